From an optimization exercise on the open Yosys and OpenROAD flow, aimed at small area and few clock cycles; shortcuts taken in it are not production practice.
At most, simulation tests tie the RTL to the original design; equivalence was not proved.
Runs are listed by start time; runs that overlapped did not see each other's results, and the first one shown may already differ from the original design.
The series may have gaps, and a smaller design here may also do less where the tests do not look.
For runs 3 to 5 and 10, only the layout was checked, not whether the RTL still works.
Power is estimated from default activity; no workload was simulated.

`flow/config.mk`:
```
export PLATFORM = sky130hd
export DESIGN_NAME = memory_card_protocol_engine
export DESIGN_NICKNAME = memory_card_protocol_engine
export VERILOG_FILES = /design/flow/design.v
export SDC_FILE = /design/flow/constraint.sdc
export NUM_CORES = 4
export LEC_CHECK = 0
export CAP_MARGIN = 20
export CORE_MARGIN = 2
export CORE_UTILIZATION = 40
export SLEW_MARGIN = 20
```
`flow/constraint.sdc`:
```
create_clock -name core_clock -period 6.0 [get_ports {clk}]
set_input_delay 1.2000 -clock core_clock [delete_from_list [all_inputs] [get_ports {clk}]]
set_output_delay 1.2000 -clock core_clock [all_outputs]
set_load 0.01 [all_outputs]
```
`flow/design.v`:
```
module memory_card_protocol_engine (
    input  wire        clk,
    input  wire        rst,          
    input  wire        op_valid,
    output wire        op_ready,
    input  wire [1:0]  op,           
    input  wire        cmd_v,        
    input  wire [7:0]  cmd,
    output reg         rsp_valid,
    output reg         rsp_ack,
    output reg         rsp_dat_v,    
    output reg  [7:0]  rsp_dat,
    output reg         rsp_result,   
    output wire        powered,
    output reg         mem_en,
    output reg         mem_we,
    output reg  [16:0] mem_addr,
    output reg  [7:0]  mem_wdata,
    input  wire [7:0]  mem_rdata
);
    localparam OP_XFER = 2'd0;
    localparam OP_PON  = 2'd1;
    localparam OP_POFF = 2'd2;
    localparam T_IDLE  = 3'd0;
    localparam T_AWAIT = 3'd1;
    localparam T_READ  = 3'd2;
    localparam T_WRITE = 3'd3;
    localparam T_IDENT = 3'd4;
    localparam C_WAIT   = 2'd0;   
    localparam C_EXEC   = 2'd1;   
    localparam C_RDATA  = 2'd2;   
    localparam C_COMMIT = 2'd3;   
    localparam [15:0] POISON = 16'hFFFF;
    reg  [1:0]  ctl;
    reg  [1:0]  op_r;
    reg         cmd_v_r;
    reg  [7:0]  cmd_r;
    reg         powered_on;
    reg  [7:0]  flag;
    reg  [2:0]  tag;
    reg  [7:0]  step;
    reg  [15:0] address;
    reg  [7:0]  checksum;
    reg  [7:0]  byte_counter;
    reg  [7:0]  wbuf [0:127];
    reg  [6:0]  commit_idx;
    assign op_ready = (ctl == C_WAIT);
    assign powered  = powered_on;
    wire [7:0]  cin = cmd_v_r ? cmd_r : 8'hFF;
    wire [15:0] raw_addr  = {address[15:8], cin};
    wire [15:0] dec_addr  = (raw_addr > 16'h03FF) ? POISON : raw_addr;
    wire        is_rd_data = (op_r == OP_XFER) && powered_on && (tag == T_READ) &&
                             (step >= 8'd8) && (step <= 8'd135);
    always @(*) begin
        mem_en    = 1'b0;
        mem_we    = 1'b0;
        mem_addr  = {address[9:0], byte_counter[6:0]};
        mem_wdata = 8'h00;
        if (ctl == C_EXEC && is_rd_data) begin
            mem_en = 1'b1;
        end else if (ctl == C_COMMIT) begin
            mem_en    = 1'b1;
            mem_we    = 1'b1;
            mem_addr  = {address[9:0], commit_idx};
            mem_wdata = wbuf[commit_idx];
        end
    end
    wire wbuf_we = (ctl == C_EXEC) && (op_r == OP_XFER) && powered_on &&
                   (tag == T_WRITE) && (step >= 8'd4) && (step <= 8'd131) &&
                   (address != POISON);
    always @(posedge clk) begin
        if (wbuf_we)
            wbuf[byte_counter[6:0]] <= cin;
    end
    always @(posedge clk) begin
        if (rst) begin
            ctl        <= C_WAIT;
            rsp_valid  <= 1'b0;
            rsp_ack    <= 1'b0;
            rsp_dat_v  <= 1'b0;
            rsp_dat    <= 8'h00;
            rsp_result <= 1'b0;
            powered_on <= 1'b0;
            flag       <= 8'h08;
            tag        <= T_IDLE;
            step       <= 8'd0;
        end else begin
            rsp_valid <= 1'b0;
            case (ctl)
            C_WAIT: begin
                if (op_valid) begin
                    op_r    <= op;
                    cmd_v_r <= cmd_v;
                    cmd_r   <= cmd;
                    ctl     <= C_EXEC;
                end
            end
            C_EXEC: begin
                ctl        <= C_WAIT;
                rsp_valid  <= 1'b1;
                rsp_ack    <= 1'b0;
                rsp_dat_v  <= 1'b0;
                rsp_dat    <= 8'h00;
                rsp_result <= 1'b0;
                case (op_r)
                OP_PON: begin
                    if (!powered_on) begin
                        powered_on <= 1'b1;
                        flag       <= 8'h08;
                        tag        <= T_IDLE;
                        step       <= 8'd0;
                        rsp_result <= 1'b1;
                    end
                end
                OP_POFF: begin
                    if (powered_on) begin
                        powered_on <= 1'b0;
                        rsp_result <= 1'b1;
                    end
                end
                OP_XFER: begin
                    if (powered_on) begin
                        case (tag)
                        T_IDLE: begin
                            if (cmd_v_r && cmd_r == 8'h81) begin
                                tag     <= T_AWAIT;
                                rsp_ack <= 1'b1;
                            end
                        end
                        T_AWAIT: begin
                            rsp_dat_v <= 1'b1;
                            rsp_dat   <= flag;
                            step      <= 8'd0;
                            if (cmd_v_r && cmd_r == 8'h52) begin
                                tag     <= T_READ;
                                rsp_ack <= 1'b1;
                            end else if (cmd_v_r && cmd_r == 8'h57) begin
                                tag     <= T_WRITE;
                                rsp_ack <= 1'b1;
                            end else if (cmd_v_r && cmd_r == 8'h53) begin
                                tag     <= T_IDENT;
                                rsp_ack <= 1'b1;
                            end else begin
                                tag     <= T_IDLE;
                            end
                        end
                        T_READ: begin
                            rsp_ack   <= 1'b1;
                            rsp_dat_v <= 1'b1;
                            step      <= step + 8'd1;
                            if (step == 8'd0) begin
                                rsp_dat <= 8'h5A;
                            end else if (step == 8'd1) begin
                                rsp_dat <= 8'h5D;
                            end else if (step == 8'd2) begin
                                address  <= {cin, 8'h00};
                                checksum <= cin;
                            end else if (step == 8'd3) begin
                                address      <= dec_addr;
                                checksum     <= checksum ^ cin;
                                byte_counter <= 8'd0;
                            end else if (step == 8'd4) begin
                                rsp_dat <= 8'h5C;
                            end else if (step == 8'd5) begin
                                rsp_dat <= 8'h5D;
                            end else if (step == 8'd6) begin
                                rsp_dat <= address[15:8];
                            end else if (step == 8'd7) begin
                                rsp_dat <= address[7:0];
                                if (address == POISON) begin
                                    rsp_ack <= 1'b0;
                                    tag     <= T_IDLE;
                                    step    <= 8'd0;
                                end
                            end else if (step <= 8'd135) begin
                                rsp_valid <= 1'b0;
                                step      <= step;
                                ctl       <= C_RDATA;
                            end else if (step == 8'd136) begin
                                rsp_dat <= checksum;
                            end else begin
                                rsp_dat <= 8'h47;
                                rsp_ack <= 1'b0;
                                tag     <= T_IDLE;
                                step    <= 8'd0;
                            end
                        end
                        T_WRITE: begin
                            rsp_ack   <= 1'b1;
                            rsp_dat_v <= 1'b1;
                            step      <= step + 8'd1;
                            if (step == 8'd0) begin
                                rsp_dat <= 8'h5A;
                            end else if (step == 8'd1) begin
                                rsp_dat <= 8'h5D;
                            end else if (step == 8'd2) begin
                                address  <= {cin, 8'h00};
                                checksum <= cin;
                            end else if (step == 8'd3) begin
                                address      <= dec_addr;
                                checksum     <= checksum ^ cin;
                                byte_counter <= 8'd0;
                            end else if (step <= 8'd131) begin
                                checksum     <= checksum ^ cin;
                                byte_counter <= byte_counter + 8'd1;
                            end else if (step == 8'd132) begin
                                checksum <= checksum ^ cin;
                            end else if (step == 8'd133) begin
                                rsp_dat <= 8'h5C;
                            end else if (step == 8'd134) begin
                                rsp_dat <= 8'h5D;
                            end else if (address != POISON) begin
                                rsp_valid  <= 1'b0;
                                step       <= step;
                                commit_idx <= 7'd0;
                                ctl        <= C_COMMIT;
                            end else begin
                                rsp_dat <= 8'hFF;
                                rsp_ack <= 1'b0;
                                tag     <= T_IDLE;
                                step    <= 8'd0;
                            end
                        end
                        T_IDENT: begin
                            rsp_ack   <= 1'b1;
                            rsp_dat_v <= 1'b1;
                            step      <= step + 8'd1;
                            case (step)
                            8'd0: rsp_dat <= 8'h5A;
                            8'd1: rsp_dat <= 8'h5D;
                            8'd2: rsp_dat <= 8'h5C;
                            8'd3: rsp_dat <= 8'h5D;
                            8'd4: rsp_dat <= 8'h04;
                            8'd5: rsp_dat <= 8'h00;
                            8'd6: rsp_dat <= 8'h00;
                            default: begin
                                rsp_dat <= 8'h80;
                                rsp_ack <= 1'b0;
                                tag     <= T_IDLE;
                                step    <= 8'd0;
                            end
                            endcase
                        end
                        default: begin
                            tag  <= T_IDLE;
                            step <= 8'd0;
                        end
                        endcase
                    end
                end
                default: ;
                endcase
            end
            C_RDATA: begin
                ctl          <= C_WAIT;
                rsp_valid    <= 1'b1;
                rsp_ack      <= 1'b1;
                rsp_dat_v    <= 1'b1;
                rsp_dat      <= mem_rdata;
                rsp_result   <= 1'b0;
                checksum     <= checksum ^ mem_rdata;
                byte_counter <= byte_counter + 8'd1;
                step         <= step + 8'd1;
            end
            C_COMMIT: begin
                commit_idx <= commit_idx + 7'd1;
                if (commit_idx == 7'd127) begin
                    ctl        <= C_WAIT;
                    rsp_valid  <= 1'b1;
                    rsp_ack    <= 1'b0;
                    rsp_dat_v  <= 1'b1;
                    rsp_dat    <= (checksum == 8'h00) ? 8'h47 : 8'h4E;
                    rsp_result <= 1'b0;
                    tag        <= T_IDLE;
                    step       <= 8'd0;
                end
            end
            endcase
        end
    end
endmodule
```
`flow/run.sh`:
```
#!/bin/bash
# synth_recipe.tcl (not shown) runs the flow's synth.tcl, then flattens the netlist and writes it again
# the make line also repeats each setting of config.mk as NAME=value (left out here)
make -C /OpenROAD-flow-scripts/flow DESIGN_CONFIG=/design/flow/config.mk WORK_HOME=/design/flow/orfs CLKGATE_MAP_FILE= SYNTH_SCRIPT=/design/flow/synth_recipe.tcl finish
```
==> results of run 1 <==
[sequential cells by signal, indices dropped and copies added, names as in the netlist, named ones only]
signal        count
rsp_dat           8
address          16
op_r              2
step              8
commit_idx        7
rsp_result        1
cmd_v_r           1
checksum          8
byte_counter      7
rsp_dat_v         1
wbuf           1024
tag               3
powered_on        1
rsp_valid         1
cmd_r             8
rsp_ack           1
ctl               2
[worst min path at each step]
stage / start / endpoint / slack [ns]
global route: ctl[1]$_SDFFE_PP0P_ / ctl[1]$_SDFFE_PP0P_ / 0.52
detailed placement: ctl[1]$_SDFFE_PP0P_ / ctl[1]$_SDFFE_PP0P_ / 0.49
floorplan: ctl[1]$_SDFFE_PP0P_ / ctl[1]$_SDFFE_PP0P_ / 0.46
global placement: ctl[1]$_SDFFE_PP0P_ / ctl[1]$_SDFFE_PP0P_ / 0.48
CTS: ctl[1]$_SDFFE_PP0P_ / ctl[1]$_SDFFE_PP0P_ / 0.50
finish: ctl[1]$_SDFFE_PP0P_ / ctl[1]$_SDFFE_PP0P_ / 0.51
[worst register-to-register path, cell delays in order (launching register included)]
cell and delay (ns):
dfxtp_1 0.73, inv_1 0.34, nand3_1 0.39, nand4_1 0.30, nor2_1 0.31, nand2_1 0.22, buf_4 0.32, nor2_1 0.76
[cell usage in the layout, fill, tap and decap left out, types with 14 or more instances in the layout]
cell type           n
edfxtp_1         1073
mux4_2            256
nor2_1            175
a22oi_1           133
a21oi_1           119
clkbuf_16         111
nand2_1            73
clkdlybuf4s50_1    62
buf_4              51
dfxtp_1            31
o21ai_0            30
clkinv_1           26
nor4_1             25
clkbuf_1           22
nand3_1            20
inv_1              19
nor2b_1            19
clkinv_2           17
nor3_1             14
[area by class of cell]
type                            instances  area [µm²]
Clock buffer                          138        2930
Multi-Input combinational cell       1080       10700
Antenna cell                            1        2.50
Fill cell                            9322       59800
Tap cell                             1488        1860
Timing Repair Buffer                  121        1160
Sequential cell                      1106       32900
Clock inverter                         70         724
Inverter                               28         125
[logic make-up after synthesis]
| group | count (synthesis) |
|---|---|
| flops | 1106 |
| mux | 271 |
| compound gates | 359 |
| simple gates | 412 |
| buf+inv | 175 |
| fa+ha+maj | 13 |
| xor+xnor | 25 |
[routing by layer]
layer,wire length (µm),track usage,vias to the layer above
met2,51100,0.300,962
met4,2560,0.0505,2
met1,46000,0.272,12300
met5,13,0,-
li1,-,-,9872
met3,8050,0.0408,186
[per-stage QoR]
stage | cells | cell area [µm²] | power, W | setup slack (ns) | utilization
after floorplan | 2361 | 44200 | 0.00945 | 2.35 | -
after global placement | 3823 | 46700 | 0.00988 | 0.824 | 0.424
after detailed placement | 3823 | 46700 | 0.00989 | 0.877 | 0.424
after CTS | 4031 | 50400 | 0.0167 | 0.0995 | 0.457
after global routing | 4031 | 50400 | 0.0171 | 0.0891 | 0.457
final | 4032 | 50400 | 0.0166 | 0.193 | 0.457
[power by group through the flow]
stage | clock network, W | logic, W | registers (W)
after CTS | 0.00701 | 0.00119 | 0.00855
after global routing | 0.00732 | 0.00125 | 0.00855
final | 0.00689 | 0.00117 | 0.00855
after detailed placement | 0 | 0.00118 | 0.00871
after floorplan | 0 | 0.000763 | 0.00869
after global placement | 0 | 0.00117 | 0.00871
==> summary.txt, run 1 <==
Run status
  • Status: no timing/DRC/antenna violations

Floorplanning
  • I/O pin cnt: 63
  • Die area: 113000 µm²
  • Starting Density: 0.401
  • Die Y: 337 µm
  • Num rows: around 120
  • Core area: 110000 µm²
  • Die Wd: about 340 µm

Placed design
  • Post-DP HPWL: slightly below 70000 µm
  • Port buffer count: 62
  • Placer Congestion: approximately 0.85

Timing
  • Relative max-transition margin: 0.300
  • Layout Skew: 0.0732 ns
  • Final min period: roughly 5.8 ns
  • Fin. max-slew vios: 0
  • Hold Violations, Final: 0
  • Setup TNS: 0 ns
  • Final setup viols: 0
  • Max Fclk: 172 MHz
  • Worst slew pin tran: 1.04 ns
  • Final hold slack: 0.509 ns
  • Period utilization: 0.968
  • RSZ-0062 raised after global routing: false

Critical path
  • CP Capture Type: primary output
  • Max incr delay on CP: 0.66 ns
  • Crit-path slowest cell: nor4_1
  • Most common cell on crit path: buf_4
  • Reg-to-reg setup timing slack: 2.24 ns
  • CP required: 4.80 ns
  • WP depth: 8
  • Crit path to: mem_wdata[1]
  • Worst R2R End: wbuf[51][3]$_DFFE_PP_
  • Crit path max-delay family: buffers and inverters
  • Critical path arrival: between 4 and 5 ns
  • CP Cell Sequence: buf_4, buf_4, mux4_2, a22oi_1, a21oi_1, nor4_1, o22ai_1, clkdlybuf4s50_1
  • Cells on worst reg2reg path: 7
  • Worst Path Buf+Inv: 3
  • CP max FO: 28
  • Reg2reg start: step[2]$_SDFFE_PP0P_
  • Crit start category: flip-flop
  • Kind of critical path: reg -> out

Worst hold path
  • Hold depth: 2
  • Hold Crit Class: reg -> reg

Pwr
  • Sw Share: 0.224
  • Power Density: roughly 330 nW/µm²
  • Logic pwr share: 0.071
  • Net Switching: roughly 0.0037 W
  • Clock Power Share: 0.415
  • Peak VDD IR: 0.230 mV
  • Sequential fraction of design power: 0.515
  • Power Internal: 0.0129 W
  • Pleak: around 15 nW

Route
  • DRT antenna net count: 0
  • WL final: roughly 110000 µm
  • DRC Markers: 0
  • Vias: ~23000
  • Vias per cell: 5.77
  • WL/cell: 26.7 µm
  • Initial DRC count: 2580
  • Detailed Routing Iterations Pass 1: 5

Global route
  • Largest net degree at the start of global routing: 94
  • First-pass GRT wire length: around 160000 µm
  • GR Overflow Total: 0
  • GR Util All Layers: 0.191
  • Initial antenna violation count: 1
  • Vias in the first global route: 23500

Yosys
  • Compound-Gate Fraction of Synth Area: 0.0530
  • Yosys cell types: 70
  • Synth warn: 1
  • Post-synthesis adder-cell area fraction: 0.00368
  • Yosys reg bits: ~1100
  • Post-synth top area share: 0.728
  • Avg Cell Area, Syn: about 19 µm²
  • Post-synthesis simple-gate area fraction: 0.0451
  • Post-synthesis sequential area ratio: 0.743
  • Mux contribution to synthesized area: 0.134
  • Asr flop ratio synth: 0
  • Mapped Cells: 2361
  • Post-synth EDFFs: 1073
  • Largest family of logic cells by synthesized area: multiplexers
  • Synth Net Count: 2396
  • Synth top area cells: edfxtp_1, mux4_2, a22oi_1
  • Post-synthesis xor/xnor area fraction: 0.00495
  • Post-Syn Area: between 40000 and 50000 µm²
  • Cell taking the most area after synthesis: edfxtp_1
  • Top_reg_cell synth: edfxtp_1
  • Most common cell in the netlist: edfxtp_1
  • Most instantiated cells after synthesis: edfxtp_1, mux4_2, nor2_1, a22oi_1, a21oi_1

CTS
  • Clock sinks: 1106
  • CTS buffer count: between 100 and 150
  • H-tree lvl count: 3
  • Clock Latency Late Sink: just over 0.7 ns
  • Post-CTS setup buffer count: 0
  • Hold_buf cts: 0
  • PostCTS Resize Cnt: 0
  • CTS Root Buffer Type: clkbuf_16
  • CTS tree: done
  • Reg clk slew, reported paths: ~0.060 ns
  • Clock buffer depth: 3

Finish
  • Final nets: 2483
  • Share of cells above drive strength 1: 0.206
  • Area grow syn2layout: 13.9%

Run
  • Total of max-cap violations: 0
Testbench counts, summed over its fixed seeds: cycles 72,236.
==> run 2: changes to the inputs <==
==> flow/design.v (replaced) <==
module memory_card_protocol_engine (
    input  wire        clk,
    input  wire        rst,          
    input  wire        op_valid,
    output wire        op_ready,
    input  wire [1:0]  op,           
    input  wire        cmd_v,        
    input  wire [7:0]  cmd,
    output reg         rsp_valid,
    output reg         rsp_ack,
    output reg         rsp_dat_v,    
    output wire [7:0]  rsp_dat,
    output reg         rsp_result,   
    output wire        powered,
    output wire        mem_en,
    output wire        mem_we,
    output wire [16:0] mem_addr,
    output wire [7:0]  mem_wdata,
    input  wire [7:0]  mem_rdata
);
    localparam [7:0] FLAG = 8'h08;    
    reg         powered_on;
    reg         t_await;              
    reg         t_rd;
    reg         t_wr;
    reg         t_id;
    reg  [7:0]  v;                    
    reg  [1:0]  addr_hi;              
    reg  [7:0]  addr_lo;
    reg         poison;               
    reg  [7:0]  checksum;
    reg  [6:0]  ph;                   
    reg         cbusy;                
    reg         rd_pend;              
    reg  [7:0]  rsp_dat_r;
    reg  [1023:0] ring;               
    assign powered = powered_on;
    wire [7:0] cin = cmd_v ? cmd : 8'hFF;
    wire in_frame = t_rd | t_wr | t_id;
    wire lock_ok  = (ph == v[6:0]);
    assign op_ready = !cbusy && (!in_frame || lock_ok);
    wire acc   = op_valid && op_ready;
    wire xfer  = (op == 2'd0);
    wire step  = acc && xfer && powered_on;       
    wire       hdr     = v[7] & v[6];              
    wire [2:0] s       = v[2:0];
    wire       body    = !v[7];                    
    wire       wr_tail = body && (v[6:2] == 5'b11111);    
    wire       rd_data = t_rd && body;
    wire       wr_data = t_wr && ((hdr && s[2]) || (body && !wr_tail));
    wire       wr_end  = t_wr && body && (v[6:0] == 7'd127);   
    wire commit_acc = op_valid && !rst && xfer && powered_on && !cbusy &&
                      wr_end && !poison && (ph == 7'd127);
    assign mem_we    = (cbusy && !rst) || commit_acc;
    assign mem_en    = (rd_data && !rst) || mem_we;
    assign mem_addr  = {addr_hi, addr_lo, ph};
    assign mem_wdata = ring[8*3 +: 8];             
    assign rsp_dat = rd_pend ? mem_rdata : rsp_dat_r;
    wire ck_set  = step && (t_rd || t_wr) && hdr && (s == 3'd2);
    wire ck_acc  = step && (t_rd || t_wr) && hdr && (s == 3'd3) ||
                   step && t_wr && body && (v[6:0] != 7'd125) &&
                       (v[6:0] != 7'd126) && (v[6:0] != 7'd127) ||
                   step && t_wr && hdr && s[2];
    wire [7:0] ck_in  = rd_pend ? mem_rdata : cin;
    wire [7:0] ck_nxt = (rd_pend || ck_acc) ? (checksum ^ ck_in) :
                        ck_set ? cin : checksum;
    reg        n_ack, n_dv, n_res, n_end;
    reg  [7:0] n_dat;
    always @(*) begin
        n_ack = 1'b0;
        n_dv  = 1'b0;
        n_res = 1'b0;
        n_dat = 8'h00;
        n_end = 1'b0;        
        case (op)
        2'd1: n_res = !powered_on;
        2'd2: n_res = powered_on;
        2'd0: if (powered_on) begin
            if (t_await) begin
                n_dv  = 1'b1;
                n_dat = FLAG;
                n_ack = cmd_v && (cmd == 8'h52 || cmd == 8'h57 || cmd == 8'h53);
            end else if (in_frame) begin
                n_ack = 1'b1;
                n_dv  = 1'b1;
                if (hdr) begin
                    case (s)
                    3'd0: n_dat = 8'h5A;
                    3'd1: n_dat = 8'h5D;
                    3'd2: n_dat = t_id ? 8'h5C : 8'h00;
                    3'd3: n_dat = t_id ? 8'h5D : 8'h00;
                    3'd4: n_dat = t_id ? 8'h04 : t_rd ? 8'h5C : 8'h00;
                    3'd5: n_dat = t_rd ? 8'h5D : 8'h00;
                    3'd6: n_dat = !t_rd ? 8'h00 : poison ? 8'hFF : {6'd0, addr_hi};
                    default: begin
                        n_dat = t_id ? 8'h80 : !t_rd ? 8'h00 : poison ? 8'hFF : addr_lo;
                        if (t_id || (t_rd && poison)) begin
                            n_ack = 1'b0;
                            n_end = 1'b1;
                        end
                    end
                    endcase
                end else if (t_rd) begin
                    if (v[7]) begin
                        if (!v[0]) begin
                            n_dat = ck_nxt;              
                        end else begin
                            n_dat = 8'h47;               
                            n_ack = 1'b0;
                            n_end = 1'b1;
                        end
                    end
                end else if (wr_tail) begin
                    case (v[1:0])
                    2'd1: n_dat = 8'h5C;
                    2'd2: n_dat = 8'h5D;
                    2'd3: begin                          
                        n_dat = 8'hFF;
                        n_ack = 1'b0;
                        n_end = 1'b1;
                    end
                    default: ;
                    endcase
                end
            end else begin
                n_ack = cmd_v && (cmd == 8'h81);
            end
        end
        default: ;
        endcase
    end
    wire ins = wr_data && lock_ok;
    always @(posedge clk)
        ring <= {ring[1015:0], ins ? cin : ring[1023:1016]};
    always @(posedge clk) begin
        if (rst) begin
            powered_on <= 1'b0;
            t_await    <= 1'b0;
            t_rd       <= 1'b0;
            t_wr       <= 1'b0;
            t_id       <= 1'b0;
            ph         <= 7'd0;
            cbusy      <= 1'b0;
            rd_pend    <= 1'b0;
            rsp_valid  <= 1'b0;
        end else begin
            ph        <= ph + 7'd1;
            rd_pend   <= step && rd_data;
            rsp_valid <= 1'b0;
            checksum  <= ck_nxt;
            if (cbusy) begin
                if (ph == 7'd126) begin
                    cbusy      <= 1'b0;
                    t_wr       <= 1'b0;
                    rsp_valid  <= 1'b1;
                    rsp_ack    <= 1'b0;
                    rsp_dat_v  <= 1'b1;
                    rsp_result <= 1'b0;
                    rsp_dat_r  <= (checksum == 8'h00) ? 8'h47 : 8'h4E;
                end
            end else if (commit_acc) begin
                cbusy <= 1'b1;
            end else if (acc) begin
                rsp_valid  <= 1'b1;
                rsp_ack    <= n_ack;
                rsp_dat_v  <= n_dv;
                rsp_dat_r  <= n_dat;
                rsp_result <= n_res;
                if (op == 2'd1 && !powered_on) begin
                    powered_on <= 1'b1;
                    t_await    <= 1'b0;
                    t_rd       <= 1'b0;
                    t_wr       <= 1'b0;
                    t_id       <= 1'b0;
                end
                if (op == 2'd2 && powered_on)
                    powered_on <= 1'b0;
                if (step) begin
                    v <= v + 8'd1;
                    if (!t_await && !in_frame) begin
                        t_await <= n_ack;
                    end else if (t_await) begin
                        t_await <= 1'b0;
                        t_rd    <= n_ack && cmd == 8'h52;
                        t_wr    <= n_ack && cmd == 8'h57;
                        t_id    <= n_ack && cmd == 8'h53;
                        v       <= 8'd248;
                        ph      <= 7'd120;
                    end else if (n_end) begin
                        t_rd <= 1'b0;
                        t_wr <= 1'b0;
                        t_id <= 1'b0;
                    end
                    if ((t_rd || t_wr) && hdr && s == 3'd2) begin
                        addr_hi <= cin[1:0];
                        poison  <= |cin[7:2];
                    end
                    if ((t_rd || t_wr) && hdr && s == 3'd3)
                        addr_lo <= cin;
                end
            end
        end
    end
endmodule
==> run 2 against run 1 <==
Still clean on timing, DRC and antenna. Sequential power is 16% lower. Area after synthesis is 45% lower. Clock-buffer cell count is 4 lower. Largest power group unchanged. Highest routed layer is now met4.
==> summary.txt, run 2 <==
Route
  • Detailed Routing Iterations Pass 1: 5 (unchanged)
  • Vias per cell: 4.18 (-28%)
  • WL/cell: 14.1 µm (-47%)
  • DRT antenna net count: 0 (unchanged)
  • Vias: 10300 (-56%)
  • WL final: 34900 µm (-68%)
  • Initial DRC count: 582 (-77%)
  • DRC Markers: 0 (unchanged)

Critical path
  • CP required: 4.80 ns (about the same)
  • CP Capture Type: primary output
  • Critical path arrival: 3.69 ns (-0.92 ns)
  • Worst R2R End: rsp_dat_r[3]$_DFFE_PP_
  • Reg-to-reg setup timing slack: 2.49 ns (+0.25 ns)
  • Crit start category: input pin
  • Kind of critical path: in -> out
  • Reg2reg start: v[0]$_DFFE_PP_
  • CP max FO: 17 (-39%)
  • Cells on worst reg2reg path: 8 (+1)

CTS
  • Hold_buf cts: 0 (unchanged)
  • Clock buffer depth: 3 (unchanged)
  • PostCTS Resize Cnt: 0 (unchanged)
  • H-tree lvl count: 3 (unchanged)
  • Reg clk slew, reported paths: 0.06 ns (about the same)
  • Clock sinks: 1077 (-2.6%)
  • Post-CTS setup buffer count: 0 (unchanged)
  • CTS tree: done
  • CTS Root Buffer Type: clkbuf_16
  • Clock Latency Late Sink: 0.64 ns (-0.08 ns)
  • CTS buffer count: 97 (-13%)

Worst hold path
  • HP Start: ring[958]$_DFF_P_
  • Hold depth: 0 (-2)
  • Hold EP: ring[966]$_DFF_P_
  • Hold Crit Class: reg -> reg

Pwr
  • Pleak: 11.5 nW (-24%)
  • Clock Power Share: 0.458 (+0.043)
  • Peak VDD IR: 0.356 mV (+55%)
  • Net Switching: 0.00268 W (-28%)
  • Power Internal: 0.0109 W (-15%)
  • Sequential fraction of design power: 0.532 (+0.017)
  • Logic pwr share: 0.011 (-0.060)
  • Sw Share: 0.197 (-0.0271)
  • Power Density: 465 nW/µm² (+41%)

Timing
  • Setup TNS: 0 ns (unchanged)
  • Hold Violations, Final: 0 (unchanged)
  • Relative max-transition margin: 0.438 (+0.138)
  • Period utilization: 0.816 (-0.152)
  • Final min period: 4.89 ns (-0.914 ns)
  • Max Fclk: 204 MHz (+19%)
  • Final hold slack: 0.313 ns (-0.196 ns)
  • Layout Skew: 0.0297 ns (-0.0436 ns)
  • RSZ-0062 raised after global routing: false
  • Worst slew pin tran: 0.842 ns (-0.200 ns)
  • Fin. max-slew vios: 0 (unchanged)
  • Final setup viols: 0 (unchanged)

Yosys
  • Mapped Cells: 1474 (-38%)
  • Synth Net Count: 1504 (-37%)
  • Top_reg_cell synth: dfxtp_1
  • Avg Cell Area, Syn: 16.6 µm² (-12%)
  • Cell taking the most area after synthesis: dfxtp_1
  • Post-synth top area share: 0.852 (+0.124)
  • Synth warn: 1 (unchanged)
  • Post-synthesis sequential area ratio: 0.899 (+0.156)
  • Most common cell in the netlist: dfxtp_1
  • Yosys cell types: 67 (-4.3%)
  • Yosys reg bits: 1077 (-2.6%)
  • Asr flop ratio synth: 0 (unchanged)
  • Synth top area cells: dfxtp_1, edfxtp_1, nor2_1
  • Post-synth EDFFs: 38 (-96%)
  • Most instantiated cells after synthesis: dfxtp_1, nor2_1, edfxtp_1, nand2_1, a21oi_1
  • Post-Syn Area: 24400 µm² (-45%)

Global route
  • First-pass GRT wire length: 57000 µm (-64%)
  • GR Util All Layers: 0.114 (-0.0776)
  • Largest net degree at the start of global routing: 25 (-73%)
  • Vias in the first global route: 10600 (-55%)
  • Initial antenna violation count: 0 (-1)
  • GR Overflow Total: 0 (unchanged)

Floorplanning
  • Die area: 63000 µm² (-44%)
  • I/O pin cnt: 63 (unchanged)
  • Num rows: 90 (-26%)
  • Core area: 60400 µm² (-45%)
  • Die Wd: 251 µm (-25%)
  • Die Y: 251 µm (-25%)
  • Starting Density: 0.404 (+0.00287)

Finish
  • Largest register FFs: 1024 (unchanged)
  • Share of cells above drive strength 1: 0.114 (-0.0922)
  • Post-Route Utilization: 0.484 (+0.0271)
  • Area grow syn2layout: 19.8%
  • Most frequent cells in the layout: dfxtp_1, clkbuf_16, clkdlybuf4s50_1
  • Ant. Diodes: 0 (-1)
  • Final nets: 1638 (-34%)
  • Most common cell after layout, fill and taps aside: dfxtp_1
  • Layout filler cell count: 5063 (-46%)

Placed design
  • Port buffer count: 62 (unchanged)
  • Placer Congestion: 0.826 (-2.4%)
  • Post-DP HPWL: 19600 µm (-71%)

Run
  • Total of max-cap violations: 0 (unchanged)

Run status
  • Status: no timing/DRC/antenna violations
## run 2: layer usage
metal  part of all wire  vias to the layer above  track usage
met4              0.044                        0       0.0633
met3              0.045                       98       0.0301
met2               0.39                      234        0.152
li1                   -                     5099            -
met5                  0                        -            0
met1               0.52                     4909        0.166
## run 2: metrics by stage
| stage | setup WS, ns | cell area [µm²] | total power, W | std cells |
|---|---|---|---|---|
| 2_1_floorplan | 2.33 | 24400 | 0.00746 | 1474 |
| 3_3_place_gp | 1.23 | 25900 | 0.00752 | 2291 |
| 3_5_place_dp | 1.15 | 25900 | 0.00752 | 2291 |
| 4_1_cts | 1.14 | 29200 | 0.0138 | 2472 |
| 5_1_grt | 0.935 | 29200 | 0.0141 | 2472 |
| 6_report | 1.11 | 29200 | 0.0136 | 2472 |
## run 2: final cells by class
| class | instances | area, µm² | share of cell area |
|---|---|---|---|
| well taps | 782 | 978 | 0.0335 |
| inverters | 16 | 60.1 | 0.00205 |
| clock buffers | 134 | 2790 | 0.0954 |
| clock inverters | 47 | 582 | 0.0199 |
| repair buffers | 67 | 658 | 0.0225 |
| flip-flops and latches | 1077 | 21900 | 0.751 |
| multi-input cells | 349 | 2230 | 0.0762 |
## run 2: critical path, stage by stage
cell	delay, ns
clkdlybuf4s50_1	0.76
nand2b_1	0.37
nor3_1	0.29
nand3_1	0.11
nor2_1	0.15
a21o_1	0.12
o21bai_1	0.12
clkdlybuf4s50_1	0.56
## run 2: kinds of logic (layout without fill, tap and decap cells)
| family | after synthesis | in the layout | synth area share |
|---|---|---|---|
| AO/OA/AOI/OAI | 108 | 108 | 0.0322 |
| XOR/XNOR | 23 | 23 | 0.00825 |
| adder cells (fa/ha/maj) | 8 | 8 | 0.00410 |
| buffers and inverters | 48 | 264 | 0.00979 |
| flip-flops | 1077 | 1077 | 0.899 |
| multiplexers | 10 | 10 | 0.00461 |
| AND/OR/NAND/NOR | 200 | 200 | 0.0420 |
## run 2: worst max-delay path by stage
stage,startpoint,to,cells past startpoint
after detailed placement,rst,mem_en,8
after global routing,rst,mem_en,8
after floorplan,op[1],mem_en,7
after CTS,rst,mem_en,8
final,rst,mem_en,8
after global placement,rst,mem_en,8
## run 2: power by group through the flow
stage	clock network (W)	registers (W)	logic, W
3_3_place_gp	0	0.00738	0.000140
6_report	0.00622	0.00722	0.000143
3_5_place_dp	0	0.00738	0.000141
4_1_cts	0.00640	0.00722	0.000142
5_1_grt	0.00670	0.00722	0.000153
2_1_floorplan	0	0.00738	0.0000781
Testbench counts for the RTL of run 2, summed over its fixed seeds: cycles 34,188.
==> run 3: changes to the inputs <==
--- a/flow/design.v
+++ b/flow/design.v
@@ -133,6 +133,19 @@
     always @(posedge clk)
         ring <= {ring[1015:0], ins ? cin : ring[1023:1016]};
     always @(posedge clk) begin
+        if (cbusy) begin
+            rsp_ack    <= 1'b0;
+            rsp_dat_v  <= 1'b1;
+            rsp_result <= 1'b0;
+            rsp_dat_r  <= (checksum == 8'h00) ? 8'h47 : 8'h4E;
+        end else begin
+            rsp_ack    <= n_ack;
+            rsp_dat_v  <= n_dv;
+            rsp_result <= n_res;
+            rsp_dat_r  <= n_dat;
+        end
+    end
+    always @(posedge clk) begin
         if (rst) begin
             powered_on <= 1'b0;
             t_await    <= 1'b0;
@@ -153,19 +166,11 @@
                     cbusy      <= 1'b0;
                     t_wr       <= 1'b0;
                     rsp_valid  <= 1'b1;
-                    rsp_ack    <= 1'b0;
-                    rsp_dat_v  <= 1'b1;
-                    rsp_result <= 1'b0;
-                    rsp_dat_r  <= (checksum == 8'h00) ? 8'h47 : 8'h4E;
                 end
             end else if (commit_acc) begin
                 cbusy <= 1'b1;
             end else if (acc) begin
                 rsp_valid  <= 1'b1;
-                rsp_ack    <= n_ack;
-                rsp_dat_v  <= n_dv;
-                rsp_dat_r  <= n_dat;
-                rsp_result <= n_res;
                 if (op == 2'd1 && !powered_on) begin
                     powered_on <= 1'b1;
                     t_await    <= 1'b0;
==> flow/flow/run.sh (new file) <==
#!/bin/bash
set -o pipefail
export CTS_ARGS="-sink_clustering_enable -repair_clock_nets -dont_use_dummy_load -buf_list {sky130_fd_sc_hd__clkbuf_4 sky130_fd_sc_hd__clkbuf_8}"
export BUFFER_PORTS_ARGS="-buffer_cell sky130_fd_sc_hd__buf_1"
bash standard.sh > standard.log 2>&1
==> flow/standard.sh (new file) <==
#!/bin/bash
# synth_recipe.tcl (not shown) runs the flow's synth.tcl, then flattens the netlist and writes it again
# the make line also repeats each setting of config.mk as NAME=value (left out here)
make -C /OpenROAD-flow-scripts/flow DESIGN_CONFIG=/design/flow/config.mk WORK_HOME=/design/flow/orfs CLKGATE_MAP_FILE= SYNTH_SCRIPT=/design/flow/synth_recipe.tcl "${@:-finish}"
removed: flow/run.sh
==> run 3 against run 2 <==
Die area down 1.3%. Maximum frequency grew 12%. Power fell by 14%. Largest cell class unchanged. Highest routed layer unchanged. Routed wire length fell by 1.8%. Area after synthesis shrank 1.3%. Sequential share of layout area increased by 5.0 points. Still clean.
==> summary.txt, run 3 <==
Yosys
  • Top_reg_cell synth: dfxtp_1
  • Post-synth EDFFs: 27 (-29%)
  • Synth top area cells: dfxtp_1, edfxtp_1, a21oi_1
  • Mapped Cells: 1437 (-2.5%)
  • Cell taking the most area after synthesis: dfxtp_1
  • Post-synth top area share: 0.873 (+0.0203)
  • Synth Net Count: 1467 (-2.5%)
  • Most instantiated cells after synthesis: dfxtp_1, nor2_1, a21oi_1, edfxtp_1
  • Post-Syn Area: 24100 µm² (-1.3%)
  • Yosys reg bits: 1077 (unchanged)
  • Asr flop ratio synth: 0 (unchanged)
  • Synth warn: 1 (unchanged)
  • Yosys cell types: 63 (-6.0%)
  • Most common cell in the netlist: dfxtp_1
  • Post-synthesis sequential area ratio: 0.906 (+0.00715)
  • Avg Cell Area, Syn: 16.8 µm² (+1.3%)

Critical path
  • Most common cell on crit path: nor2_1
  • Crit start category: flip-flop
  • Worst Path Buf+Inv: 1 (-1)
  • Crit-path slowest cell: edfxtp_1
  • Max incr delay on CP: 0.63 ns (-0.13 ns)
  • CP Cell Sequence: ha_1, nand2_1, or3_1, nor4_1, nor2_1, nor2_1, buf_1
  • CP required: 4.80 ns (about the same)
  • Crit path max-delay family: simple AND/OR/NAND/NOR gates
  • CP Capture Type: primary output
  • Critical path arrival: 3.17 ns (-0.52 ns)
  • CP max FO: 11 (-6)
  • Kind of critical path: reg -> out

Placed design
  • Post-DP HPWL: 19700 µm (+0.21%)
  • Port buffer count: 62 (unchanged)
  • Placer Congestion: 0.852 (+3.1%)
  • Worst slack, placed: 1.73 ns (+0.583 ns)

Finish
  • Area grow syn2layout: 13.2%
  • Final nets: 1661 (+1.4%)
  • Share of cells above drive strength 1: 0.110 (-0.00432)
  • Largest register FFs: 1024 (unchanged)
  • Ant. Diodes: 0 (unchanged)
  • Most common cell after layout, fill and taps aside: dfxtp_1
  • Most frequent cells in the layout: dfxtp_1, clkbuf_8, buf_1
  • Layout filler cell count: 5157 (+1.9%)

Timing
  • Final min period: 4.37 ns (-0.518 ns)
  • Relative max-transition margin: 0.457 (+0.0189)
  • Period utilization: 0.729 (-0.0864)
  • Fin. max-slew vios: 0 (unchanged)
  • Final setup viols: 0 (unchanged)
  • Max Fclk: 229 MHz (+12%)
  • Setup TNS: 0 ns (unchanged)
  • Layout Skew: 0.0584 ns (+0.0287 ns)
  • Hold Violations, Final: 0 (unchanged)
  • Worst slew pin tran: 0.815 ns (-0.0275 ns)
  • RSZ-0062 raised after global routing: false
  • Setup WS post-layout: 1.63 ns (+0.518 ns)

CTS
  • Clock sinks: 1077 (unchanged)
  • PostCTS Resize Cnt: 0 (unchanged)
  • H-tree lvl count: 4 (+1)
  • Hold_buf cts: 0 (unchanged)
  • Post-CTS setup buffer count: 0 (unchanged)
  • CTS buffer count: 152 (+57%)
  • Clock Latency Late Sink: 0.74 ns (+0.10 ns)
  • CTS Root Buffer Type: clkbuf_8
  • CTS tree: done
  • Reg clk slew, reported paths: 0.06 ns (about the same)
  • Clock buffer depth: 3 (unchanged)

Floorplanning
  • Core area: 59200 µm² (-1.8%)
  • Die Y: 249 µm (-0.64%)
  • Die area: 62200 µm² (-1.3%)
  • Starting Density: 0.407 (+0.00232)
  • Num rows: 89 (-1.1%)
  • I/O pin cnt: 63 (unchanged)
  • Die Wd: 249 µm (-0.64%)

Route
  • DRT antenna net count: 0 (unchanged)
  • WL final: 34200 µm (-1.8%)
  • Vias per cell: 4.24 (+1.4%)
  • Detailed Routing Iterations Pass 1: 5 (unchanged)
  • DRC Markers: 0 (unchanged)
  • Initial DRC count: 392 (-33%)
  • WL/cell: 14.3 µm (+1.1%)
  • Vias: 10200 (-1.5%)

Pwr
  • Pleak: 10.7 nW (-6.8%)
  • Peak VDD IR: 0.278 mV (-22%)
  • Power Density: 428 nW/µm² (-7.9%)

Run
  • Total of max-cap violations: 0 (unchanged)

Global route
  • Vias in the first global route: 10600 (+0.43%)
  • GR Overflow Total: 0 (unchanged)
  • Largest net degree at the start of global routing: 33 (+32%)
  • Initial antenna violation count: 1 (+1)
  • First-pass GRT wire length: 56000 µm (-1.8%)
  • GR Util All Layers: 0.115 (+0.00106)

Worst hold path
  • Hold Crit Class: reg -> reg

Run status
  • Status: no timing/DRC/antenna violations
-- run 3: cell types whose count changed in the layout (fill, tap and decap cells not counted), sizes merged, moves of 7 or more --
cell and delta:
nand2 -13, nor2 -18, clkdlybuf4s50 -62, buf +59, inv -8, bufinv -8
o21ai +15, nand2b -7, clkbuf +18, dfxtp +11, edfxtp -11, clkinv -27
-- run 3: cell families (layout without fill, tap and decap cells) --
| family | Yosys count | after routing | synth area share |
|---|---|---|---|
| AO/OA/AOI/OAI | 115 | 115 | 0.0315 |
| XOR/XNOR | 23 | 23 | 0.00836 |
| adder cells (fa/ha/maj) | 8 | 8 | 0.00416 |
| buffers and inverters | 42 | 234 | 0.00831 |
| flip-flops | 1077 | 1077 | 0.906 |
| multiplexers | 12 | 12 | 0.00551 |
| AND/OR/NAND/NOR | 160 | 160 | 0.0359 |
-- run 3: report_power, final --
| group | leakage, nW | internal (W) | switching (W) |
|---|---|---|---|
| Clock | 1.09 | 0.00223 | 0.00218 |
| Sequential | 8.71 | 0.00719 | 0.0000113 |
| Combinational | 0.883 | 0.0000217 | 0.0000389 |
| Total | 10.7 | 0.00944 | 0.00223 |
-- run 3: worst paths after layout --
path	startpoint	end	slack, ns	cells after the start
max reg2reg	v[0]$_DFFE_PP_	rsp_dat_r[5]$_SDFF_PP0_	2.68	8
min	ring[879]$_DFF_P_	ring[887]$_DFF_P_	0.29	0
min reg2reg	ring[879]$_DFF_P_	ring[887]$_DFF_P_	0.29	0
max	v[0]$_DFFE_PP_	mem_we	1.63	7
-- run 3: worst reg2reg max path: stages, from the launching register on --
cell and delay [ns]:
edfxtp_1 0.63, ha_1 0.51, ha_1 0.38, a222oi_1 0.21, or2_1 0.31, nor3_2 0.50
a31oi_1 0.16, o211a_1 0.25, o2111a_1 0.26
-- run 3: final cells by class --
cell class,count,area (µm²),share of cell area
Multi-Input combinational cell,318,2060,0.0755
Sequential cell,1077,21800,0.801
Inverter,18,67.6,0.00248
Clock buffer,152,2090,0.0767
Tap cell,773,967,0.0355
Timing Repair Buffer,64,248,0.00909
-- run 3: metrics by stage --
step,utilization,hold WS [ns],std cells,power (W),area [µm²]
2_1_floorplan,-,0.310,1437,0.00739,24100
3_3_place_gp,0.425,0.311,2250,0.00741,25200
3_5_place_dp,0.425,0.312,2250,0.00742,25200
4_1_cts,0.460,0.283,2402,0.0119,27300
5_1_grt,0.460,0.292,2402,0.0122,27300
6_report,0.460,0.290,2402,0.0117,27300
-- run 3: layer usage --
| metal | share of wire | vias up | global-route usage | wire, µm |
|---|---|---|---|---|
| met4 | 0.040 | 0 | 0.0781 | 1380 |
| met1 | 0.52 | 4882 | 0.162 | 18000 |
| met2 | 0.39 | 219 | 0.148 | 13300 |
| met5 | 0 | - | 0 | 0 |
| li1 | - | 4978 | - | - |
| met3 | 0.046 | 106 | 0.0358 | 1580 |
==> run 4: changes to the inputs <==
==> flow/flow/run.sh (replaced) <==
#!/bin/bash
set -o pipefail
export CTS_ARGS="-sink_clustering_enable -repair_clock_nets -dont_use_dummy_load -buf_list sky130_fd_sc_hd__clkbuf_8 -sink_clustering_size 24 -sink_clustering_max_diameter 40"
export BUFFER_PORTS_ARGS="-buffer_cell sky130_fd_sc_hd__buf_1"
bash standard.sh > standard.log 2>&1
==> run 4 against run 3 <==
Still clean. Area after synthesis stayed put. Flip-flop and latch count stayed put. First-iteration DRC count is 8.4% higher. Non-clock buffer count stayed put. Die area stayed put. Hold slack worse by 0.019 ns. Sequential power hardly changed. Critical path type unchanged. Critical endpoint unchanged. Highest routed layer unchanged.
==> summary.txt, run 4 <==
Floorplanning
  • Die area: 62200 µm² (unchanged)
  • Die Wd: 249 µm (unchanged)
  • Num rows: 89 (unchanged)
  • Core area: 59200 µm² (unchanged)
  • I/O pin cnt: 63 (unchanged)
  • Die Y: 249 µm (unchanged)
  • Starting Density: 0.407 (unchanged)

Critical path
  • Reg-to-reg setup timing slack: 2.67 ns (about the same)
  • CP Capture Type: primary output
  • Worst R2R End: rsp_dat_r[7]$_SDFF_PP0_
  • Reg2reg start: v[0]$_DFFE_PP_
  • CP required: 4.80 ns (about the same)
  • Kind of critical path: reg -> out
  • Crit start category: flip-flop
  • Cells on worst reg2reg path: 8 (unchanged)
  • Critical path arrival: 3.11 ns (-0.06 ns)
  • CP startpoint: v[0]$_DFFE_PP_
  • CP max FO: 11 (unchanged)

Yosys
  • Top_reg_cell synth: dfxtp_1
  • Most instantiated cells after synthesis: dfxtp_1, nor2_1, a21oi_1, edfxtp_1
  • Post-synthesis sequential area ratio: 0.906 (unchanged)
  • Synth Net Count: 1467 (unchanged)
  • Yosys reg bits: 1077 (unchanged)
  • Yosys cell types: 63 (unchanged)
  • Post-synth top area share: 0.873 (unchanged)
  • Most common cell in the netlist: dfxtp_1
  • Cell taking the most area after synthesis: dfxtp_1
  • Post-Syn Area: 24100 µm² (unchanged)
  • Synth top area cells: dfxtp_1, edfxtp_1, a21oi_1
  • Mapped Cells: 1437 (unchanged)
  • Asr flop ratio synth: 0 (unchanged)
  • Avg Cell Area, Syn: 16.8 µm² (unchanged)
  • Post-synth EDFFs: 27 (unchanged)
  • Synth warn: 1 (unchanged)

Finish
  • Final instance area: 26400 µm² (-3.0%)
  • Ant. Diodes: 0 (unchanged)
  • Final nets: 1601 (-3.6%)
  • Share of cells above drive strength 1: 0.0758 (-0.0340)
  • Most common cell after layout, fill and taps aside: dfxtp_1
  • Largest register FFs: 1024 (unchanged)
  • Area grow syn2layout: 9.75%
  • Most frequent cells in the layout: dfxtp_1, clkbuf_8, buf_1

CTS
  • Clock sinks: 1077 (unchanged)
  • PostCTS Resize Cnt: 0 (unchanged)
  • Clock Latency Late Sink: 0.68 ns (-0.06 ns)
  • Post-CTS setup buffer count: 0 (unchanged)
  • Reg clk slew, reported paths: 0.12 ns (+0.06 ns)
  • CTS tree: done
  • H-tree lvl count: 3 (-1)
  • Hold_buf cts: 0 (unchanged)
  • Clock buffer depth: 3 (unchanged)
  • CTS buffer count: 92 (-39%)
  • CTS Root Buffer Type: clkbuf_8

Timing
  • Worst slew pin tran: 0.809 ns (-0.00603 ns)
  • Max Fclk: 232 MHz (+1.6%)
  • Fin. max-slew vios: 0 (unchanged)
  • Hold Violations, Final: 0 (unchanged)
  • Period utilization: 0.718 (-0.0115)
  • Setup TNS: 0 ns (unchanged)
  • Final setup viols: 0 (unchanged)
  • Final min period: 4.31 ns (-0.0690 ns)
  • Relative max-transition margin: 0.461 (+0.00402)
  • RSZ-0062 raised after global routing: false
  • Layout Skew: 0.0787 ns (+0.0204 ns)
  • Setup WS post-layout: 1.69 ns (+0.0690 ns)

Placed design
  • Post-DP HPWL: 19700 µm (unchanged)
  • Placer Congestion: 0.852 (unchanged)
  • Placed Area: 25200 µm² (unchanged)
  • Worst slack, placed: 1.73 ns (unchanged)
  • Port buffer count: 62 (unchanged)

Worst hold path
  • Hold depth: 0 (unchanged)
  • HP Start: ring[939]$_DFF_P_
  • Hold Crit Class: reg -> reg
  • Hold EP: ring[947]$_DFF_P_

Global route
  • Layer with the highest usage: met1
  • M2 GR Usage: 0.143 (-0.00455)
  • GR Overflow Total: 0 (unchanged)
  • First-pass GRT wire length: 53700 µm (-4.1%)
  • Met3 Use GR: 0.0331 (-0.00271)
  • GR Util All Layers: 0.108 (-0.00640)
  • Vias in the first global route: 9944 (-6.2%)
  • Largest net degree at the start of global routing: 33 (unchanged)
  • Initial antenna violation count: 0 (-1)
  • Met1 GRT Util: 0.160 (-0.00218)

Route
  • Detailed Routing Iterations Pass 1: 4 (-1)
  • Vias per cell: 4.19 (-1.2%)
  • WL final: 33100 µm (-3.3%)
  • Vias: 9808 (-3.7%)
  • DRC Markers: 0 (unchanged)
  • WL/cell: 14.1 µm (-0.80%)
  • DRT antenna net count: 0 (unchanged)
  • Initial DRC count: 425 (+8.4%)

Pwr
  • Peak VDD IR: 0.268 mV (-3.8%)
  • Power Density: 400 nW/µm² (-6.6%)
  • Pleak: 10.3 nW (-4.0%)
  • Total power: 0.0106 W (-9.4%)

Run status
  • Status: no timing/DRC/antenna violations

Run
  • Total of max-cap violations: 0 (unchanged)
-- run 4: cell type report --
type,count,area [µm²]
Clock buffer,92,1270
Fill cell,5225,32800
Inverter,18,67.6
Multi-Input combinational cell,318,2060
Sequential cell,1077,21800
Tap cell,773,967
Timing Repair Buffer,64,248
-- run 4: worst max path at each step --
stage	end	slack, ns	cells after the start
finish	mem_we	1.69	7
floorplan	mem_en	2.26	6
detailed placement	mem_en	1.73	7
global route	mem_we	1.29	7
CTS	mem_en	1.56	7
global placement	mem_en	1.74	7
-- run 4: critical path, cell delays in order, from the launching register on --
cell and delay, ns:
edfxtp_1 0.62, ha_1 0.51, nand2_1 0.10, or3_1 0.31, nor4_1 0.39, nor2_1 0.18
nor2_1 0.18, buf_1 0.17
-- run 4: through the flow --
| step | hold slack, ns | cells | util |
|---|---|---|---|
| finish | 0.271 | 2342 | 0.446 |
| detailed placement | 0.312 | 2250 | 0.425 |
| global placement | 0.311 | 2250 | 0.425 |
| CTS | 0.259 | 2342 | 0.446 |
| global route | 0.259 | 2342 | 0.446 |
| floorplan | 0.310 | 1437 | - |
-- run 4: per-layer routing --
metal	up-vias	wire, µm
met4	0	952
li1	4857	-
met3	86	1590
met2	152	13100
met5	-	0
met1	4713	17500
-- run 4: kinds of logic after synthesis --
kind of cell    Yosys count  share of synthesized area
buf+inv                  42                    0.00831
compound gates          115                     0.0315
mux                      12                    0.00551
flops                  1077                      0.906
simple gates            160                     0.0359
xor+xnor                 23                    0.00836
fa+ha+maj                 8                    0.00416
-- run 4: power by group --
part	internal, W	switching, W
clock	0.00137	0.00196
sequential	0.00718	0.0000112
combinational	0.0000217	0.0000386
==> run 5: changes to the inputs <==
==> flow/flow/run.sh (replaced) <==
#!/bin/bash
set -o pipefail
export CTS_ARGS="-sink_clustering_enable -repair_clock_nets -dont_use_dummy_load -buf_list sky130_fd_sc_hd__clkbuf_8 -sink_clustering_size 20 -sink_clustering_max_diameter 50"
export BUFFER_PORTS_ARGS="-buffer_cell sky130_fd_sc_hd__buf_1"
bash standard.sh > standard.log 2>&1
==> run 5 against run 4 <==
Flip-flop and latch count unchanged. Clock skew up 0.014 ns. Hold slack better by 0.0062 ns. Via count down 0.39%. Clock power down 11%. Critical endpoint is now mem_en.
==> summary.txt, run 5 <==
Finish
  • Area grow syn2layout: 8.55%
  • Largest register FFs: 1024 (unchanged)
  • Final nets: 1580 (-1.3%)
  • Most common cell after layout, fill and taps aside: dfxtp_1
  • Ant. Diodes: 0 (unchanged)
  • Most frequent cells in the layout: dfxtp_1, clkbuf_8, buf_1
  • Finished Layout Cells: 2321 (-0.90%)
  • Share of cells above drive strength 1: 0.0633 (-0.0125)

Timing
  • Hold Violations, Final: 0 (unchanged)
  • RSZ-0062 raised after global routing: false
  • Layout Skew: 0.0924 ns (+0.0137 ns)
  • Fin. max-slew vios: 0 (unchanged)
  • Setup TNS: 0 ns (unchanged)
  • Period utilization: 0.716 (-0.00170)
  • Final hold slack: 0.277 ns (+0.00620 ns)
  • Worst slew pin tran: 0.824 ns (+0.0157 ns)
  • Final setup viols: 0 (unchanged)
  • Relative max-transition margin: 0.450 (-0.0105)
  • Final min period: 4.30 ns (-0.0102 ns)
  • Max Fclk: 233 MHz (+0.24%)

Yosys
  • Synth top area cells: dfxtp_1, edfxtp_1, a21oi_1
  • Post-synth EDFFs: 27 (unchanged)
  • Yosys reg bits: 1077 (unchanged)
  • Avg Cell Area, Syn: 16.8 µm² (unchanged)
  • Yosys cell types: 63 (unchanged)
  • Asr flop ratio synth: 0 (unchanged)
  • Post-synth top area share: 0.873 (unchanged)
  • Most instantiated cells after synthesis: dfxtp_1, nor2_1, a21oi_1, edfxtp_1
  • Most common cell in the netlist: dfxtp_1
  • Mapped Cells: 1437 (unchanged)
  • Synth Net Count: 1467 (unchanged)
  • Top_reg_cell synth: dfxtp_1
  • Cell taking the most area after synthesis: dfxtp_1
  • Synth warn: 1 (unchanged)
  • Post-synthesis sequential area ratio: 0.906 (unchanged)
  • Post-Syn Area: 24100 µm² (unchanged)

Critical path
  • CP Capture Type: primary output
  • Critical path arrival: 3.10 ns (about the same)
  • CP required: 4.80 ns (about the same)
  • Crit start category: input pin
  • Kind of critical path: in -> out
  • CP max FO: 17 (+6)

Pwr
  • Power Density: 391 nW/µm² (-2.3%)
  • Total power: 0.0102 W (-3.4%)
  • Pleak: 10.1 nW (-1.5%)
  • Peak VDD IR: 0.267 mV (-0.48%)

Global route
  • GR Overflow Total: 0 (unchanged)
  • Vias in the first global route: 9722 (-2.2%)
  • GR Util All Layers: 0.108 (-0.000665)
  • First-pass GRT wire length: 53300 µm (-0.69%)
  • Initial antenna violation count: 1 (+1)
  • Largest net degree at the start of global routing: 33 (unchanged)

CTS
  • Post-CTS setup buffer count: 0 (unchanged)
  • Clock Latency Late Sink: 0.66 ns (-0.02 ns)
  • H-tree lvl count: 3 (unchanged)
  • PostCTS Resize Cnt: 0 (unchanged)
  • CTS buffer count: 71 (-23%)
  • Reg clk slew, reported paths: 0.10 ns (-0.02 ns)
  • Hold_buf cts: 0 (unchanged)
  • CTS tree: done
  • CTS Root Buffer Type: clkbuf_8
  • Clock sinks: 1077 (unchanged)
  • Clock buffer depth: 3 (unchanged)

Route
  • WL final: 33000 µm (-0.39%)
  • DRT antenna net count: 0 (unchanged)
  • Vias per cell: 4.21 (+0.51%)
  • DRC Markers: 0 (unchanged)
  • Initial DRC count: 427 (+0.47%)
  • WL/cell: 14.2 µm (+0.51%)
  • Detailed Routing Iterations Pass 1: 4 (unchanged)
  • Vias: 9770 (-0.39%)

Floorplanning
  • Num rows: 89 (unchanged)
  • Die area: 62200 µm² (unchanged)
  • Core area: 59200 µm² (unchanged)
  • I/O pin cnt: 63 (unchanged)
  • Die Wd: 249 µm (unchanged)
  • Die Y: 249 µm (unchanged)
  • Starting Density: 0.407 (unchanged)

Placed design
  • Placer Congestion: 0.852 (unchanged)
  • Post-DP HPWL: 19700 µm (unchanged)
  • Placed Cells: 2250 (unchanged)
  • Port buffer count: 62 (unchanged)

Worst hold path
  • Hold Crit Class: reg -> reg

Run
  • Total of max-cap violations: 0 (unchanged)

Run status
  • Status: no timing/DRC/antenna violations
[run 5: cell counts after synthesis]
No cell type changed its count.
[run 5: path summary, 6_finish.rpt]
path | end | depth (start not counted) | start | slack [ns]
setup / recovery | mem_en | 7 | rst | 1.70
hold / removal | ring[876]$_DFF_P_ | 0 | ring[868]$_DFF_P_ | 0.28
setup reg to reg | rsp_dat_r[7]$_SDFF_PP0_ | 8 | v[0]$_DFFE_PP_ | 2.67
hold reg to reg | ring[876]$_DFF_P_ | 0 | ring[868]$_DFF_P_ | 0.28
[run 5: cell families after synthesis]
family / count (synthesis) / share of synthesized area
buffers and inverters: 42 / 0.00831
DFF: 1077 / 0.906
muxes: 12 / 0.00551
adders and majority gates: 8 / 0.00416
AOI/OAI and AO/OA: 115 / 0.0315
xor gates and xnor gates: 23 / 0.00836
and+or+nand+nor: 160 / 0.0359
[run 5: area by class of cell]
type,count,area (µm²)
clock buffers,71,977
inverters,18,67.6
fillers,5272,33100
multi-input cells,318,2060
flip-flops and latches,1077,21800
well taps,773,967
repair buffers,64,248
[run 5: per-stage QoR]
stage	worst slack, ns	area [µm²]	utilization
after floorplan	2.26	24100	-
after global routing	1.32	26200	0.441
final	1.70	26200	0.441
after global placement	1.74	25200	0.425
after detailed placement	1.73	25200	0.425
after CTS	1.59	26200	0.441
[run 5: report_power, final]
group	switching [W]	internal, W	leakage, nW	total (W)
Clock	0.00190	0.00107	0.510	0.00297
Sequential	0.0000114	0.00718	8.71	0.00719
Combinational	0.0000388	0.0000217	0.883	0.0000605
Total	0.00195	0.00827	10.1	0.0102
[run 5: layer usage]
layer | up-vias | track usage | wire length [µm]
met5 | - | 0 | 11
met3 | 98 | 0.0340 | 1730
met2 | 177 | 0.142 | 12600
met4 | 2 | 0.0489 | 1210
met1 | 4677 | 0.159 | 17400
li1 | 4816 | - | -
[run 5: critical path, cell delays in order]
cell and delay (ns):
buf_1 0.34, nand2b_1 0.29, or3_1 0.34, nor4_1 0.39, nor2_1 0.18, a21oi_1 0.19
buf_1 0.17
==> run 6: changes to the inputs <==
--- a/flow/design.v
+++ b/flow/design.v
@@ -32,6 +32,7 @@
     reg  [6:0]  ph;                   
     reg         cbusy;                
     reg         rd_pend;              
+    reg         ck_out;               
     reg  [7:0]  rsp_dat_r;
     reg  [1023:0] ring;               
     assign powered = powered_on;
@@ -55,15 +56,14 @@
     assign mem_en    = (rd_data && !rst) || mem_we;
     assign mem_addr  = {addr_hi, addr_lo, ph};
     assign mem_wdata = ring[8*3 +: 8];             
-    assign rsp_dat = rd_pend ? mem_rdata : rsp_dat_r;
+    assign rsp_dat = rsp_dat_r | (mem_rdata & {8{rd_pend}}) | (checksum & {8{ck_out}});
     wire ck_set  = step && (t_rd || t_wr) && hdr && (s == 3'd2);
     wire ck_acc  = step && (t_rd || t_wr) && hdr && (s == 3'd3) ||
                    step && t_wr && body && (v[6:0] != 7'd125) &&
                        (v[6:0] != 7'd126) && (v[6:0] != 7'd127) ||
                    step && t_wr && hdr && s[2];
-    wire [7:0] ck_in  = rd_pend ? mem_rdata : cin;
-    wire [7:0] ck_nxt = (rd_pend || ck_acc) ? (checksum ^ ck_in) :
-                        ck_set ? cin : checksum;
+    wire [7:0] ck_in  = (mem_rdata & {8{rd_pend}}) | (cin & {8{ck_acc || ck_set}});
+    wire [7:0] ck_nxt = (checksum & {8{!ck_set}}) ^ ck_in;
     reg        n_ack, n_dv, n_res, n_end;
     reg  [7:0] n_dat;
     always @(*) begin
@@ -103,7 +103,7 @@
                 end else if (t_rd) begin
                     if (v[7]) begin
                         if (!v[0]) begin
-                            n_dat = ck_nxt;              
+                            n_dat = 8'h00;               
                         end else begin
                             n_dat = 8'h47;               
                             n_ack = 1'b0;
@@ -155,10 +155,12 @@
             ph         <= 7'd0;
             cbusy      <= 1'b0;
             rd_pend    <= 1'b0;
+            ck_out     <= 1'b0;
             rsp_valid  <= 1'b0;
         end else begin
             ph        <= ph + 7'd1;
             rd_pend   <= step && rd_data;
+            ck_out    <= step && t_rd && v[7] && !v[6] && !v[0];
             rsp_valid <= 1'b0;
             checksum  <= ck_nxt;
             if (cbusy) begin
==> run 6 against run 5 <==
Hold slack got worse by 0.042 ns. Final cell count down 2.6%. Clock skew about the same. First-iteration DRC count fell by 6.1%. Maximum frequency grew 5.9%. Area after synthesis fell by 1.6%. Via count is 6.2% lower. Sequential power is essentially flat. Routed wire length shrank 12%. Synthesized cell count down 4.2%. Largest power group unchanged.
==> summary.txt, run 6 <==
Timing
  • Fin. max-slew vios: 0 (unchanged)
  • Relative max-transition margin: 0.289 (-0.161)
  • Setup TNS: 0 ns (unchanged)
  • RSZ-0062 raised after global routing: false
  • Final setup viols: 0 (unchanged)
  • Layout Skew: 0.0923 ns (-0.000107 ns)
  • Max Fclk: 247 MHz (+5.9%)
  • Final min period: 4.06 ns (-0.240 ns)
  • Hold Violations, Final: 0 (unchanged)
  • Final hold slack: 0.235 ns (-0.0424 ns)
  • Worst slew pin tran: 1.06 ns (+0.239 ns)
  • Period utilization: 0.676 (-0.0399)

CTS
  • Reg clk slew, reported paths: 0.11 ns (about the same)
  • Clock Latency Late Sink: 0.69 ns (+0.03 ns)
  • H-tree lvl count: 3 (unchanged)
  • Post-CTS setup buffer count: 0 (unchanged)
  • CTS Root Buffer Type: clkbuf_8
  • Hold_buf cts: 0 (unchanged)
  • CTS buffer count: 71 (unchanged)
  • Clock sinks: 1078 (+0.093%)
  • PostCTS Resize Cnt: 0 (unchanged)
  • CTS tree: done
  • Clock buffer depth: 3 (unchanged)

Yosys
  • Post-synthesis sequential area ratio: 0.922 (+0.0154)
  • Yosys cell types: 53 (-16%)
  • Yosys reg bits: 1078 (+0.093%)
  • Post-Syn Area: 23700 µm² (-1.6%)
  • Most common cell in the netlist: dfxtp_1
  • Avg Cell Area, Syn: 17.2 µm² (+2.7%)
  • Asr flop ratio synth: 0 (unchanged)
  • Mapped Cells: 1377 (-4.2%)
  • Most instantiated cells after synthesis: dfxtp_1, nand2_1, nor2_1, edfxtp_1
  • Synth Net Count: 1406 (-4.2%)
  • Cell taking the most area after synthesis: dfxtp_1
  • Post-synth top area share: 0.887 (+0.0148)
  • Top_reg_cell synth: dfxtp_1
  • Synth warn: 1 (unchanged)
  • Synth top area cells: dfxtp_1, edfxtp_1, xor2_1
  • Post-synth EDFFs: 27 (unchanged)

Finish
  • Share of cells above drive strength 1: 0.0566 (-0.00674)
  • Most frequent cells in the layout: dfxtp_1, clkbuf_8, buf_1
  • Area grow syn2layout: 8.70%
  • Layout filler cell count: 5165 (-2.0%)
  • Largest register FFs: 1024 (unchanged)
  • Final nets: 1516 (-4.1%)
  • Most common cell after layout, fill and taps aside: dfxtp_1

Global route
  • Vias in the first global route: 9190 (-5.5%)
  • GR Overflow Total: 0 (unchanged)
  • Initial antenna violation count: 1 (unchanged)
  • First-pass GRT wire length: 47400 µm (-11%)
  • Largest net degree at the start of global routing: 21 (-36%)
  • GR Util All Layers: 0.0971 (-0.0106)

Worst hold path
  • HP Start: ring[583]$_DFF_P_
  • Hold EP: ring[591]$_DFF_P_
  • Hold depth: 0 (unchanged)
  • Hold Crit Class: reg -> reg

Critical path
  • Critical path arrival: 2.86 ns (-0.24 ns)
  • Kind of critical path: in -> out
  • CP max FO: 20 (+3)
  • CP startpoint: rst
  • Reg-to-reg setup timing slack: 2.92 ns (+0.25 ns)
  • Cells on worst reg2reg path: 6 (-2)
  • Crit start category: input pin
  • CP Capture Type: primary output
  • Worst R2R End: addr_lo[1]$_DFFE_PP_
  • Reg2reg start: v[2]$_DFFE_PP_
  • CP required: 4.80 ns (about the same)

Route
  • Vias: 9167 (-6.2%)
  • Initial DRC count: 401 (-6.1%)
  • WL/cell: 12.9 µm (-9.4%)
  • DRT antenna net count: 0 (unchanged)
  • Vias per cell: 4.06 (-3.6%)
  • WL final: 29100 µm (-12%)
  • DRC Markers: 0 (unchanged)
  • Detailed Routing Iterations Pass 1: 5 (+1)

Floorplanning
  • Die Y: 247 µm (-0.78%)
  • Num rows: 89 (unchanged)
  • Die area: 61200 µm² (-1.6%)
  • Die Wd: 247 µm (-0.78%)
  • I/O pin cnt: 63 (unchanged)
  • Core area: 58800 µm² (-0.75%)
  • Starting Density: 0.403 (-0.00339)

Pwr
  • Clock Power Share: 0.292 (+0.002)
  • Power Internal: 0.00827 W (about the same)
  • Sequential fraction of design power: 0.704 (about the same)
  • Net Switching: 0.00195 W (+0.29%)
  • Peak VDD IR: 0.226 mV (-15%)
  • Sw Share: 0.191 (+0.000437)
  • Pleak: 9.93 nW (-1.7%)
  • Power Density: 397 nW/µm² (+1.5%)
  • Logic pwr share: 0.005 (about the same)

Run status
  • Status: no timing/DRC/antenna violations

Placed design
  • Port buffer count: 62 (unchanged)
  • Post-DP HPWL: 16200 µm (-17%)
  • Placer Congestion: 0.792 (-7.0%)

Run
  • Total of max-cap violations: 0 (unchanged)
run 6: changes by cell type in the layout (fill, tap and decap cells not counted), sizes merged, moves of 5 or more:
cell	delta
a21oi	-19
a221o	+8
nor2	-12
nor2b	-6
a31oi	-5
inv	-8
nand2b	+9
a22oi	+8
nand2	+8
nand3	-8
o21ai	-17
and2	-5
run 6: cell families after synthesis:
logic type	Yosys count	synth area share
compound gates	78	0.0236
xor+xnor	25	0.00923
fa+ha+maj	7	0.00369
buf+inv	37	0.00723
flops	1078	0.922
mux	7	0.00332
simple gates	145	0.0313
run 6: cell type report:
type | instances | area (µm²) | share of cell area
Sequential cell | 1078 | 21900 | 0.848
Multi-Input combinational cell | 262 | 1690 | 0.0655
Clock buffer | 71 | 977 | 0.0379
Tap cell | 773 | 967 | 0.0375
Timing Repair Buffer | 64 | 248 | 0.00961
Inverter | 10 | 37.5 | 0.00146
Antenna cell | 2 | 5.00 | 0.000194
run 6: worst max-delay path by stage:
stage | endpoint | depth (start not counted)
finish | mem_en | 8
global route | mem_en | 8
CTS | mem_en | 8
detailed placement | mem_en | 8
global placement | mem_en | 8
floorplan | addr_lo[0]$_DFFE_PP_ | 7
run 6: routing by layer:
layer,vias to the layer above,wire (µm),global-route usage
met5,-,0,0
li1,4589,-,-
met4,0,1220,0.0505
met2,206,11100,0.131
met3,88,1610,0.0292
met1,4284,15200,0.140
run 6: worst max-delay path, stage by stage:
cell and delay (ns):
buf_1 0.07, buf_4 0.19, inv_1 0.41, nand4_1 0.15, nor4_1 0.26, a21oi_1 0.21, a21oi_1 0.19, buf_1 0.17
run 6: power groups by stage:
stage               Sequential, W  Combinational (W)  Clock [W]
floorplan                 0.00736          0.0000268          0
finish                    0.00719          0.0000479    0.00298
global route              0.00720          0.0000534    0.00337
detailed placement        0.00736          0.0000475          0
CTS                       0.00719          0.0000479    0.00315
global placement          0.00736          0.0000472          0
run 6: metrics by stage:
step | total power, W | instance area (µm²) | utilization | setup slack, ns | std cells
detailed placement | 0.00741 | 24800 | 0.422 | 1.91 | 2187
global route | 0.0106 | 25800 | 0.438 | 1.71 | 2259
finish | 0.0102 | 25800 | 0.438 | 1.94 | 2260
floorplan | 0.00738 | 23700 | - | 2.55 | 1377
CTS | 0.0104 | 25800 | 0.438 | 1.91 | 2258
global placement | 0.00741 | 24800 | 0.422 | 1.94 | 2187
Testbench counts for the RTL of run 6, summed over its fixed seeds: cycles 34,188.
==> run 7: changes to the inputs <==
==> flow/flow/run.sh (replaced) <==
#!/bin/bash
set -o pipefail
export CTS_ARGS="-sink_clustering_enable -repair_clock_nets -dont_use_dummy_load -buf_list sky130_fd_sc_hd__clkbuf_16 -sink_clustering_size 30 -sink_clustering_max_diameter 50"
export BUFFER_PORTS_ARGS="-buffer_cell sky130_fd_sc_hd__buf_1"
bash standard.sh > standard.log 2>&1
==> run 7 against run 6 <==
Still clean. Routed wire length is essentially flat. Flip-flop and latch count did not move. Maximum frequency down 0.78%. Global-route usage is 0.066 points lower. Sequential power is essentially flat. Clock skew decreased by 0.010 ns. Utilization is 0.80 points higher. Clock-buffer cell count decreased by 13. Synthesized cell count did not move. Clock power increased by 24%. Critical path type unchanged. Largest cell class unchanged.
==> summary.txt, run 7 <==
Global route
  • First-pass GRT wire length: 47500 µm (+0.15%)
  • GR Util All Layers: 0.0964 (-0.000662)
  • GR Overflow Total: 0 (unchanged)
  • Initial antenna violation count: 0 (-1)
  • Largest net degree at the start of global routing: 31 (+48%)
  • Vias in the first global route: 9167 (-0.25%)

Yosys
  • Post-synth EDFFs: 27 (unchanged)
  • Synth warn: 1 (unchanged)
  • Post-synthesis sequential area ratio: 0.922 (unchanged)
  • Synth Net Count: 1406 (unchanged)
  • Synth top area cells: dfxtp_1, edfxtp_1, xor2_1
  • Avg Cell Area, Syn: 17.2 µm² (unchanged)
  • Most common cell in the netlist: dfxtp_1
  • Cell taking the most area after synthesis: dfxtp_1
  • Post-Syn Area: 23700 µm² (unchanged)
  • Yosys reg bits: 1078 (unchanged)
  • Post-synth top area share: 0.887 (unchanged)
  • Asr flop ratio synth: 0 (unchanged)
  • Yosys cell types: 53 (unchanged)
  • Mapped Cells: 1377 (unchanged)
  • Most instantiated cells after synthesis: dfxtp_1, nand2_1, nor2_1, edfxtp_1
  • Top_reg_cell synth: dfxtp_1

Placed design
  • Placed Area: 24800 µm² (unchanged)
  • Post-DP HPWL: 16200 µm (unchanged)
  • Port buffer count: 62 (unchanged)
  • Placer Congestion: 0.792 (unchanged)

Timing
  • Layout Skew: 0.0822 ns (-0.0101 ns)
  • RSZ-0062 raised after global routing: false
  • Max Fclk: 245 MHz (-0.78%)
  • Final setup viols: 0 (unchanged)
  • Final min period: 4.09 ns (+0.0319 ns)
  • Relative max-transition margin: 0.289 (about the same)
  • Final hold slack: 0.281 ns (+0.0458 ns)
  • Period utilization: 0.681 (+0.00532)
  • Fin. max-slew vios: 0 (unchanged)
  • Setup TNS: 0 ns (unchanged)
  • Hold Violations, Final: 0 (unchanged)
  • Worst slew pin tran: 1.06 ns (+0.000228 ns)

CTS
  • Reg clk slew, reported paths: 0.10 ns (about the same)
  • Clock sinks: 1078 (unchanged)
  • CTS buffer count: 58 (-18%)
  • Clock Latency Late Sink: 0.64 ns (-0.05 ns)
  • H-tree lvl count: 2 (-1)
  • PostCTS Resize Cnt: 0 (unchanged)
  • CTS tree: done
  • Hold_buf cts: 0 (unchanged)
  • Clock buffer depth: 3 (unchanged)
  • Post-CTS setup buffer count: 0 (unchanged)
  • CTS Root Buffer Type: clkbuf_16

Pwr
  • Pleak: 10.1 nW (+2.1%)
  • Power Density: 417 nW/µm² (+5.1%)
  • Peak VDD IR: 0.288 mV (+28%)
  • Total power: 0.0109 W (+7.0%)

Critical path
  • CP max FO: 20 (unchanged)
  • Critical path arrival: 2.89 ns (+0.03 ns)
  • Crit start category: input pin
  • Crit path max-delay family: buffers and inverters
  • CP Cell Sequence: buf_1, buf_4, inv_1, nand4_1, nor4_1, a21oi_1, a21oi_1, buf_1
  • Reg2reg start: v[2]$_DFFE_PP_
  • CP Capture Type: primary output
  • CP startpoint: rst
  • Reg-to-reg setup timing slack: 2.90 ns (-0.02 ns)
  • Max incr delay on CP: 0.41 ns (about the same)
  • Crit-path slowest cell: inv_1
  • CP required: 4.80 ns (about the same)
  • Kind of critical path: in -> out
  • Worst Path Buf+Inv: 4 (unchanged)

Route
  • Vias: 9160 (-0.076%)
  • WL final: 29100 µm (about the same)
  • Initial DRC count: 447 (+11%)
  • DRC Markers: 0 (unchanged)
  • DRT antenna net count: 0 (unchanged)
  • Vias per cell: 4.08 (+0.59%)
  • Detailed Routing Iterations Pass 1: 5 (unchanged)
  • WL/cell: 13.0 µm (+0.57%)

Floorplanning
  • Die area: 61200 µm² (unchanged)
  • Num rows: 89 (unchanged)
  • I/O pin cnt: 63 (unchanged)
  • Starting Density: 0.403 (unchanged)
  • Core area: 58800 µm² (unchanged)
  • Die Y: 247 µm (unchanged)
  • Die Wd: 247 µm (unchanged)

Finish
  • Final instance area: 26200 µm² (+1.8%)
  • Ant. Diodes: 0 (-2)
  • Largest register FFs: 1024 (unchanged)
  • Area grow syn2layout: 10.7%
  • Most common cell after layout, fill and taps aside: dfxtp_1
  • Share of cells above drive strength 1: 0.0482 (-0.00833)
  • Most frequent cells in the layout: dfxtp_1, buf_1, clkbuf_16
  • Final nets: 1503 (-0.86%)
  • Post-Route Utilization: 0.446 (+0.00798)

Worst hold path
  • HP Start: ring[312]$_DFF_P_
  • Hold Crit Class: reg -> reg

Run status
  • Status: no timing/DRC/antenna violations

Run
  • Total of max-cap violations: 0 (unchanged)
[run 7: cell counts after synthesis]
No cell type changed its count.
[run 7: final timing paths]
| check | to | cells after the start |
|---|---|---|
| max | mem_en | 8 |
| max reg2reg | addr_lo[1]$_DFFE_PP_ | 6 |
| min | ring[320]$_DFF_P_ | 0 |
| min reg2reg | ring[320]$_DFF_P_ | 0 |
[run 7: logic make-up (layout without fill, tap and decap cells)]
| group | Yosys count | count (layout) | synth area share |
|---|---|---|---|
| multiplexers | 7 | 7 | 0.00332 |
| XOR/XNOR | 25 | 25 | 0.00923 |
| adder cells (fa/ha/maj) | 7 | 7 | 0.00369 |
| flip-flops | 1078 | 1078 | 0.922 |
| AND/OR/NAND/NOR | 145 | 145 | 0.0313 |
| buffers and inverters | 37 | 132 | 0.00723 |
| AO/OA/AOI/OAI | 78 | 78 | 0.0236 |
[run 7: per-stage QoR]
step	std cells	setup slack [ns]
global placement	2187	1.94
finish	2245	1.91
CTS	2245	1.91
detailed placement	2187	1.91
floorplan	1377	2.55
global route	2245	1.71
[run 7: report_power, final]
| group | total [W] | switching (W) | internal [W] |
|---|---|---|---|
| Combinational | 0.0000479 | 0.0000319 | 0.0000161 |
| Sequential | 0.00719 | 0.00000845 | 0.00718 |
| Clock | 0.00370 | 0.00199 | 0.00171 |
[run 7: layer usage]
layer  part of all wire  GRT usage  up-vias
li1                   -          -     4565
met1               0.52      0.139     4324
met2               0.38      0.133      196
met3              0.054     0.0238       75
met4              0.039     0.0500        0
met5                  0          0        -
[run 7: layout make-up]
class / count / area (µm²)
timing repair buffer: 64 / 248
sequential: 1078 / 21900
multi-input combinational: 262 / 1690
inverter: 10 / 37.5
fill: 5127 / 32600
tap: 773 / 967
clock buffer: 58 / 1450
==> run 8: changes to the inputs <==
==> flow/flow/run.sh (replaced) <==
#!/bin/bash
set -o pipefail
export CTS_ARGS="-sink_clustering_enable -repair_clock_nets -dont_use_dummy_load -buf_list sky130_fd_sc_hd__clkbuf_4 -sink_clustering_size 12 -sink_clustering_max_diameter 40"
export BUFFER_PORTS_ARGS="-buffer_cell sky130_fd_sc_hd__buf_1"
bash standard.sh > standard.log 2>&1
==> run 8 against run 7 <==
Clock power down 26%. Maximum frequency barely moved. Sequential power is essentially flat. Sequential share of layout area up 2.1 points. First-iteration DRC count down 5.1%. Utilization down 1.1 points. Critical path depth is the same. Non-clock buffer count did not move. Area after synthesis did not move. Largest power group unchanged.
==> summary.txt, run 8 <==
Critical path
  • CP max FO: 20 (unchanged)
  • CP Capture Type: primary output
  • Critical path arrival: 2.88 ns (about the same)
  • Worst R2R End: addr_lo[1]$_DFFE_PP_
  • Max incr delay on CP: 0.41 ns (about the same)
  • Crit-path slowest cell: inv_1
  • Crit start category: input pin
  • Cells on worst reg2reg path: 6 (unchanged)
  • CP Cell Sequence: buf_1, buf_4, inv_1, nand4_1, nor4_1, a21oi_1, a21oi_1, buf_1
  • Reg2reg start: v[2]$_DFFE_PP_
  • Crit path to: mem_en
  • Kind of critical path: in -> out
  • CP required: 4.80 ns (about the same)
  • CP startpoint: rst
  • Reg-to-reg setup timing slack: 2.90 ns (about the same)

Run
  • Total of max-cap violations: 0 (unchanged)

Route
  • DRT antenna net count: 0 (unchanged)
  • WL/cell: 12.8 µm (-1.4%)
  • WL final: 29400 µm (+1.1%)
  • Vias: 9453 (+3.2%)
  • DRC Markers: 0 (unchanged)
  • Initial DRC count: 424 (-5.1%)
  • Detailed Routing Iterations Pass 1: 6 (+1)
  • Vias per cell: 4.11 (+0.69%)

Timing
  • Relative max-transition margin: 0.290 (+0.000793)
  • Worst slew pin tran: 1.06 ns (-0.00119 ns)
  • Fin. max-slew vios: 0 (unchanged)
  • Final min period: 4.08 ns (-0.00300 ns)
  • Final setup viols: 0 (unchanged)
  • Final hold slack: 0.272 ns (-0.00898 ns)
  • Setup TNS: 0 ns (unchanged)
  • Max Fclk: 245 MHz (about the same)
  • RSZ-0062 raised after global routing: false
  • Hold Violations, Final: 0 (unchanged)
  • Period utilization: 0.681 (about the same)
  • Layout Skew: 0.0947 ns (+0.0125 ns)

Yosys
  • Yosys cell types: 53 (unchanged)
  • Synth Net Count: 1406 (unchanged)
  • Post-synth top area share: 0.887 (unchanged)
  • Top_reg_cell synth: dfxtp_1
  • Most instantiated cells after synthesis: dfxtp_1, nand2_1, nor2_1, edfxtp_1
  • Asr flop ratio synth: 0 (unchanged)
  • Yosys reg bits: 1078 (unchanged)
  • Most common cell in the netlist: dfxtp_1
  • Mapped Cells: 1377 (unchanged)
  • Synth warn: 1 (unchanged)
  • Avg Cell Area, Syn: 17.2 µm² (unchanged)
  • Post-synth EDFFs: 27 (unchanged)
  • Post-synthesis sequential area ratio: 0.922 (unchanged)
  • Post-Syn Area: 23700 µm² (unchanged)
  • Cell taking the most area after synthesis: dfxtp_1
  • Synth top area cells: dfxtp_1, edfxtp_1, xor2_1

Pwr
  • Power Density: 390 nW/µm² (-6.5%)
  • Pleak: 9.91 nW (-2.2%)
  • Peak VDD IR: 0.203 mV (-30%)
  • Total power: 0.00998 W (-8.8%)

Placed design
  • Port buffer count: 62 (unchanged)
  • Placed Area: 24800 µm² (unchanged)
  • Post-DP HPWL: 16200 µm (unchanged)
  • Placer Congestion: 0.792 (unchanged)

CTS
  • CTS tree: done
  • Hold_buf cts: 0 (unchanged)
  • CTS Root Buffer Type: clkbuf_4
  • PostCTS Resize Cnt: 0 (unchanged)
  • Clock sinks: 1078 (unchanged)
  • Post-CTS setup buffer count: 0 (unchanged)
  • CTS buffer count: 107 (+84%)
  • Reg clk slew, reported paths: 0.10 ns (about the same)
  • Clock Latency Late Sink: 0.88 ns (+0.24 ns)
  • H-tree lvl count: 3 (+1)
  • Clock buffer depth: 3 (unchanged)

Floorplanning
  • Die Wd: 247 µm (unchanged)
  • Die Y: 247 µm (unchanged)
  • Die area: 61200 µm² (unchanged)
  • Num rows: 89 (unchanged)
  • Core area: 58800 µm² (unchanged)
  • Starting Density: 0.403 (unchanged)
  • I/O pin cnt: 63 (unchanged)

Finish
  • Layout filler cell count: 5221 (+1.8%)
  • Final nets: 1552 (+3.3%)
  • Area grow syn2layout: 8.02%
  • Final instance area: 25600 µm² (-2.4%)
  • Most common cell after layout, fill and taps aside: dfxtp_1
  • Share of cells above drive strength 1: 0.0789 (+0.0307)
  • Largest register FFs: 1024 (unchanged)
  • FF/Latch Area: 21900 µm² (unchanged)
  • Area of the multi-input gates: 1690 µm² (unchanged)
  • Most frequent cells in the layout: dfxtp_1, clkbuf_4, buf_1

Global route
  • First-pass GRT wire length: 48400 µm (+2.0%)
  • Largest net degree at the start of global routing: 21 (-32%)
  • Initial antenna violation count: 2 (+2)
  • GR Overflow Total: 0 (unchanged)
  • GR Util All Layers: 0.0990 (+0.00261)
  • Vias in the first global route: 9550 (+4.2%)

Run status
  • Status: no timing/DRC/antenna violations

Worst hold path
  • HP Start: ring[606]$_DFF_P_
  • Hold Crit Class: reg -> reg
==> run 8: changes by cell type in the layout (fill, tap and decap cells not counted) <==
cell | before | now
clkbuf_16 | 58 | 0
clkbuf_4 | 0 | 107
diode_2 | 0 | 7
==> run 8: layer usage <==
metal  vias to the layer above  global-route usage  routed length (µm)  share of wire
met5                         -                   0                   0              0
met4                         0              0.0548                1060          0.036
met3                        97              0.0329                1830          0.062
met2                       253               0.132               11400           0.39
met1                      4396               0.140               15100           0.52
li1                       4707                   -                   -              -
==> run 8: critical path: cells and delay by family <==
family                 cells  cell delay [ns]
buffers and inverters      4             0.84
AND/OR/NAND/NOR            2             0.43
AO/OA/AOI/OAI              2             0.40
==> run 8: layout make-up <==
class / instances / area share
Timing Repair Buffer: 64 / 0.00967
Clock buffer: 107 / 0.0314
Multi-Input combinational cell: 262 / 0.0659
Inverter: 10 / 0.00147
Sequential cell: 1078 / 0.853
Tap cell: 773 / 0.0378
Antenna cell: 7 / 0.000684
==> run 8: kinds of logic (layout without fill, tap and decap cells) <==
family,Yosys count,count (layout),share of synthesized area
AO/OA/AOI/OAI,78,78,0.0236
XOR/XNOR,25,25,0.00923
buffers and inverters,37,181,0.00723
other,0,7,0
AND/OR/NAND/NOR,145,145,0.0313
adder cells (fa/ha/maj),7,7,0.00369
multiplexers,7,7,0.00332
flip-flops,1078,1078,0.922
==> run 8: how the worst min path moves through the flow <==
stage	endpoint	slack, ns	depth (start not counted)
final	ring[614]$_DFF_P_	0.27	0
after floorplan	ring[1000]$_DFF_P_	0.31	0
after detailed placement	ring[12]$_DFF_P_	0.31	0
after global placement	ring[8]$_DFF_P_	0.31	0
after global routing	ring[1006]$_DFF_P_	0.25	0
after CTS	ring[1006]$_DFF_P_	0.25	0
==> run 8: report_power, final <==
group          internal, W  switching, W  total [W]
clock             0.000820       0.00192    0.00274
combinational    0.0000161     0.0000318  0.0000479
sequential         0.00719    0.00000854    0.00719
total              0.00802       0.00196    0.00998
==> run 8: per-stage QoR <==
stage	instances	utilization	setup slack (ns)
floorplan	1377	-	2.55
detailed placement	2187	0.422	1.91
CTS	2294	0.435	1.85
finish	2301	0.436	1.92
global placement	2187	0.422	1.94
global route	2300	0.436	1.56
==> run 9: changes to the inputs <==
==> flow/flow/run.sh (replaced) <==
#!/bin/bash
set -o pipefail
export CTS_ARGS="-sink_clustering_enable -repair_clock_nets -dont_use_dummy_load -buf_list sky130_fd_sc_hd__clkbuf_8 -sink_clustering_size 22 -sink_clustering_max_diameter 55"
export BUFFER_PORTS_ARGS="-buffer_cell sky130_fd_sc_hd__buf_1"
bash standard.sh > standard.log 2>&1
==> run 9 against run 8 <==
Power rose by 0.14%. Final cell count fell by 2.3%. Routed wire length fell by 1.8%. Flip-flop and latch count did not move. Synthesized cell count did not move. First-iteration DRC count rose by 3.1%. Utilization barely moved. Critical endpoint unchanged.
==> summary.txt, run 9 <==
Run status
  • Status: no timing/DRC/antenna violations

Placed design
  • Worst slack, placed: 1.91 ns (unchanged)
  • Placed Area: 24800 µm² (unchanged)
  • Post-DP HPWL: 16200 µm (unchanged)
  • Port buffer count: 62 (unchanged)
  • Placer Congestion: 0.792 (unchanged)

Route
  • Initial DRC count: 437 (+3.1%)
  • WL final: 28900 µm (-1.8%)
  • DRC Markers: 0 (unchanged)
  • Vias per cell: 4.06 (-1.2%)
  • WL/cell: 12.8 µm (+0.56%)
  • Vias: 9122 (-3.5%)
  • Detailed Routing Iterations Pass 1: 4 (-2)
  • DRT antenna net count: 0 (unchanged)

Finish
  • Final instance area: 25600 µm² (about the same)
  • Share of cells above drive strength 1: 0.0489 (-0.0300)
  • Most common cell after layout, fill and taps aside: dfxtp_1
  • Final nets: 1504 (-3.1%)
  • Largest register FFs: 1024 (unchanged)
  • Most frequent cells in the layout: dfxtp_1, buf_1, clkbuf_8
  • Area grow syn2layout: 7.99% (about the same)

Yosys
  • Largest family of logic cells by synthesized area: simple AND/OR/NAND/NOR gates
  • Top_reg_cell synth: dfxtp_1
  • Mux contribution to synthesized area: 0.00332 (unchanged)
  • Post-synthesis xor/xnor area fraction: 0.00923 (unchanged)
  • Yosys cell types: 53 (unchanged)
  • Most instantiated cells after synthesis: dfxtp_1, nand2_1, nor2_1, edfxtp_1
  • Post-synthesis adder-cell area fraction: 0.00369 (unchanged)
  • Post-synth EDFFs: 27 (unchanged)
  • Post-Syn Area: 23700 µm² (unchanged)
  • Post-synthesis simple-gate area fraction: 0.0313 (unchanged)
  • Synth warn: 1 (unchanged)
  • Post-synth top area share: 0.887 (unchanged)
  • Compound-Gate Fraction of Synth Area: 0.0236 (unchanged)
  • Yosys reg bits: 1078 (unchanged)
  • Post-synthesis sequential area ratio: 0.922 (unchanged)
  • Mapped Cells: 1377 (unchanged)
  • Synth Net Count: 1406 (unchanged)
  • Most common cell in the netlist: dfxtp_1
  • Synth top area cells: dfxtp_1, edfxtp_1, xor2_1
  • Asr flop ratio synth: 0 (unchanged)
  • Avg Cell Area, Syn: 17.2 µm² (unchanged)
  • Cell taking the most area after synthesis: dfxtp_1

Timing
  • RSZ-0062 raised after global routing: false
  • Relative max-transition margin: 0.298 (+0.00828)
  • Period utilization: 0.675 (-0.00594)
  • Layout Skew: 0.108 ns (+0.0136 ns)
  • Worst slew pin tran: 1.05 ns (-0.0124 ns)
  • Fin. max-slew vios: 0 (unchanged)
  • Final setup viols: 0 (unchanged)
  • Setup WS post-layout: 1.95 ns (+0.0357 ns)
  • Setup TNS: 0 ns (unchanged)
  • Max Fclk: 247 MHz (+0.88%)
  • Hold Violations, Final: 0 (unchanged)
  • Final min period: 4.05 ns (-0.0357 ns)

Pwr
  • Sequential fraction of design power: 0.720 (about the same)
  • Power Density: 390 nW/µm² (+0.17%)
  • Peak VDD IR: 0.216 mV (+6.6%)
  • Pleak: 9.85 nW (-0.69%)
  • Clock Power Share: 0.275 (about the same)
  • Net Switching: 0.00190 W (-2.6%)
  • Sw Share: 0.191 (-0.00545)
  • Power Internal: 0.00809 W (+0.82%)
  • Logic pwr share: 0.005 (about the same)

Critical path
  • Crit start category: input pin
  • CP Capture Type: primary output
  • Critical path arrival: 2.85 ns (-0.03 ns)
  • CP required: 4.80 ns (about the same)
  • Reg2reg start: v[2]$_DFFE_PP_
  • Cells on worst reg2reg path: 6 (unchanged)
  • Worst R2R End: addr_lo[1]$_DFFE_PP_
  • CP max FO: 20 (unchanged)
  • Reg-to-reg setup timing slack: 2.89 ns (about the same)
  • Kind of critical path: in -> out

Floorplanning
  • I/O pin cnt: 63 (unchanged)
  • Die area: 61200 µm² (unchanged)
  • Die Wd: 247 µm (unchanged)
  • Die Y: 247 µm (unchanged)
  • Num rows: 89 (unchanged)
  • Core area: 58800 µm² (unchanged)
  • Starting Density: 0.403 (unchanged)

Global route
  • Initial antenna violation count: 0 (-2)
  • Vias in the first global route: 9151 (-4.2%)
  • GR Util All Layers: 0.0961 (-0.00298)
  • First-pass GRT wire length: 47500 µm (-2.0%)
  • Largest net degree at the start of global routing: 23 (+9.5%)
  • GR Overflow Total: 0 (unchanged)

CTS
  • Clock Latency Late Sink: 0.71 ns (-0.17 ns)
  • Hold_buf cts: 0 (unchanged)
  • Reg clk slew, reported paths: 0.11 ns (about the same)
  • PostCTS Resize Cnt: 0 (unchanged)
  • Clock sinks: 1078 (unchanged)
  • CTS Root Buffer Type: clkbuf_8
  • CTS tree: done
  • Clock buffer depth: 3 (unchanged)
  • Post-CTS setup buffer count: 0 (unchanged)
  • H-tree lvl count: 2 (-1)
  • CTS buffer count: 59 (-45%)

Run
  • Total of max-cap violations: 0 (unchanged)

Worst hold path
  • HP Start: ring[667]$_DFF_P_
  • Hold EP: ring[675]$_DFF_P_
  • Hold depth: 0 (unchanged)
  • Hold Crit Class: reg -> reg
[run 9: kinds of logic after synthesis]
kind of cell,after synthesis
AO/OA/AOI/OAI,78
buffers and inverters,37
adder cells (fa/ha/maj),7
flip-flops,1078
multiplexers,7
XOR/XNOR,25
AND/OR/NAND/NOR,145
[run 9: power groups by stage]
stage          Clock (W)  Combinational, W  Sequential, W
2_1_floorplan          0         0.0000268        0.00736
3_3_place_gp           0         0.0000472        0.00736
3_5_place_dp           0         0.0000475        0.00736
4_1_cts          0.00291         0.0000479        0.00720
5_1_grt          0.00314         0.0000533        0.00720
6_report         0.00275         0.0000480        0.00720
[run 9: layout make-up]
| type | instances | area (µm²) |
|---|---|---|
| inverters | 10 | 37.5 |
| repair buffers | 64 | 248 |
| diodes | 1 | 2.50 |
| fillers | 5193 | 33200 |
| clock buffers | 59 | 812 |
| multi-input cells | 262 | 1690 |
| well taps | 773 | 967 |
| flip-flops and latches | 1078 | 21900 |
[run 9: routing by layer]
metal	vias up	wire length (µm)	global-route usage
li1	4564	-	-
met1	4291	15100	0.140
met4	0	1030	0.0476
met5	-	0	0
met3	72	1650	0.0242
met2	195	11100	0.131
[run 9: worst max-delay path by stage]
| stage | startpoint | end |
|---|---|---|
| 5_1_grt | rst | mem_en |
| 2_1_floorplan | op[1] | addr_lo[0]$_DFFE_PP_ |
| 6_report | rst | mem_en |
| 3_3_place_gp | rst | mem_en |
| 4_1_cts | rst | mem_en |
| 3_5_place_dp | rst | mem_en |
[run 9: critical path: stages]
cell     delay, ns
buf_1         0.07
buf_4         0.19
inv_1         0.41
nand4_1       0.15
nor4_1        0.26
a21oi_1       0.20
a21oi_1       0.19
buf_1         0.17
[run 9: stage by stage]
stage | power, W | instances | utilization | hold slack (ns)
final | 0.00999 | 2247 | 0.436 | 0.259
after global routing | 0.0104 | 2246 | 0.435 | 0.268
after CTS | 0.0102 | 2246 | 0.435 | 0.250
after detailed placement | 0.00741 | 2187 | 0.422 | 0.312
after floorplan | 0.00738 | 1377 | - | 0.310
after global placement | 0.00741 | 2187 | 0.422 | 0.310
==> run 10: changes to the inputs <==
--- a/flow/design.v
+++ b/flow/design.v
@@ -20,10 +20,11 @@
 );
     localparam [7:0] FLAG = 8'h08;    
     reg         powered_on;
-    reg         t_await;              
-    reg         t_rd;
-    reg         t_wr;
-    reg         t_id;
+    reg  [2:0]  tag;
+    wire        t_await = !tag[2] && tag[0];
+    wire        t_rd    = tag[1] && !tag[0];
+    wire        t_wr    = tag[1] && tag[0];
+    wire        t_id    = tag[2] && !tag[1];
     reg  [7:0]  v;                    
     reg  [1:0]  addr_hi;              
     reg  [7:0]  addr_lo;
@@ -37,7 +38,7 @@
     reg  [1023:0] ring;               
     assign powered = powered_on;
     wire [7:0] cin = cmd_v ? cmd : 8'hFF;
-    wire in_frame = t_rd | t_wr | t_id;
+    wire in_frame = tag[2];
     wire lock_ok  = (ph == v[6:0]);
     assign op_ready = !cbusy && (!in_frame || lock_ok);
     wire acc   = op_valid && op_ready;
@@ -57,8 +58,8 @@
     assign mem_addr  = {addr_hi, addr_lo, ph};
     assign mem_wdata = ring[8*3 +: 8];             
     assign rsp_dat = rsp_dat_r | (mem_rdata & {8{rd_pend}}) | (checksum & {8{ck_out}});
-    wire ck_set  = step && (t_rd || t_wr) && hdr && (s == 3'd2);
-    wire ck_acc  = step && (t_rd || t_wr) && hdr && (s == 3'd3) ||
+    wire ck_set  = step && tag[1] && hdr && (s == 3'd2);
+    wire ck_acc  = step && tag[1] && hdr && (s == 3'd3) ||
                    step && t_wr && body && (v[6:0] != 7'd125) &&
                        (v[6:0] != 7'd126) && (v[6:0] != 7'd127) ||
                    step && t_wr && hdr && s[2];
@@ -148,10 +149,7 @@
     always @(posedge clk) begin
         if (rst) begin
             powered_on <= 1'b0;
-            t_await    <= 1'b0;
-            t_rd       <= 1'b0;
-            t_wr       <= 1'b0;
-            t_id       <= 1'b0;
+            tag        <= 3'b000;
             ph         <= 7'd0;
             cbusy      <= 1'b0;
             rd_pend    <= 1'b0;
@@ -166,7 +164,7 @@
             if (cbusy) begin
                 if (ph == 7'd126) begin
                     cbusy      <= 1'b0;
-                    t_wr       <= 1'b0;
+                    tag        <= 3'b000;
                     rsp_valid  <= 1'b1;
                 end
             end else if (commit_acc) begin
@@ -175,34 +173,28 @@
                 rsp_valid  <= 1'b1;
                 if (op == 2'd1 && !powered_on) begin
                     powered_on <= 1'b1;
-                    t_await    <= 1'b0;
-                    t_rd       <= 1'b0;
-                    t_wr       <= 1'b0;
-                    t_id       <= 1'b0;
+                    tag        <= 3'b000;
                 end
                 if (op == 2'd2 && powered_on)
                     powered_on <= 1'b0;
                 if (step) begin
                     v <= v + 8'd1;
                     if (!t_await && !in_frame) begin
-                        t_await <= n_ack;
+                        tag <= {2'b00, n_ack};
                     end else if (t_await) begin
-                        t_await <= 1'b0;
-                        t_rd    <= n_ack && cmd == 8'h52;
-                        t_wr    <= n_ack && cmd == 8'h57;
-                        t_id    <= n_ack && cmd == 8'h53;
-                        v       <= 8'd248;
-                        ph      <= 7'd120;
+                        tag <= !n_ack          ? 3'b000 :
+                               cmd == 8'h52    ? 3'b110 :
+                               cmd == 8'h57    ? 3'b111 : 3'b100;
+                        v   <= 8'd248;
+                        ph  <= 7'd120;
                     end else if (n_end) begin
-                        t_rd <= 1'b0;
-                        t_wr <= 1'b0;
-                        t_id <= 1'b0;
-                    end
-                    if ((t_rd || t_wr) && hdr && s == 3'd2) begin
+                        tag <= 3'b000;
+                    end
+                    if (tag[1] && hdr && s == 3'd2) begin
                         addr_hi <= cin[1:0];
                         poison  <= |cin[7:2];
                     end
-                    if ((t_rd || t_wr) && hdr && s == 3'd3)
+                    if (tag[1] && hdr && s == 3'd3)
                         addr_lo <= cin;
                 end
             end
==> run 10 against run 9 <==
Still clean. First-iteration DRC count is 1.4% higher. Clock-buffer cell count is 1 lower. Die area is 0.19% higher. Synthesized cell count is 0.87% lower.
==> summary.txt, run 10 <==
CTS
  • Post-CTS setup buffer count: 0 (unchanged)
  • Reg clk slew, reported paths: 0.12 ns (about the same)
  • Clock buffer depth: 3 (unchanged)
  • PostCTS Resize Cnt: 0 (unchanged)
  • Clock sinks: 1077 (-0.093%)
  • H-tree lvl count: 2 (unchanged)
  • Clock Latency Late Sink: 0.68 ns (-0.03 ns)
  • Hold_buf cts: 0 (unchanged)
  • CTS Root Buffer Type: clkbuf_8
  • CTS buffer count: 58 (-1.7%)
  • CTS tree: done

Yosys
  • Yosys reg bits: 1077 (-0.093%)
  • Mapped Cells: 1365 (-0.87%)
  • Post-synth top area share: 0.885 (-0.00253)
  • Avg Cell Area, Syn: 17.4 µm² (+1.1%)
  • Most instantiated cells after synthesis: dfxtp_1, nor2_1, edfxtp_1, nand2_1, xor2_1
  • Cell taking the most area after synthesis: dfxtp_1
  • Asr flop ratio synth: 0 (unchanged)
  • Most common cell in the netlist: dfxtp_1
  • Post-synthesis sequential area ratio: 0.919 (-0.00259)
  • Synth Net Count: 1394 (-0.85%)
  • Top_reg_cell synth: dfxtp_1
  • Synth top area cells: dfxtp_1, edfxtp_1, xor2_1
  • Yosys cell types: 64 (+21%)
  • Post-synth EDFFs: 27 (unchanged)
  • Post-Syn Area: 23800 µm² (+0.19%)
  • Synth warn: 1 (unchanged)

Critical path
  • CP Capture Type: primary output
  • CP max FO: 7 (-65%)
  • Max incr delay on CP: 0.58 ns (+0.17 ns)
  • Crit-path slowest cell: or3b_1
  • CP required: 4.80 ns (about the same)
  • CP Cell Sequence: buf_1, or3b_1, nor2_4, and3_1, a21oi_1, o21a_1, nor2_1, buf_1
  • Kind of critical path: in -> out
  • Most common cell on crit path: buf_1
  • Critical path arrival: 2.89 ns (+0.04 ns)
  • Crit start category: input pin

Floorplanning
  • Die Y: 248 µm (about the same)
  • Core area: 58900 µm² (+0.19%)
  • Die area: 61400 µm² (+0.19%)
  • Die Wd: 248 µm (about the same)
  • I/O pin cnt: 63 (unchanged)
  • Starting Density: 0.403 (about the same)
  • Num rows: 89 (unchanged)

Pwr
  • Clock Power Share: 0.275 (about the same)
  • Net Switching: 0.00191 W (+0.21%)
  • Total power: 0.00998 W (-0.13%)
  • Power Density: 390 nW/µm² (-0.17%)
  • Sequential fraction of design power: 0.721 (about the same)
  • Logic pwr share: 0.005 (about the same)
  • Peak VDD IR: 0.233 mV (+7.7%)
  • Pleak: 9.85 nW (about the same)
  • Sw Share: 0.191 (+0.000650)
  • Power Internal: 0.00807 W (-0.21%)

Global route
  • Initial antenna violation count: 3 (+3)
  • First-pass GRT wire length: 47300 µm (-0.48%)
  • Vias in the first global route: 8890 (-2.9%)
  • GR Util All Layers: 0.0961 (about the same)
  • Largest net degree at the start of global routing: 23 (unchanged)
  • GR Overflow Total: 0 (unchanged)

Finish
  • Most common cell after layout, fill and taps aside: dfxtp_1
  • Area of the multi-input gates: 1740 µm² (+2.9%)
  • Share of cells above drive strength 1: 0.0560 (+0.00717)
  • Final nets: 1494 (-0.66%)
  • Layout filler cell count: 5125 (-1.3%)
  • Most frequent cells in the layout: dfxtp_1, buf_1, clkbuf_8
  • Largest register FFs: 1024 (unchanged)
  • FF/Latch Area: 21800 µm² (about the same)
  • Area grow syn2layout: 7.83%

Worst hold path
  • Hold Crit Class: reg -> reg

Placed design
  • Port buffer count: 62 (unchanged)
  • Post-DP HPWL: 16800 µm (+3.5%)
  • Placer Congestion: 0.824 (+4.1%)

Timing
  • Relative max-transition margin: 0.469 (+0.171)
  • Hold Violations, Final: 0 (unchanged)
  • Setup TNS: 0 ns (unchanged)
  • Final setup viols: 0 (unchanged)
  • Worst slew pin tran: 0.795 ns (-0.256 ns)
  • RSZ-0062 raised after global routing: false
  • Fin. max-slew vios: 0 (unchanged)
  • Period utilization: 0.682 (+0.00666)
  • Max Fclk: 245 MHz (-0.98%)
  • Final min period: 4.09 ns (+0.0400 ns)
  • Layout Skew: 0.0753 ns (-0.0330 ns)

Route
  • Vias per cell: 3.99 (-1.7%)
  • Initial DRC count: 443 (+1.4%)
  • DRC Markers: 0 (unchanged)
  • Vias: 8935 (-2.0%)
  • DRT antenna net count: 0 (unchanged)
  • WL final: 29100 µm (+0.87%)
  • WL/cell: 13.0 µm (+1.3%)
  • Detailed Routing Iterations Pass 1: 4 (unchanged)

Run status
  • Status: no timing/DRC/antenna violations

Run
  • Total of max-cap violations: 0 (unchanged)
## run 10: cell types whose count changed in the layout (fill, tap and decap cells not counted), sizes merged, moves of 4 or more
cell,change
nand3,+8
nand2b,-4
nor3,-10
o21ai,+8
nor3b,+4
a21oi,-6
xor2,+5
xnor2,-4
nand2,-5
## run 10: power by group through the flow
stage,clock network (W),logic (W),registers [W]
CTS,0.00289,0.0000465,0.00719
finish,0.00274,0.0000461,0.00719
global route,0.00312,0.0000518,0.00720
global placement,0,0.0000458,0.00735
detailed placement,0,0.0000463,0.00735
floorplan,0,0.0000248,0.00735
## run 10: logic make-up (layout without fill, tap and decap cells)
family,after synthesis,after routing,synth area share
and+or+nand+nor,136,136,0.0317
muxes,8,8,0.00379
other,0,2,0
AOI/OAI and AO/OA,78,78,0.0241
DFF,1077,1077,0.919
buffers and inverters,33,131,0.00811
xor gates and xnor gates,26,26,0.00959
adders and majority gates,7,7,0.00369
## run 10: per-stage QoR
stage / cell area, µm² / instances / setup slack (ns) / utilization / hold slack [ns]
finish: 25600 / 2238 / 1.91 / 0.435 / 0.248
global route: 25600 / 2236 / 1.75 / 0.435 / 0.251
CTS: 25600 / 2236 / 1.90 / 0.435 / 0.254
detailed placement: 24800 / 2178 / 1.91 / 0.421 / 0.312
global placement: 24800 / 2178 / 1.94 / 0.421 / 0.310
floorplan: 23800 / 1365 / 2.43 / - / 0.310
## run 10: worst max-delay path, delay by kind of cell
kind	cells	cell delay, ns
AOI/OAI and AO/OA	2	0.27
buffers and inverters	2	0.31
and+or+nand+nor	4	1.10
## run 10: path summary, 6_finish.rpt
| path | startpoint | end | slack [ns] | depth (start not counted) |
|---|---|---|---|---|
| worst min-delay path | ring[185]$_DFF_P_ | ring[193]$_DFF_P_ | 0.25 | 0 |
| worst max register to register | v[0]$_DFFE_PP_ | tag[2]$_SDFFE_PP0P_ | 3.19 | 7 |
| worst max-delay path | op[1] | mem_en | 1.91 | 8 |
| worst min register to register | ring[185]$_DFF_P_ | ring[193]$_DFF_P_ | 0.25 | 0 |
## run 10: layout make-up
class / count / area share
clock buffer: 58 / 0.0312
tap: 773 / 0.0378
timing repair buffer: 63 / 0.00938
inverter: 10 / 0.00147
multi-input combinational: 255 / 0.0678
sequential: 1077 / 0.852
antenna: 2 / 0.000195
## run 10: per-layer routing
metal	track usage	wire length, µm
met1	0.144	15500
met2	0.131	11200
met3	0.0298	1670
met4	0.0308	706
met5	0	23

port drivers added, routing unchanged:
The flow's constraints put no driver on any port. The routed layouts listed below were extracted and timed again, unchanged, in two steps.
Step 1: set_driving_cell puts a clkbuf_16 on clk and a buf_2 on each other input, an assumption about the parent block.
Step 2 also shifts input and output timing later by t, the mid clock arrival at the registers, as if the neighbouring blocks saw the same clock.
Slacks: ideal ports / drivers / drivers and shift; pairs: ideal ports / drivers.
run	shift t [ns]	slack for setup (ns)	cell pins on the clock port's net
run 1	0.760	0.193 / 0.120 / 0.879	1
run 2	0.682	1.107 / 1.084 / 1.084	1
run 3	0.762	1.625 / 1.573 / 1.670	1
run 4	0.693	1.694 / 1.644 / 1.692	1
run 5	0.665	1.704 / 1.674 / 1.685	1
run 6	0.686	1.944 / 1.924 / 1.924	1
run 7	0.656	1.912 / 1.893 / 1.893	1
run 8	0.872	1.915 / 1.896 / 1.896	1
run 9	0.710	1.951 / 1.931 / 1.931	1
run 10	0.690	1.911 / 1.887 / 1.887	1
After both steps setup and hold are still met in every run listed. The setup slack of run 10, which loses most, moves by -0.024 ns with the drivers and by -0.024 ns with both steps.
